Background: an optimization exercise with open tools, aiming at a short achievable clock period and few clock cycles. Do not read the settings as production practice. Where RTL was checked, it was by simulation tests only, not by an equivalence proof against the original. The runs stand in the order in which they began. Some may have run side by side, so a run need not build on the results above it, and the first need not be the original design. Not every run is shown, and edits may drop behaviour that the tests do not exercise. For run 2, only the layout was checked, not whether the RTL still works. Power and IR drop assume default switching activity.

[flow/flow/run.sh]
#!/bin/bash
# Standard layout, with repair_timing aiming at a setup slack of 6.5 ns
# (a 3.5 ns clock) instead of 0 ns. The constraints are not changed.
set -euo pipefail
bash standard.sh SETUP_SLACK_MARGIN=6.5 finish > standard_flow.log 2>&1
[flow/design.v]
module mc32_core (
  input  wire        clk,
  input  wire        rst,           
  input  wire [31:0] prog_len,      
  output wire [31:0] imem_addr,
  input  wire [63:0] imem_rdata,
  output wire [9:0]  dmem_addr,
  output wire        dmem_we,
  output wire [31:0] dmem_wdata,
  input  wire [31:0] dmem_rdata,
  input  wire        in_valid,
  input  wire        in_eof,
  input  wire [7:0]  in_data,
  output wire        in_ready,
  output wire        out_valid,
  output wire [7:0]  out_data,
  output wire        halted,
  output wire        faulted,
  output wire [2:0]  fault_code,
  output wire [31:0] exit_code
);
  localparam NREG       = 13;
  localparam SP_RESET   = 32'd1020;     
  localparam DEPTH      = 16;           
  localparam [2:0] F_STACK    = 3'd1;
  localparam [2:0] F_RANGE    = 3'd2;
  localparam [2:0] F_ILLEGAL  = 3'd3;
  localparam [2:0] F_FETCH    = 3'd4;
  localparam [2:0] F_CALL     = 3'd5;
  localparam [2:0] F_RET      = 3'd6;
  localparam [2:0] F_PUTBACK  = 3'd7;
  localparam [7:0] OP_MOV  = 8'h01, OP_ADD = 8'h02, OP_SUB = 8'h03, OP_AND = 8'h04,
                   OP_ORR  = 8'h05, OP_EOR = 8'h06, OP_MVN = 8'h07, OP_LSL = 8'h08,
                   OP_LSR  = 8'h09, OP_CMP = 8'h0A, OP_STR = 8'h0B, OP_LDR = 8'h0C,
                   OP_B    = 8'h10, OP_BEQ = 8'h11, OP_BNE = 8'h12, OP_BLT = 8'h13,
                   OP_BGT  = 8'h14, OP_BL  = 8'h15, OP_RET = 8'h16, OP_HALT = 8'h20;
  localparam A_MOV = 0, A_ADD = 1, A_SUB = 2, A_AND = 3, A_ORR = 4, A_EOR = 5,
             A_MVN = 6, A_LSL = 7, A_LSR = 8;
  localparam BTBN = 16;                 
  localparam BTBW = 4;
  integer i;
  reg [31:0] x [0:NREG-1];
  reg        fl_z, fl_lt;                 
  reg [31:0] rs [0:DEPTH-1];
  reg [4:0]  rs_cnt;
  reg        pb_full;
  reg [31:0] pb;
  reg        st_halt, st_fault;
  reg [2:0]  fcode;
  reg [31:0] plen;                        
  reg [31:0] pc_f;                        
  reg [31:0] d_pc;                        
  reg        d_v;                         
  reg        d_end, d_past;               
  reg        d_ptk, d_pret;               
  reg        d_hit;                       
  reg [BTBW-1:0] d_hidx;
  reg             btb_v    [0:BTBN-1];
  reg [31:0]      btb_tag  [0:BTBN-1];
  reg [31:0]      btb_tgt  [0:BTBN-1];
  reg             btb_ret  [0:BTBN-1];
  reg             btb_cond [0:BTBN-1];
  reg [1:0]       btb_ctr  [0:BTBN-1];
  reg [BTBW-1:0]  btb_rr;
  reg             u_v, u_hit, u_tk, u_ret, u_cond;
  reg [BTBW-1:0]  u_idx;
  reg [31:0]      u_pc, u_tgt;
  reg        e_v;                         
  reg        e_wait;                      
  reg [2:0]  e_fault;                     
  reg        e_halt;                      
  reg [8:0]  e_alu;                       
  reg        e_wr;                        
  reg        e_cmp;
  reg        e_str, e_ldr;                
  reg        e_ldm;                       
  reg        e_ldz;                       
  reg        e_ldi;                       
  reg        e_sti;                       
  reg        e_arange, e_afault;          
  reg [3:0]  e_rd;
  reg [31:0] e_a, e_b, e_d;               
  reg        e_a_ld, e_b_ld, e_d_ld;      
  reg        e_ib;
  reg        o_we, o_out, o_inr;          
  reg        m_v;
  reg [3:0]  m_rd;
  wire        e_stall_in = o_inr && !in_valid;           
  wire        e_go       = e_v && !e_wait && !e_stall_in;
  wire        sub_op  = e_alu[A_SUB];
  wire [32:0] addsub  = {1'b0, e_a} + {1'b0, sub_op ? ~e_b : e_b} + {32'd0, sub_op};
  wire [31:0] sum     = addsub[31:0];
  wire        sh_big  = (e_b[31:5] != 27'd0);
  wire [31:0] shl     = e_a << e_b[4:0];
  wire [31:0] shr     = e_a >> e_b[4:0];
  reg  [31:0] alu;
  always @(*) begin
    alu = ({32{e_alu[A_MOV]}} & e_b)
        | ({32{e_alu[A_ADD] | e_alu[A_SUB]}} & sum)
        | ({32{e_alu[A_AND]}} & (e_a & e_b))
        | ({32{e_alu[A_ORR]}} & (e_a | e_b))
        | ({32{e_alu[A_EOR]}} & (e_a ^ e_b))
        | ({32{e_alu[A_MVN]}} & ~e_b)
        | ({32{e_alu[A_LSL] & !sh_big}} & shl)
        | ({32{e_alu[A_LSR] & !sh_big}} & shr);
  end
  wire [31:0] in_word = in_eof ? 32'hFFFF_FFFF : {24'd0, in_data};
  wire [31:0] e_res   = e_ldi ? (pb_full ? pb : in_word) : (e_ldz ? 32'd0 : alu);
  wire        cmp_z  = (e_a == e_b);
  wire        cmp_lt = (e_a[31] != e_b[31]) ? e_a[31] : (e_a[30:0] < e_b[30:0]);
  wire        e_fault_any = (e_fault != 3'd0) || ((e_str || e_ldr) && (e_arange || e_afault))
                            || (e_sti && pb_full);
  wire        e_stop      = e_v && !e_wait && (e_fault_any || e_halt);
  wire [2:0]  e_fcode     = (e_fault != 3'd0) ? e_fault :
                            ((e_str || e_ldr) && e_arange) ? F_RANGE :
                            ((e_str || e_ldr) && e_afault) ? F_STACK : F_PUTBACK;
  wire        e_ok        = e_go && !e_fault_any && !e_halt;
  wire        e_we_reg    = e_ok && (e_wr || e_ldz || e_ldi);
  wire        e_cmp_now   = e_v && !e_wait && e_cmp && (e_fault == 3'd0);
  wire        fz  = e_cmp_now ? cmp_z  : fl_z;
  wire        flt = e_cmp_now ? cmp_lt : fl_lt;
  wire        pb_full_nx  = (e_ok && e_sti) ? 1'b1 : (e_ok && e_ldi && pb_full) ? 1'b0 : pb_full;
  wire [63:0] w    = imem_rdata;
  wire [7:0]  opc  = w[63:56];
  wire [3:0]  rd   = w[55:52];
  wire [3:0]  rn   = w[51:48];
  wire [3:0]  rm   = w[47:44];
  wire [2:0]  z1   = w[43:41];
  wire        ibit = w[40];
  wire [7:0]  z2   = w[39:32];
  wire [31:0] imm  = w[31:0];
  wire f_dp3 = (opc == OP_ADD) || (opc == OP_SUB) || (opc == OP_AND) || (opc == OP_ORR) ||
               (opc == OP_EOR) || (opc == OP_LSL) || (opc == OP_LSR);
  wire f_dp2 = (opc == OP_MOV) || (opc == OP_MVN);
  wire f_cmp = (opc == OP_CMP);
  wire f_mem = (opc == OP_STR) || (opc == OP_LDR);
  wire f_br  = (opc >= OP_B) && (opc <= OP_BL);
  wire f_non = (opc == OP_RET) || (opc == OP_HALT);
  wire known = f_dp3 || f_dp2 || f_cmp || f_mem || f_br || f_non;
  wire illegal = !known
              || (z1 != 3'd0) || (z2 != 8'd0)
              || (!ibit && (imm != 32'd0))
              || ( ibit && (rm  != 4'd0))
              || ((f_dp2 || f_mem || f_br || f_non) && (rn != 4'd0))
              || ((f_cmp || f_br || f_non) && (rd != 4'd0))
              || (f_br && !ibit)
              || (f_non && (ibit || (rm != 4'd0)));
  wire rd_bad  = (f_dp3 || f_dp2 || f_mem) && (rd >= NREG);
  wire rn_bad  = (f_dp3 || f_cmp) && (rn >= NREG);
  wire rm_bad  = (f_dp3 || f_dp2 || f_cmp || f_mem) && !ibit && (rm >= NREG);
  wire reg_bad = rd_bad || rn_bad || rm_bad;
  wire is_bl   = (opc == OP_BL);
  wire is_ret  = (opc == OP_RET);
  wire is_str  = (opc == OP_STR);
  wire is_ldr  = (opc == OP_LDR);
  wire [2:0] d_fault = d_past                      ? F_FETCH   :
                       d_end                       ? 3'd0      :
                       illegal                     ? F_ILLEGAL :
                       reg_bad                     ? F_RANGE   :
                       (is_bl  && rs_cnt == DEPTH) ? F_CALL    :
                       (is_ret && rs_cnt == 5'd0)  ? F_RET     : 3'd0;
  wire       d_clean = !d_past && !d_end && !illegal && !reg_bad;
  wire        e_wb   = e_we_reg;                        
  wire        m_wb   = m_v;                             
  reg  [31:0] xa, xm, xd;
  always @(*) begin
    xa = 32'd0; xm = 32'd0; xd = 32'd0;
    for (i = 0; i < NREG; i = i + 1) begin
      if (rn == i) xa = x[i];
      if (rm == i) xm = x[i];
      if (rd == i) xd = x[i];
    end
  end
  wire [31:0] va   = (e_wb && e_rd == rn) ? e_res : (m_wb && m_rd == rn) ? dmem_rdata : xa;
  wire [31:0] vm   = (e_wb && e_rd == rm) ? e_res : (m_wb && m_rd == rm) ? dmem_rdata : xm;
  wire [31:0] vd   = (e_wb && e_rd == rd) ? e_res : (m_wb && m_rd == rd) ? dmem_rdata : xd;
  wire [31:0] vb   = ibit ? imm : vm;
  wire        ld_e   = e_v && !e_wait && e_ldm;
  wire        use_a  = ld_e && (f_dp3 || f_cmp) && (rn == e_rd);
  wire        use_b  = ld_e && !ibit && (f_dp3 || f_dp2 || f_cmp || f_mem) && (rm == e_rd);
  wire        use_d  = ld_e && is_str && (rd == e_rd);
  wire        d_wait = d_clean && (use_a || use_b || use_d);
  function [2:0] aclass(input [31:0] a);    
    aclass = {(a[31:10] != 22'd0), (a[31:10] == 22'd0) && (a[9:0] == 10'd1021),
              (a[31:10] == 22'd0) && (a[9:0] == 10'd1022)};
  endfunction
  function aout(input [31:0] a);
    aout = (a[31:10] == 22'd0) && (a[9:0] == 10'd1023);
  endfunction
  wire [2:0]  ac_b = aclass(vb);
  wire        ao_b = aout(vb);
  wire [2:0]  ac_r = aclass(dmem_rdata);
  wire        ao_r = aout(dmem_rdata);
  reg take;
  always @(*) begin
    case (opc)
      OP_B, OP_BL: take = 1'b1;
      OP_BEQ:      take = fz;
      OP_BNE:      take = !fz;
      OP_BLT:      take = flt;
      OP_BGT:      take = !fz && !flt;
      default:     take = 1'b0;
    endcase
  end
  wire        e_block  = (e_v && e_wait) || e_stall_in;    
  wire        d_go     = d_v && !e_block && !st_halt && !st_fault && !e_stop;
  wire        d_cond   = (opc >= OP_BEQ) && (opc <= OP_BGT);
  wire        d_call   = d_go && d_clean && is_bl && (rs_cnt != DEPTH);
  wire        d_ret    = d_go && d_clean && is_ret && (rs_cnt != 5'd0);
  wire [31:0] rs_top   = (rs_cnt != 5'd0) ? rs[rs_cnt[3:0] - 4'd1] : 32'd0;
  wire [31:0] d_pc1    = d_pc + 32'd1;
  wire        act_jmp  = f_br && take;                   
  wire        ret_ok   = d_ptk && d_pret && (pc_f == rs_top);
  wire        pred_ok  = act_jmp ? (d_ptk && !d_pret) : is_ret ? ret_ok : !d_ptk;
  wire        d_mis    = d_go && d_clean && !pred_ok;
  wire [31:0] redir    = is_ret ? rs_top : (f_br && !d_ptk) ? imm : d_pc1;
  reg  [BTBN-1:0] hit_oh;
  reg  [31:0]     p_tgt;
  reg             p_ret, p_tk;
  reg  [BTBW-1:0] p_idx;
  always @(*) begin
    p_tgt = 32'd0; p_ret = 1'b0; p_tk = 1'b0; p_idx = {BTBW{1'b0}};
    for (i = 0; i < BTBN; i = i + 1) begin
      hit_oh[i] = btb_v[i] && (btb_tag[i] == pc_f);
      if (hit_oh[i]) begin
        p_tgt = p_tgt | btb_tgt[i];
        p_ret = p_ret | btb_ret[i];
        p_tk  = p_tk  | btb_ret[i] | !btb_cond[i] | btb_ctr[i][1];
        p_idx = p_idx | i[BTBW-1:0];
      end
    end
  end
  wire        p_hit    = |hit_oh;
  wire [31:0] p_next   = !p_tk ? pc_f + 32'd1 : p_ret ? rs_top : p_tgt;
  assign imem_addr  = pc_f;
  assign dmem_addr  = e_b[9:0];
  assign dmem_wdata = e_d;
  assign dmem_we    = o_we;
  assign out_valid  = o_out;
  assign out_data   = e_d[7:0];
  assign in_ready   = o_inr;
  assign halted     = st_halt;
  assign faulted    = st_fault;
  assign fault_code = fcode;
  assign exit_code  = x[0];
  always @(posedge clk) begin
    if (rst) begin
      for (i = 0; i < NREG; i = i + 1)
        x[i] <= (i == NREG - 1) ? SP_RESET : 32'd0;
    end else begin
      for (i = 0; i < NREG; i = i + 1) begin
        if (e_we_reg && e_rd == i)
          x[i] <= e_res;
        else if (m_v && m_rd == i)
          x[i] <= dmem_rdata;
      end
    end
  end
  always @(posedge clk) begin
    if (d_call)
      rs[rs_cnt[3:0]] <= d_pc1;
  end
  always @(posedge clk) begin
    plen <= prog_len;
    if (rst) begin
      fl_z <= 1'b0; fl_lt <= 1'b0;
      rs_cnt <= 5'd0;
      pb_full <= 1'b0;
      pb <= 32'd0;
      st_halt <= 1'b0; st_fault <= 1'b0; fcode <= 3'd0;
      pc_f <= 32'd0; d_pc <= 32'd0; d_v <= 1'b0; d_end <= 1'b0; d_past <= 1'b0;
      e_v <= 1'b0; e_wait <= 1'b0; e_fault <= 3'd0; e_halt <= 1'b0; e_alu <= 9'd0;
      e_wr <= 1'b0; e_cmp <= 1'b0; e_str <= 1'b0; e_ldr <= 1'b0; e_ldm <= 1'b0;
      e_ldz <= 1'b0; e_ldi <= 1'b0; e_sti <= 1'b0; e_arange <= 1'b0; e_afault <= 1'b0;
      e_rd <= 4'd0; e_a <= 32'd0; e_b <= 32'd0; e_d <= 32'd0;
      e_a_ld <= 1'b0; e_b_ld <= 1'b0; e_d_ld <= 1'b0; e_ib <= 1'b0;
      o_we <= 1'b0; o_out <= 1'b0; o_inr <= 1'b0;
      m_v <= 1'b0; m_rd <= 4'd0;
      d_ptk <= 1'b0; d_pret <= 1'b0; d_hit <= 1'b0; d_hidx <= {BTBW{1'b0}};
      u_v <= 1'b0; btb_rr <= {BTBW{1'b0}};
      for (i = 0; i < BTBN; i = i + 1) btb_v[i] <= 1'b0;
    end else begin
      if (e_stop) begin
        if (e_fault_any) begin
          st_fault <= 1'b1;
          fcode    <= e_fcode;
        end else begin
          st_halt  <= 1'b1;
        end
      end
      if (e_ok && e_cmp) begin
        fl_z <= cmp_z; fl_lt <= cmp_lt;
      end
      pb_full <= pb_full_nx;
      if (e_ok && e_sti)
        pb <= e_d;
      m_v  <= e_ok && e_ldm;
      m_rd <= e_rd;
      if (d_call)
        rs_cnt <= rs_cnt + 5'd1;
      else if (d_ret)
        rs_cnt <= rs_cnt - 5'd1;
      d_pc   <= pc_f;
      d_end  <= (pc_f == plen);
      d_past <= (pc_f > plen);
      d_hit  <= p_hit;
      d_hidx <= p_idx;
      d_ptk  <= p_tk;
      d_pret <= p_ret;
      if (d_v && e_block) begin
        if (!(e_v && e_wait)) begin
          pc_f <= d_pc;
          d_v  <= 1'b0;
        end
      end else if (d_go && d_wait) begin
        pc_f <= pc_f;
        d_v  <= 1'b0;
      end else if (d_mis) begin
        pc_f <= redir;
        d_v  <= 1'b0;
      end else begin
        pc_f <= p_next;
        d_v  <= 1'b1;
      end
      u_v    <= d_go && d_clean && (f_br || is_ret);
      u_hit  <= d_hit;
      u_idx  <= d_hidx;
      u_tk   <= act_jmp || is_ret;
      u_ret  <= is_ret;
      u_cond <= d_cond;
      u_pc   <= d_pc;
      u_tgt  <= imm;
      if (u_v) begin
        if (u_hit) begin
          if (btb_cond[u_idx]) begin
            if (u_tk && btb_ctr[u_idx] != 2'd3) btb_ctr[u_idx] <= btb_ctr[u_idx] + 2'd1;
            if (!u_tk && btb_ctr[u_idx] != 2'd0) btb_ctr[u_idx] <= btb_ctr[u_idx] - 2'd1;
          end
        end else if (u_tk) begin
          btb_v[btb_rr]    <= 1'b1;
          btb_tag[btb_rr]  <= u_pc;
          btb_tgt[btb_rr]  <= u_tgt;
          btb_ret[btb_rr]  <= u_ret;
          btb_cond[btb_rr] <= u_cond;
          btb_ctr[btb_rr]  <= 2'd2;
          btb_rr           <= btb_rr + 1'b1;
        end
      end
      if (e_v && e_wait) begin
        e_wait <= 1'b0;
        if (e_a_ld) e_a <= dmem_rdata;
        if (e_b_ld) begin
          e_b      <= dmem_rdata;
          e_arange <= (e_str | e_ldr) && ac_r[2];
          e_afault <= (e_str | e_ldr) && ac_r[1];
          e_ldi    <= e_ldr && ac_r == 3'b001;
          e_ldz    <= e_ldr && ao_r;
          e_ldm    <= e_ldr && ac_r == 3'b000 && !ao_r;
          e_sti    <= e_str && ac_r == 3'b001;
          o_we     <= e_str && ac_r == 3'b000 && !ao_r;
          o_out    <= e_str && ao_r;
          o_inr    <= e_ldr && ac_r == 3'b001 && !pb_full_nx;
        end else begin
          o_we     <= e_str && !e_arange && !e_afault && !e_sti && !aout(e_b);
          o_out    <= e_str && aout(e_b);
          o_inr    <= e_ldi && !pb_full_nx;
        end
        if (e_d_ld) e_d <= dmem_rdata;
      end else if (!e_stall_in) begin
        e_v      <= d_go;
        e_wait   <= d_go && d_wait;
        e_fault  <= d_fault;
        e_halt   <= d_end || (d_clean && opc == OP_HALT);
        e_alu    <= {9{d_clean}} & {(opc == OP_LSR), (opc == OP_LSL), (opc == OP_MVN),
                                    (opc == OP_EOR), (opc == OP_ORR), (opc == OP_AND),
                                    (opc == OP_SUB), (opc == OP_ADD), (opc == OP_MOV)};
        e_wr     <= d_clean && (f_dp3 || f_dp2);
        e_cmp    <= d_clean && f_cmp;
        e_str    <= d_clean && is_str;
        e_ldr    <= d_clean && is_ldr;
        e_rd     <= rd;
        e_a      <= va;
        e_b      <= vb;
        e_d      <= vd;
        e_a_ld   <= use_a;
        e_b_ld   <= use_b;
        e_d_ld   <= use_d;
        e_ib     <= ibit;
        e_arange <= ac_b[2];
        e_afault <= ac_b[1];
        e_ldi    <= d_clean && is_ldr && ac_b == 3'b001;
        e_ldz    <= d_clean && is_ldr && ao_b;
        e_ldm    <= d_clean && is_ldr && ac_b == 3'b000 && !ao_b;
        e_sti    <= d_clean && is_str && ac_b == 3'b001;
        o_we     <= d_go && !d_wait && d_clean && is_str && ac_b == 3'b000 && !ao_b;
        o_out    <= d_go && !d_wait && d_clean && is_str && ao_b;
        o_inr    <= d_go && !d_wait && d_clean && is_ldr && ac_b == 3'b001 && !pb_full_nx;
      end
    end
  end
endmodule
[flow/config.mk]
export PLATFORM = sky130hd
export DESIGN_NAME = mc32_core
export DESIGN_NICKNAME = mc32_core
export VERILOG_FILES = /design/flow/design.v
export SDC_FILE = /design/flow/constraint.sdc
export NUM_CORES = 4
export LEC_CHECK = 0
export CAP_MARGIN = 20
export CORE_MARGIN = 2
export CORE_UTILIZATION = 40
export PLACE_DENSITY = 0.6
export SLEW_MARGIN = 20
[flow/constraint.sdc]
create_clock -name core_clock -period 10.0 [get_ports {clk}]
set_input_delay 2.0000 -clock core_clock [delete_from_list [all_inputs] [get_ports {clk}]]
set_output_delay 2.0000 -clock core_clock [all_outputs]
set_load 0.01 [all_outputs]
[flow/standard.sh]
#!/bin/bash
# synth_recipe.tcl (not shown) runs the flow's synth.tcl, then flattens the netlist and writes it again
# the make line also repeats each setting of config.mk as NAME=value (left out here)
make -C /OpenROAD-flow-scripts/flow DESIGN_CONFIG=/design/flow/config.mk WORK_HOME=/design/flow/orfs CLKGATE_MAP_FILE= SYNTH_SCRIPT=/design/flow/synth_recipe.tcl "${@:-finish}"
==> metrics.md, run 1 <==
| Metric | Value |
|---|---|
| Status | `no timing/DRC/antenna violations` |
| Post-Route WL | `645000 um` |
| RD Place Congestion | `1.06` |
| Critical path endpoint category | `flop` |
| Initial antenna violation count | `55` |
| ANT nets after route | `0` |
| Worst Hold Class | `reg2reg` |
| Tightest Pin Transition | `1.37 ns` |
| CP max FO | `16` |
| Register Area | `65200 um2` |
| Worst r2r path cells | `21` |
| Standard-cell rows | `201` |
| Clock Skew | `0.0960 ns` |
| Die height | `553 um` |
| GR Util All Layers | `40.0%` |
| Syn nets | `10900` |
| Flop and latch count out of synthesis | `2400` |
| Commonest cells after routing, fill and taps aside | `edfxtp_1, buf_4, nor2_1` |
| Vias in the first global route | `103000` |
| CTS Hold Bufs | `0` |
| TritonCTS clock tree | `built` |
| Leak | `58.1 nW` |
| CP required | `10.77 ns` |
| Syn. warnings | `2` |
| Critical path start-end classification | `in2reg` |
| GRT overflow | `0` |
| Crit path time final | `4.96 ns` |
| Design Power | `23.0 mW` |
| CTS sink count | `2400` |
| RSZ-0062 raised after global routing | `yes` |
| Area delta synth->final | `35.1%` |
| Largest net degree at the start of global routing | `119` |
| Hold Startpoint | `d_hit` |
| Routed WL per cell | `40.3 um` |
| Reg-to-reg endpoint | `e_arange` |
| Worst-path clk slew | `0.06 ns` |
| Total CTS buffers | `271` |
| Crit path arrival time | `5.74 ns` |
| Fmax | `0.202 GHz` |
| Synth Flop Type | `edfxtp_1` |
| Synth Cell Area | `121000 um2` |
| Clk buf depth | `4` |
| FILL cells | `24700` |
| Seq/Total Area, Yosys | `53.7%` |
| Setup ws final | `5.04 ns` |
| Crit start category | `input pin` |
| Placeable Area | `300000 um2` |
| Maximum vdd ir drop | `141 uV` |
| Worst Hold Path EP | `u_hit` |
| Most common cell after layout, fill and taps aside | `edfxtp_1` |
| Pins Over Slew Limit | `0` |
| H-tree Lvls | `5` |
| Share of layout cells above drive strength 1 | `33.5%` |
| Hold Vio Cnt, Final | `0` |
| Starting density of the core | `40.2%` |
| Hold depth | `0` |
| Initial DRC Count | `20600` |
| Die X | `553 um` |
| DRT Pass-1 Iters | `11` |
| Num ports | `262` |
| Flop2flop setup slack | `5.13 ns` |
| Number of flops mapped to enable cells by yosys | `1672` |
| Dpl ws | `2.40 ns` |
| First-pass GRT wire length | `859000 um` |
| Fraction of registers with async set/reset | `0%` |
| Post-DP HPWL | `374000 um` |
| Total number of vias | `111000` |
| Die Area | `306000 um2` |
| Setup Viol. Count Final | `0` |
| Start of the worst register-to-register path | `e_alu[2]` |
| Root buffer selected by CTS | `clkbuf_16` |
| Yosys cell types | `94` |
| Vias per cell | `6.96` |
| Remaining DRCs | `0` |
| Syn_area_per_cell | `11.4 um2` |
| Cell Pwr Density | `141 nW/um2` |
| Max-Slew Margin vs Limit | `8.95%` |
| Post-Syn Instances | `10600` |
| Area of the multi-input gates | `60900 um2` |
| PortBufs | `261` |
| Final worst-path cycle share | `49.6%` |
| # nets final | `12100` |
| Setup_tns | `0 ns` |
| Maxcap violations | `0` |
| Skew-Pair Late Insertion Delay | `0.98 ns` |
[power by group]
part	switching [mW]	internal, mW
Sequential	0.142	10.6
Clock	4.51	5.86
Combinational	1.16	0.672
Total	5.82	17.1
[cell type report]
cell class              instances  share of cell area [%]
inverters                     170                   0.424
multi-input cells            7128                    37.4
well taps                    3958                    3.04
clock buffers                 349                    4.55
diodes                         33                  0.0507
flip-flops and latches       2400                    40.0
repair buffers               1824                    13.6
clock inverters               139                    1.00
[cells by family (layout without fill, tap and decap cells)]
group,count (synthesis),after routing,synth area share (%)
buf+inv,1117,2482,3.70
mux,749,749,8.98
fa+ha+maj,174,174,1.82
flops,2400,2400,53.7
other cells,0,33,0
simple gates,2811,2841,11.2
xor+xnor,671,671,4.88
compound gates,2693,2693,15.8
[worst max-delay path, cell delays in order]
cell,delay (ns)
buf_16,0.19
buf_16,0.17
nor2_4,0.09
a22oi_2,0.25
o22ai_2,0.11
a222oi_1,0.77
o21ai_2,0.19
o31ai_2,0.29
a21o_1,0.17
o2111ai_2,0.10
or4_4,0.55
nor4_4,0.36
buf_4,0.20
nor2_1,0.05
o221a_2,0.23
[stage by stage]
step / instances / hold slack (ns) / area, um2 / util (%)
after global placement: 14300 / 0.403 / 130000 / 43.3
final: 16000 / 0.414 / 163000 / 54.3
after global routing: 16000 / 0.422 / 163000 / 54.3
after floorplan: 10600 / 0.386 / 124000 / -
after CTS: 15700 / 0.418 / 157000 / 52.2
after detailed placement: 14300 / 0.408 / 130000 / 43.3
[state kept, by name (all words and copies together), names as in the netlist, 32 cells and up, named ones only]
signal / flops
x: 416
u_tgt: 32
e_b: 32
e_a: 32
btb_tgt: 512
u_pc: 32
pb: 32
d_pc: 32
pc_f: 32
btb_ctr: 32
rs: 512
e_d: 32
btb_tag: 512
plen: 32
[layer usage]
layer	share of wire, %	GRT usage [%]	routed length [um]
met5	0.064	0	414
met4	9.6	28.8	61700
met3	15	14.5	95300
met2	40	56.7	261000
met1	35	50.2	226000
[worst max path at each step]
stage / startpoint / to / slack [ns] / depth (start not counted)
2_1_floorplan: imem_rdata[52] / rs_cnt[4] / 4.70 / 15
3_3_place_gp: imem_rdata[5] / rs[14][0] / 2.52 / 10
3_5_place_dp: imem_rdata[5] / rs[13][2] / 2.40 / 10
4_1_cts: imem_rdata[44] / e_arange / 5.23 / 17
5_1_grt: imem_rdata[5] / rs_cnt[4] / 5.04 / 16
6_report: imem_rdata[45] / e_arange / 5.04 / 15
[synth_stat cells (53+ instances only)]
cell / number / area, um2
a211oi_1: 600 / 4500
a21o_1: 63 / 473
a21oi_1: 454 / 2270
a221oi_1: 188 / 1650
a222oi_1: 65 / 651
a22o_1: 119 / 1040
a22oi_1: 294 / 2210
a31oi_1: 109 / 682
and2_1: 61 / 382
and3_1: 80 / 500
buf_1: 95 / 357
buf_2: 60 / 300
clkbuf_1: 744 / 2790
dfxtp_1: 728 / 14600
edfxtp_1: 1672 / 50200
ha_1: 172 / 2150
inv_1: 166 / 623
mux2_2: 132 / 1490
mux2i_1: 363 / 3630
mux4_2: 254 / 5720
nand2_1: 686 / 2570
nand2b_1: 63 / 394
nand3_1: 233 / 1170
nand4_1: 152 / 951
nor2_1: 842 / 3160
nor2b_1: 201 / 1260
nor3_1: 166 / 831
nor4_1: 180 / 1130
o211ai_1: 96 / 721
o21ai_0: 327 / 1640
o22ai_1: 53 / 332
xnor2_1: 212 / 1860
xor2_1: 458 / 4010
[timing repair]
item | CTS | global route
gates resized for setup | 2543 | 706
gates cloned | 121 | 26
setup buffers | 769 | 263
setup endpoints to repair | 1519 | 1432
hold endpoints to repair | 0 | 0
pin swaps | 520 | 452
Testbench counts, summed over its fixed seeds: cycles 74,557.
==> run 2, diff against run 1 <==
--- a/flow/design.v
+++ b/flow/design.v
@@ -82,6 +82,7 @@
   reg [31:0] e_a, e_b, e_d;               
   reg        e_a_ld, e_b_ld, e_d_ld;      
   reg        e_ib;
+  reg        e_shbig;                     
   reg        o_we, o_out, o_inr;          
   reg        m_v;
   reg [3:0]  m_rd;
@@ -90,7 +91,7 @@
   wire        sub_op  = e_alu[A_SUB];
   wire [32:0] addsub  = {1'b0, e_a} + {1'b0, sub_op ? ~e_b : e_b} + {32'd0, sub_op};
   wire [31:0] sum     = addsub[31:0];
-  wire        sh_big  = (e_b[31:5] != 27'd0);
+  wire        sh_big  = e_shbig;
   wire [31:0] shl     = e_a << e_b[4:0];
   wire [31:0] shr     = e_a >> e_b[4:0];
   reg  [31:0] alu;
@@ -105,9 +106,28 @@
         | ({32{e_alu[A_LSR] & !sh_big}} & shr);
   end
   wire [31:0] in_word = in_eof ? 32'hFFFF_FFFF : {24'd0, in_data};
-  wire [31:0] e_res   = e_ldi ? (pb_full ? pb : in_word) : (e_ldz ? 32'd0 : alu);
+  wire [31:0] e_res   = alu | ({32{e_ldi}} & (pb_full ? pb : in_word));    
   wire        cmp_z  = (e_a == e_b);
-  wire        cmp_lt = (e_a[31] != e_b[31]) ? e_a[31] : (e_a[30:0] < e_b[30:0]);
+  function [1:0] lt_eq(input [1:0] hi, input [1:0] lo);    
+    lt_eq = {hi[1] | (hi[0] & lo[1]), hi[0] & lo[0]};
+  endfunction
+  wire [31:0] ca = {~e_a[31], e_a[30:0]};
+  wire [31:0] cb = {~e_b[31], e_b[30:0]};
+  reg  [1:0]  le1 [0:31];
+  reg  [1:0]  le2 [0:15];
+  reg  [1:0]  le3 [0:7];
+  reg  [1:0]  le4 [0:3];
+  reg  [1:0]  le5 [0:1];
+  reg  [1:0]  le6;
+  always @(*) begin
+    for (i = 0; i < 32; i = i + 1) le1[i] = {~ca[i] & cb[i], ~(ca[i] ^ cb[i])};
+    for (i = 0; i < 16; i = i + 1) le2[i] = lt_eq(le1[2*i+1], le1[2*i]);
+    for (i = 0; i < 8;  i = i + 1) le3[i] = lt_eq(le2[2*i+1], le2[2*i]);
+    for (i = 0; i < 4;  i = i + 1) le4[i] = lt_eq(le3[2*i+1], le3[2*i]);
+    for (i = 0; i < 2;  i = i + 1) le5[i] = lt_eq(le4[2*i+1], le4[2*i]);
+    le6 = lt_eq(le5[1], le5[0]);
+  end
+  wire        cmp_lt = le6[1];
   wire        e_fault_any = (e_fault != 3'd0) || ((e_str || e_ldr) && (e_arange || e_afault))
                             || (e_sti && pb_full);
   wire        e_stop      = e_v && !e_wait && (e_fault_any || e_halt);
@@ -179,7 +199,7 @@
   wire        use_a  = ld_e && (f_dp3 || f_cmp) && (rn == e_rd);
   wire        use_b  = ld_e && !ibit && (f_dp3 || f_dp2 || f_cmp || f_mem) && (rm == e_rd);
   wire        use_d  = ld_e && is_str && (rd == e_rd);
-  wire        d_wait = d_clean && (use_a || use_b || use_d);
+  wire        d_wait = use_a || use_b || use_d;
   function [2:0] aclass(input [31:0] a);    
     aclass = {(a[31:10] != 22'd0), (a[31:10] == 22'd0) && (a[9:0] == 10'd1021),
               (a[31:10] == 22'd0) && (a[9:0] == 10'd1022)};
@@ -187,10 +207,25 @@
   function aout(input [31:0] a);
     aout = (a[31:10] == 22'd0) && (a[9:0] == 10'd1023);
   endfunction
-  wire [2:0]  ac_b = aclass(vb);
-  wire        ao_b = aout(vb);
-  wire [2:0]  ac_r = aclass(dmem_rdata);
-  wire        ao_r = aout(dmem_rdata);
+  function [4:0] vflags(input [31:0] a);    
+    vflags = {aclass(a), aout(a), (a[31:5] != 27'd0)};
+  endfunction
+  reg  [4:0]  xf [0:NREG-1];
+  reg  [4:0]  xmf;
+  always @(*) begin
+    xmf = 5'd0;
+    for (i = 0; i < NREG; i = i + 1) begin
+      xf[i] = vflags(x[i]);
+      if (rm == i) xmf = xf[i];
+    end
+  end
+  wire [4:0]  fl_e = vflags(e_res);
+  wire [4:0]  fl_r = vflags(dmem_rdata);
+  wire [4:0]  fl_b = ibit ? vflags(imm) : (e_wb && e_rd == rm) ? fl_e : (m_wb && m_rd == rm) ? fl_r : xmf;
+  wire [2:0]  ac_b = fl_b[4:2];
+  wire        ao_b = fl_b[1];
+  wire [2:0]  ac_r = fl_r[4:2];
+  wire        ao_r = fl_r[1];
   reg take;
   always @(*) begin
     case (opc)
@@ -205,14 +240,14 @@
   wire        e_block  = (e_v && e_wait) || e_stall_in;    
   wire        d_go     = d_v && !e_block && !st_halt && !st_fault && !e_stop;
   wire        d_cond   = (opc >= OP_BEQ) && (opc <= OP_BGT);
-  wire        d_call   = d_go && d_clean && is_bl && (rs_cnt != DEPTH);
-  wire        d_ret    = d_go && d_clean && is_ret && (rs_cnt != 5'd0);
+  wire        d_call   = d_go && is_bl && (rs_cnt != DEPTH);    
+  wire        d_ret    = d_go && is_ret && (rs_cnt != 5'd0);
   wire [31:0] rs_top   = (rs_cnt != 5'd0) ? rs[rs_cnt[3:0] - 4'd1] : 32'd0;
   wire [31:0] d_pc1    = d_pc + 32'd1;
   wire        act_jmp  = f_br && take;                   
   wire        ret_ok   = d_ptk && d_pret && (pc_f == rs_top);
   wire        pred_ok  = act_jmp ? (d_ptk && !d_pret) : is_ret ? ret_ok : !d_ptk;
-  wire        d_mis    = d_go && d_clean && !pred_ok;
+  wire        d_mis    = d_go && !pred_ok;
   wire [31:0] redir    = is_ret ? rs_top : (f_br && !d_ptk) ? imm : d_pc1;
   reg  [BTBN-1:0] hit_oh;
   reg  [31:0]     p_tgt;
@@ -257,7 +292,7 @@
     end
   end
   always @(posedge clk) begin
-    if (d_call)
+    if (rs_cnt != DEPTH)
       rs[rs_cnt[3:0]] <= d_pc1;
   end
   always @(posedge clk) begin
@@ -273,7 +308,7 @@
       e_wr <= 1'b0; e_cmp <= 1'b0; e_str <= 1'b0; e_ldr <= 1'b0; e_ldm <= 1'b0;
       e_ldz <= 1'b0; e_ldi <= 1'b0; e_sti <= 1'b0; e_arange <= 1'b0; e_afault <= 1'b0;
       e_rd <= 4'd0; e_a <= 32'd0; e_b <= 32'd0; e_d <= 32'd0;
-      e_a_ld <= 1'b0; e_b_ld <= 1'b0; e_d_ld <= 1'b0; e_ib <= 1'b0;
+      e_a_ld <= 1'b0; e_b_ld <= 1'b0; e_d_ld <= 1'b0; e_ib <= 1'b0; e_shbig <= 1'b0;
       o_we <= 1'b0; o_out <= 1'b0; o_inr <= 1'b0;
       m_v <= 1'b0; m_rd <= 4'd0;
       d_ptk <= 1'b0; d_pret <= 1'b0; d_hit <= 1'b0; d_hidx <= {BTBW{1'b0}};
@@ -351,6 +386,7 @@
         if (e_a_ld) e_a <= dmem_rdata;
         if (e_b_ld) begin
           e_b      <= dmem_rdata;
+          e_shbig  <= fl_r[0];
           e_arange <= (e_str | e_ldr) && ac_r[2];
           e_afault <= (e_str | e_ldr) && ac_r[1];
           e_ldi    <= e_ldr && ac_r == 3'b001;
@@ -386,6 +422,7 @@
         e_b_ld   <= use_b;
         e_d_ld   <= use_d;
         e_ib     <= ibit;
+        e_shbig  <= fl_b[0];
         e_arange <= ac_b[2];
         e_afault <= ac_b[1];
         e_ldi    <= d_clean && is_ldr && ac_b == 3'b001;
--- a/flow/config.mk
+++ b/flow/config.mk
@@ -5,6 +5,7 @@
 export SDC_FILE = /design/flow/constraint.sdc
 export NUM_CORES = 4
 export LEC_CHECK = 0
+export ABC_CLOCK_PERIOD_IN_PS = 2500
 export CAP_MARGIN = 20
 export CORE_MARGIN = 2
 export CORE_UTILIZATION = 40
==> metrics.md, run 2 <==
| Metric | Value |
|---|---|
| Standard-cell rows | `201` |
| Post-DP HPWL | `374000 um` |
| Yosys top cell by area | `edfxtp_1` |
| Dpl ws | `3.18 ns` |
| CTS sink count | `2401` |
| H-tree Lvls | `5` |
| Mux contribution to synthesized area | `8.25%` |
| Synth Cell Area | `121000 um2` |
| Number of flops mapped to enable cells by yosys | `1672` |
| Stop stage | `global routing (5_1_grt)` |
| Yosys cell types | `97` |
| Synth Flop Type | `edfxtp_1` |
| Top cells by count, synth | `edfxtp_1, nor2_1, clkbuf_1` |
| Syn nets | `11000` |
| Syn_area_per_cell | `11.4 um2` |
| Largest net degree at the start of global routing | `101` |
| Root buffer selected by CTS | `clkbuf_16` |
| GR Util All Layers | `42.7%` |
| RD Place Congestion | `1.04` |
| Yosys top cell area share | `41.5%` |
| Syn. warnings | `8` |
| Most frequent cell after synthesis | `edfxtp_1` |
| Clk buf depth | `4` |
| GRT overflow | `7` |
| Num ports | `262` |
| Cells after DPL | `14400` |
| Simple-Gate Fraction of Synth Area | `11.6%` |
| XOR/XNOR Fraction of Synth Area | `4.92%` |
| Seq/Total Area, Yosys | `53.6%` |
| Main combinational cell family by area after synthesis | `compound AO/OA/AOI/OAI gates` |
| Compound-Gate Fraction of Synth Area | `16.2%` |
| Starting density of the core | `40.3%` |
| Status | `stopped before the end` |
| Adder-cell share of the synthesized area | `1.82%` |
| PortBufs | `261` |
| Flop and latch count out of synthesis | `2401` |
| Post-Syn Instances | `10600` |
| Die X | `554 um` |
| Area contributors post-synth | `edfxtp_1, dfxtp_1, a211oi_1` |
| Die height | `554 um` |
| Placed Area | `131000 um2` |
| Total CTS buffers | `271` |
| Err | `[ERROR GRT-0232] Routing congestion too high. Check the congestion heatmap in the GUI.` |
| Fraction of registers with async set/reset | `0%` |
==> run 2: changes by cell type after synthesis, moves of 33 or more <==
cell / previous run / this run
nor2_1: 842 / 788
a21oi_1: 454 / 384
nand4_1: 152 / 185
nor4_1: 180 / 237
a22oi_1: 294 / 350
mux4_2: 254 / 205
a211oi_1: 600 / 646
==> run 2: timing repair <==
| action | CTS |
|---|---|
| setup endpoints to repair | 1490 |
| cloned | 164 |
| endpoints found under the hold margin | 0 |
| pin swaps | 551 |
| resized for setup | 2795 |
| setup buffers | 732 |
| hold buffers | 0 |
==> run 2: logic make-up after synthesis <==
family	after synthesis
compound gates	2726
xor+xnor	679
fa+ha+maj	175
buf+inv	1119
flops	2401
mux	696
simple gates	2841
==> run 2: how the worst min path moves through the flow <==
| stage | to | slack, ns | cells after the start | startpoint |
|---|---|---|---|---|
| global placement | u_hit | 0.40 | 0 | d_hit |
| floorplan | u_hit | 0.39 | 0 | d_hit |
| CTS | u_idx[0] | 0.42 | 0 | d_hidx[0] |
| detailed placement | u_hit | 0.41 | 0 | d_hit |
==> run 2: metal layers <==
metal  GRT overflow  global-route usage [%]
met1              0                    49.5
met2              0                    60.9
met3              0                    19.1
met4              0                    33.1
met5              7                    4.81
==> run 2: power groups by stage <==
stage	Clock [mW]	Sequential (mW)	Combinational, mW
CTS	10.3	10.8	1.58
detailed placement	0	11.0	1.18
global placement	0	11.0	1.17
floorplan	0	10.9	0.625
==> run 3, diff against run 2 <==
--- a/flow/design.v
+++ b/flow/design.v
@@ -36,13 +36,14 @@
                    OP_BGT  = 8'h14, OP_BL  = 8'h15, OP_RET = 8'h16, OP_HALT = 8'h20;
   localparam A_MOV = 0, A_ADD = 1, A_SUB = 2, A_AND = 3, A_ORR = 4, A_EOR = 5,
              A_MVN = 6, A_LSL = 7, A_LSR = 8;
-  localparam BTBN = 16;                 
-  localparam BTBW = 4;
+  localparam BTBN = 8;                 
+  localparam BTBW = 3;
   integer i;
   reg [31:0] x [0:NREG-1];
   reg        fl_z, fl_lt;                 
   reg [31:0] rs [0:DEPTH-1];
   reg [4:0]  rs_cnt;
+  reg [31:0] rs_topr;                     
   reg        pb_full;
   reg [31:0] pb;
   reg        st_halt, st_fault;
@@ -83,30 +84,44 @@
   reg        e_a_ld, e_b_ld, e_d_ld;      
   reg        e_ib;
   reg        e_shbig;                     
+  reg        e_sum;                       
+  reg [31:0] e_bx;                        
+  reg        e_sh;                        
   reg        o_we, o_out, o_inr;          
   reg        m_v;
   reg [3:0]  m_rd;
   wire        e_stall_in = o_inr && !in_valid;           
   wire        e_go       = e_v && !e_wait && !e_stall_in;
   wire        sub_op  = e_alu[A_SUB];
-  wire [32:0] addsub  = {1'b0, e_a} + {1'b0, sub_op ? ~e_b : e_b} + {32'd0, sub_op};
-  wire [31:0] sum     = addsub[31:0];
-  wire        sh_big  = e_shbig;
+  wire [31:0] bx      = e_bx;                  
+  wire [31:0] sum     = e_a + bx + {31'd0, sub_op};
   wire [31:0] shl     = e_a << e_b[4:0];
   wire [31:0] shr     = e_a >> e_b[4:0];
-  reg  [31:0] alu;
-  always @(*) begin
-    alu = ({32{e_alu[A_MOV]}} & e_b)
-        | ({32{e_alu[A_ADD] | e_alu[A_SUB]}} & sum)
-        | ({32{e_alu[A_AND]}} & (e_a & e_b))
-        | ({32{e_alu[A_ORR]}} & (e_a | e_b))
-        | ({32{e_alu[A_EOR]}} & (e_a ^ e_b))
-        | ({32{e_alu[A_MVN]}} & ~e_b)
-        | ({32{e_alu[A_LSL] & !sh_big}} & shl)
-        | ({32{e_alu[A_LSR] & !sh_big}} & shr);
-  end
   wire [31:0] in_word = in_eof ? 32'hFFFF_FFFF : {24'd0, in_data};
-  wire [31:0] e_res   = alu | ({32{e_ldi}} & (pb_full ? pb : in_word));    
+  wire [31:0] res_oth = ({32{e_alu[A_MOV]}} & e_b)
+                      | ({32{e_alu[A_AND]}} & (e_a & e_b))
+                      | ({32{e_alu[A_ORR]}} & (e_a | e_b))
+                      | ({32{e_alu[A_EOR]}} & (e_a ^ e_b))
+                      | ({32{e_alu[A_MVN]}} & ~e_b)
+                      | ({32{e_ldi}} & (pb_full ? pb : in_word));    
+  wire [31:0] e_res   = ({32{e_sum}} & sum)
+                      | ({32{e_alu[A_LSL] & !e_shbig}} & shl)
+                      | ({32{e_alu[A_LSR] & !e_shbig}} & shr)
+                      | res_oth;                                     
+  wire [10:0] sum_lo  = {1'b0, e_a[9:0]} + {1'b0, bx[9:0]} + {10'd0, sub_op};
+  wire [5:0]  sum_l5  = {1'b0, e_a[4:0]} + {1'b0, bx[4:0]} + {5'd0, sub_op};
+  wire [31:0] hx      = e_a ^ bx;
+  wire [31:0] ho      = e_a | bx;
+  wire [31:0] zt      = hx ^ {ho[30:0], 1'b0};                       
+  wire        z11     = (zt[31:11] == 21'd0);
+  wire        z6      = (zt[31:6] == 26'd0) ;
+  wire        zero10  = z11 && (hx[10] == sum_lo[10]);               
+  wire        zero5   = z6  && (hx[5]  == sum_l5[5]);                
+  wire [4:0]  fl_sum  = {!zero10,
+                         zero10 && sum_lo[9:0] == 10'd1021,
+                         zero10 && sum_lo[9:0] == 10'd1022,
+                         zero10 && sum_lo[9:0] == 10'd1023,
+                         !zero5};
   wire        cmp_z  = (e_a == e_b);
   function [1:0] lt_eq(input [1:0] hi, input [1:0] lo);    
     lt_eq = {hi[1] | (hi[0] & lo[1]), hi[0] & lo[0]};
@@ -182,24 +197,26 @@
   wire       d_clean = !d_past && !d_end && !illegal && !reg_bad;
   wire        e_wb   = e_we_reg;                        
   wire        m_wb   = m_v;                             
-  reg  [31:0] xa, xm, xd;
+  reg  [31:0] xp [0:15];
   always @(*) begin
-    xa = 32'd0; xm = 32'd0; xd = 32'd0;
-    for (i = 0; i < NREG; i = i + 1) begin
-      if (rn == i) xa = x[i];
-      if (rm == i) xm = x[i];
-      if (rd == i) xd = x[i];
-    end
+    for (i = 0; i < 16; i = i + 1)
+      xp[i] = (i < NREG) ? x[i] : 32'd0;
   end
+  wire [31:0] xa = xp[rn];
+  wire [31:0] xm = xp[rm];
+  wire [31:0] xd = xp[rd];
   wire [31:0] va   = (e_wb && e_rd == rn) ? e_res : (m_wb && m_rd == rn) ? dmem_rdata : xa;
   wire [31:0] vm   = (e_wb && e_rd == rm) ? e_res : (m_wb && m_rd == rm) ? dmem_rdata : xm;
   wire [31:0] vd   = (e_wb && e_rd == rd) ? e_res : (m_wb && m_rd == rd) ? dmem_rdata : xd;
-  wire [31:0] vb   = ibit ? imm : vm;
+  wire [31:0] vb   = (!ibit && e_wb && e_rd == rm) ? e_res :
+                     ibit ? imm : (m_wb && m_rd == rm) ? dmem_rdata : xm;
   wire        ld_e   = e_v && !e_wait && e_ldm;
   wire        use_a  = ld_e && (f_dp3 || f_cmp) && (rn == e_rd);
   wire        use_b  = ld_e && !ibit && (f_dp3 || f_dp2 || f_cmp || f_mem) && (rm == e_rd);
   wire        use_d  = ld_e && is_str && (rd == e_rd);
-  wire        d_wait = use_a || use_b || use_d;
+  wire        use_f  = e_v && !e_wait && e_sh && !ibit && (f_mem || opc == OP_LSL || opc == OP_LSR)
+                       && (rm == e_rd);
+  wire        d_wait = use_a || use_b || use_d || use_f;
   function [2:0] aclass(input [31:0] a);    
     aclass = {(a[31:10] != 22'd0), (a[31:10] == 22'd0) && (a[9:0] == 10'd1021),
               (a[31:10] == 22'd0) && (a[9:0] == 10'd1022)};
@@ -210,21 +227,22 @@
   function [4:0] vflags(input [31:0] a);    
     vflags = {aclass(a), aout(a), (a[31:5] != 27'd0)};
   endfunction
-  reg  [4:0]  xf [0:NREG-1];
+  reg  [4:0]  xf [0:15];
   reg  [4:0]  xmf;
   always @(*) begin
-    xmf = 5'd0;
-    for (i = 0; i < NREG; i = i + 1) begin
-      xf[i] = vflags(x[i]);
-      if (rm == i) xmf = xf[i];
-    end
+    for (i = 0; i < 16; i = i + 1)
+      xf[i] = vflags(xp[i]);
+    xmf = xf[rm];
   end
-  wire [4:0]  fl_e = vflags(e_res);
+  wire [4:0]  fl_e = e_sum ? fl_sum : vflags(res_oth);
   wire [4:0]  fl_r = vflags(dmem_rdata);
   wire [4:0]  fl_b = ibit ? vflags(imm) : (e_wb && e_rd == rm) ? fl_e : (m_wb && m_rd == rm) ? fl_r : xmf;
   wire [2:0]  ac_b = fl_b[4:2];
   wire        ao_b = fl_b[1];
   wire [2:0]  ac_r = fl_r[4:2];
+  wire [4:0]  fl_w = vflags(e_b);           
+  wire [2:0]  ac_w = fl_w[4:2];
+  wire        ao_w = fl_w[1];
   wire        ao_r = fl_r[1];
   reg take;
   always @(*) begin
@@ -242,7 +260,7 @@
   wire        d_cond   = (opc >= OP_BEQ) && (opc <= OP_BGT);
   wire        d_call   = d_go && is_bl && (rs_cnt != DEPTH);    
   wire        d_ret    = d_go && is_ret && (rs_cnt != 5'd0);
-  wire [31:0] rs_top   = (rs_cnt != 5'd0) ? rs[rs_cnt[3:0] - 4'd1] : 32'd0;
+  wire [31:0] rs_top   = rs_topr;
   wire [31:0] d_pc1    = d_pc + 32'd1;
   wire        act_jmp  = f_br && take;                   
   wire        ret_ok   = d_ptk && d_pret && (pc_f == rs_top);
@@ -267,12 +285,20 @@
   end
   wire        p_hit    = |hit_oh;
   wire [31:0] p_next   = !p_tk ? pc_f + 32'd1 : p_ret ? rs_top : p_tgt;
-  assign imem_addr  = pc_f;
-  assign dmem_addr  = e_b[9:0];
-  assign dmem_wdata = e_d;
+  wire [31:0] pc_nx = (d_v && e_block) ? ((e_v && e_wait) ? pc_f : d_pc) :
+                      (d_go && d_wait) ? pc_f :
+                      d_mis            ? redir : p_next;
+  reg  [31:0] o_pc;
+  reg  [9:0]  o_addr;
+  reg  [31:0] o_wd;
+  always @(posedge clk)
+    o_pc <= pc_nx & {32{!rst}};
+  assign imem_addr  = o_pc;
+  assign dmem_addr  = o_addr;
+  assign dmem_wdata = o_wd;
   assign dmem_we    = o_we;
   assign out_valid  = o_out;
-  assign out_data   = e_d[7:0];
+  assign out_data   = o_wd[7:0];
   assign in_ready   = o_inr;
   assign halted     = st_halt;
   assign faulted    = st_fault;
@@ -300,6 +326,7 @@
     if (rst) begin
       fl_z <= 1'b0; fl_lt <= 1'b0;
       rs_cnt <= 5'd0;
+      rs_topr <= 32'd0;
       pb_full <= 1'b0;
       pb <= 32'd0;
       st_halt <= 1'b0; st_fault <= 1'b0; fcode <= 3'd0;
@@ -308,7 +335,7 @@
       e_wr <= 1'b0; e_cmp <= 1'b0; e_str <= 1'b0; e_ldr <= 1'b0; e_ldm <= 1'b0;
       e_ldz <= 1'b0; e_ldi <= 1'b0; e_sti <= 1'b0; e_arange <= 1'b0; e_afault <= 1'b0;
       e_rd <= 4'd0; e_a <= 32'd0; e_b <= 32'd0; e_d <= 32'd0;
-      e_a_ld <= 1'b0; e_b_ld <= 1'b0; e_d_ld <= 1'b0; e_ib <= 1'b0; e_shbig <= 1'b0;
+      e_a_ld <= 1'b0; e_b_ld <= 1'b0; e_d_ld <= 1'b0; e_ib <= 1'b0; e_shbig <= 1'b0; e_sum <= 1'b0; e_sh <= 1'b0; e_bx <= 32'd0;
       o_we <= 1'b0; o_out <= 1'b0; o_inr <= 1'b0;
       m_v <= 1'b0; m_rd <= 4'd0;
       d_ptk <= 1'b0; d_pret <= 1'b0; d_hit <= 1'b0; d_hidx <= {BTBW{1'b0}};
@@ -331,10 +358,13 @@
         pb <= e_d;
       m_v  <= e_ok && e_ldm;
       m_rd <= e_rd;
-      if (d_call)
-        rs_cnt <= rs_cnt + 5'd1;
-      else if (d_ret)
-        rs_cnt <= rs_cnt - 5'd1;
+      if (d_call) begin
+        rs_cnt  <= rs_cnt + 5'd1;
+        rs_topr <= d_pc1;
+      end else if (d_ret) begin
+        rs_cnt  <= rs_cnt - 5'd1;
+        rs_topr <= (rs_cnt >= 5'd2) ? rs[rs_cnt[3:0] - 4'd2] : 32'd0;
+      end
       d_pc   <= pc_f;
       d_end  <= (pc_f == plen);
       d_past <= (pc_f > plen);
@@ -342,19 +372,15 @@
       d_hidx <= p_idx;
       d_ptk  <= p_tk;
       d_pret <= p_ret;
+      pc_f <= pc_nx;
       if (d_v && e_block) begin
-        if (!(e_v && e_wait)) begin
-          pc_f <= d_pc;
+        if (!(e_v && e_wait))
           d_v  <= 1'b0;
-        end
       end else if (d_go && d_wait) begin
-        pc_f <= pc_f;
         d_v  <= 1'b0;
       end else if (d_mis) begin
-        pc_f <= redir;
         d_v  <= 1'b0;
       end else begin
-        pc_f <= p_next;
         d_v  <= 1'b1;
       end
       u_v    <= d_go && d_clean && (f_br || is_ret);
@@ -386,6 +412,8 @@
         if (e_a_ld) e_a <= dmem_rdata;
         if (e_b_ld) begin
           e_b      <= dmem_rdata;
+          e_bx     <= e_alu[A_SUB] ? ~dmem_rdata : dmem_rdata;
+          o_addr   <= dmem_rdata[9:0];
           e_shbig  <= fl_r[0];
           e_arange <= (e_str | e_ldr) && ac_r[2];
           e_afault <= (e_str | e_ldr) && ac_r[1];
@@ -397,11 +425,21 @@
           o_out    <= e_str && ao_r;
           o_inr    <= e_ldr && ac_r == 3'b001 && !pb_full_nx;
         end else begin
-          o_we     <= e_str && !e_arange && !e_afault && !e_sti && !aout(e_b);
-          o_out    <= e_str && aout(e_b);
-          o_inr    <= e_ldi && !pb_full_nx;
+          e_shbig  <= fl_w[0];
+          e_arange <= (e_str | e_ldr) && ac_w[2];
+          e_afault <= (e_str | e_ldr) && ac_w[1];
+          e_ldi    <= e_ldr && ac_w == 3'b001;
+          e_ldz    <= e_ldr && ao_w;
+          e_ldm    <= e_ldr && ac_w == 3'b000 && !ao_w;
+          e_sti    <= e_str && ac_w == 3'b001;
+          o_we     <= e_str && ac_w == 3'b000 && !ao_w;
+          o_out    <= e_str && ao_w;
+          o_inr    <= e_ldr && ac_w == 3'b001 && !pb_full_nx;
+        end
+        if (e_d_ld) begin
+          e_d  <= dmem_rdata;
+          o_wd <= dmem_rdata;
         end
-        if (e_d_ld) e_d <= dmem_rdata;
       end else if (!e_stall_in) begin
         e_v      <= d_go;
         e_wait   <= d_go && d_wait;
@@ -417,12 +455,17 @@
         e_rd     <= rd;
         e_a      <= va;
         e_b      <= vb;
+        e_bx     <= (d_clean && opc == OP_SUB) ? ~vb : vb;
         e_d      <= vd;
+        o_addr   <= vb[9:0];
+        o_wd     <= vd;
         e_a_ld   <= use_a;
         e_b_ld   <= use_b;
         e_d_ld   <= use_d;
         e_ib     <= ibit;
         e_shbig  <= fl_b[0];
+        e_sum    <= d_clean && (opc == OP_ADD || opc == OP_SUB);
+        e_sh     <= d_clean && (opc == OP_LSL || opc == OP_LSR);
         e_arange <= ac_b[2];
         e_afault <= ac_b[1];
         e_ldi    <= d_clean && is_ldr && ac_b == 3'b001;
==> flow/flow/run.sh (replaced) <==
#!/bin/bash
# Standard layout, with repair_timing aiming at a setup slack of 6.5 ns
# (a 3.5 ns clock) instead of 0 ns, and the port buffers made buf_8 cells
# instead of the default choice. The constraints are not changed.
set -euo pipefail
bash standard.sh SETUP_SLACK_MARGIN=6.5 "BUFFER_PORTS_ARGS=-buffer_cell sky130_fd_sc_hd__buf_8" finish > standard_flow.log 2>&1
--- a/flow/config.mk
+++ b/flow/config.mk
@@ -8,6 +8,7 @@
 export ABC_CLOCK_PERIOD_IN_PS = 2500
 export CAP_MARGIN = 20
 export CORE_MARGIN = 2
-export CORE_UTILIZATION = 40
-export PLACE_DENSITY = 0.6
+export CORE_UTILIZATION = 35
+export GPL_ROUTABILITY_DRIVEN = 1
+export PLACE_DENSITY = 0.55
 export SLEW_MARGIN = 20
==> metrics.md, run 3 <==
| Metric | Value |
|---|---|
| Num ports | `262` |
| Yosys cell types | `90` |
| Placed Area | `115000 um2` |
| Fraction of registers with async set/reset | `0%` |
| PortBufs | `261` |
| CTS sink count | `1984` |
| Most frequent cell after synthesis | `edfxtp_1` |
| Syn nets | `9991` |
| Die X | `548 um` |
| Largest net degree at the start of global routing | `158` |
| Err | `[ERROR GRT-0232] Routing congestion too high. Check the congestion heatmap in the GUI.` |
| Top cells by count, synth | `edfxtp_1, nor2_1, dfxtp_1` |
| Syn_area_per_cell | `10.7 um2` |
| Die height | `548 um` |
| Yosys top cell area share | `33.9%` |
| Yosys top cell by area | `edfxtp_1` |
| Synth Flop Type | `edfxtp_1` |
| RD Place Congestion | `1.06` |
| Number of flops mapped to enable cells by yosys | `1169` |
| Starting density of the core | `35.2%` |
| Flop and latch count out of synthesis | `1984` |
| Status | `stopped before the end` |
| Standard-cell rows | `199` |
| Root buffer selected by CTS | `clkbuf_16` |
| H-tree Lvls | `4` |
| GR Util All Layers | `40.6%` |
| Stop stage | `global routing (5_1_grt)` |
| Clk buf depth | `4` |
| Seq/Total Area, Yosys | `49.7%` |
| Total CTS buffers | `220` |
| Syn. warnings | `9` |
| Post-Syn Instances | `9656` |
| Area contributors post-synth | `edfxtp_1, dfxtp_1, mux4_2` |
| CTS Hold Bufs | `0` |
| Cells after DPL | `13300` |
| GRT overflow | `1` |
| Synth Cell Area | `103000 um2` |
| Post-DP HPWL | `381000 um` |
run 3: cells by family after synthesis:
| family | Yosys count | share of synthesized area (%) |
|---|---|---|
| mux | 658 | 9.34 |
| simple gates | 2791 | 13.2 |
| fa+ha+maj | 195 | 2.38 |
| xor+xnor | 466 | 3.95 |
| buf+inv | 1066 | 3.96 |
| flops | 1984 | 49.7 |
| compound gates | 2496 | 17.5 |
run 3: worst max path at each step:
stage          slack, ns          end            from  cells past startpoint
2_1_floorplan       5.34  btb_cond[0]             rst                      3
3_3_place_gp        3.80     e_afault  imem_rdata[47]                     12
3_5_place_dp        4.19     o_pc[26]  imem_rdata[57]                     11
4_1_cts             5.47      o_pc[3]         e_a[27]                     14
run 3: power by group through the flow:
stage | sequential, mW | combinational (mW) | clock (mW)
after global placement | 8.96 | 0.932 | 0
after detailed placement | 8.97 | 0.935 | 0
after floorplan | 8.89 | 0.501 | 0
after CTS | 8.77 | 1.13 | 8.67
run 3: routing by layer:
metal / overflow / track usage [%]
met5: 0 / 7.76
met4: 0 / 28.6
met3: 1 / 18.6
met2: 0 / 54.8
met1: 0 / 50.3
run 3: repair_timing:
item	4_1_cts
cloned	88
gates resized for setup	1459
pin swaps	350
setup buffers	502
setup endpoints to repair	1152
run 3: stage by stage:
stage               power [mW]  setup slack [ns]  utilization [%]
global placement          9.89              3.80             39.0
detailed placement        9.90              4.19             39.0
floorplan                 9.39              5.34                -
CTS                       18.6              5.47             46.0
Testbench counts for the RTL of run 3, summed over its fixed seeds: cycles 74,557.
==> run 4, diff against run 3 <==
--- a/flow/design.v
+++ b/flow/design.v
@@ -197,14 +197,15 @@
   wire       d_clean = !d_past && !d_end && !illegal && !reg_bad;
   wire        e_wb   = e_we_reg;                        
   wire        m_wb   = m_v;                             
-  reg  [31:0] xp [0:15];
+  reg  [31:0] xa, xm, xd;
   always @(*) begin
-    for (i = 0; i < 16; i = i + 1)
-      xp[i] = (i < NREG) ? x[i] : 32'd0;
+    xa = 32'd0; xm = 32'd0; xd = 32'd0;
+    for (i = 0; i < NREG; i = i + 1) begin
+      if (rn == i) xa = x[i];
+      if (rm == i) xm = x[i];
+      if (rd == i) xd = x[i];
+    end
   end
-  wire [31:0] xa = xp[rn];
-  wire [31:0] xm = xp[rm];
-  wire [31:0] xd = xp[rd];
   wire [31:0] va   = (e_wb && e_rd == rn) ? e_res : (m_wb && m_rd == rn) ? dmem_rdata : xa;
   wire [31:0] vm   = (e_wb && e_rd == rm) ? e_res : (m_wb && m_rd == rm) ? dmem_rdata : xm;
   wire [31:0] vd   = (e_wb && e_rd == rd) ? e_res : (m_wb && m_rd == rd) ? dmem_rdata : xd;
@@ -227,12 +228,14 @@
   function [4:0] vflags(input [31:0] a);    
     vflags = {aclass(a), aout(a), (a[31:5] != 27'd0)};
   endfunction
-  reg  [4:0]  xf [0:15];
+  reg  [4:0]  xf [0:NREG-1];
   reg  [4:0]  xmf;
   always @(*) begin
-    for (i = 0; i < 16; i = i + 1)
-      xf[i] = vflags(xp[i]);
-    xmf = xf[rm];
+    xmf = 5'd0;
+    for (i = 0; i < NREG; i = i + 1) begin
+      xf[i] = vflags(x[i]);
+      if (rm == i) xmf = xf[i];
+    end
   end
   wire [4:0]  fl_e = e_sum ? fl_sum : vflags(res_oth);
   wire [4:0]  fl_r = vflags(dmem_rdata);
==> flow/flow/run.sh (replaced) <==
#!/bin/bash
# Standard layout, with repair_timing aiming at a setup slack of 6.5 ns
# (a 3.5 ns clock) instead of 0 ns. The constraints are not changed.
set -euo pipefail
bash standard.sh SETUP_SLACK_MARGIN=6.5 finish > standard_flow.log 2>&1
==> metrics.md, run 4 <==
| Metric | Value |
|---|---|
| CP required | `10.81 ns` |
| Setup Viol. Count Final | `0` |
| Die Area | `303000 um2` |
| Most common cell after layout, fill and taps aside | `edfxtp_1` |
| Placeable Area | `297000 um2` |
| Syn_area_per_cell | `10.7 um2` |
| Standard-cell rows | `200` |
| Largest net degree at the start of global routing | `80` |
| Synth Flop Type | `edfxtp_1` |
| Root buffer selected by CTS | `clkbuf_16` |
| Cell Pwr Density | `137 nW/um2` |
| Critical Path Most Common Cell | `buf_16` |
| FILL cells | `26500` |
| Starting density of the core | `35.2%` |
| GR Util All Layers | `38.7%` |
| Cell breakdown of the critical path | `buf_16, buf_16, and4b_2, buf_12, a222oi_1, o211ai_1, a221oi_2, a211oi_2, a221o_1, mux2i_1, a2111oi_0` |
| Remaining DRCs | `0` |
| Max-Slew Margin vs Limit | `11.5%` |
| Worst path top cell family by delay | `compound AO/OA/AOI/OAI gates` |
| Critical path start-end classification | `in2reg` |
| Area delta synth->final | `36.1%` |
| PortBufs | `261` |
| First-pass GRT wire length | `813000 um` |
| Maximum vdd ir drop | `162 uV` |
| RSZ-0062 raised after global routing | `yes` |
| RD Place Congestion | `1.06` |
| CTS Hold Bufs | `0` |
| Max reg flops | `512` |
| Top cells by count, synth | `edfxtp_1, nor2_1, dfxtp_1` |
| Worst Hold Class | `reg2reg` |
| Syn nets | `10100` |
| H-tree Lvls | `4` |
| DRT Pass-1 Iters | `11` |
| Fmax | `0.229 GHz` |
| Vias in the first global route | `93000` |
| Total number of vias | `101000` |
| Hold Vio Cnt, Final | `0` |
| Critical Path Stages | `11` |
| Setup ws final | `5.64 ns` |
| Worst-path clk slew | `0.07 ns` |
| Crit start category | `input pin` |
| Die X | `551 um` |
| Worst r2r path cells | `10` |
| Leak | `50.8 nW` |
| Initial DRC Count | `16400` |
| Post-DP HPWL | `388000 um` |
| Pins Over Slew Limit | `0` |
| Post-Route WL | `616000 um` |
| Register Area | `51800 um2` |
| # nets final | `11000` |
| CP max FO | `6` |
| Crit path arrival time | `5.17 ns` |
| Maxcap violations | `0` |
| TritonCTS clock tree | `built` |
| Final worst-path cycle share | `43.6%` |
| Total CTS buffers | `222` |
| Seq/Total Area, Yosys | `49.2%` |
| Commonest cells after routing, fill and taps aside | `edfxtp_1, nor2_1, dfxtp_1` |
| Dpl ws | `3.41 ns` |
| Status | `no timing/DRC/antenna violations` |
| Non-filler cells in the finished layout | `14900` |
| Worst Path Buf+Inv | `3` |
| Crit path largest cell delay | `0.75 ns` |
| Yosys cell types | `99` |
| Area contributors post-synth | `edfxtp_1, dfxtp_1, mux4_2` |
| Cells after DPL | `13500` |
| Flop and latch count out of synthesis | `1984` |
| Critical path endpoint category | `flop` |
| Design Power | `19.5 mW` |
| Share of layout cells above drive strength 1 | `35.0%` |
| ANT nets after route | `0` |
| Die height | `551 um` |
| Slowest cell on crit path | `a222oi_1` |
| Yosys top cell area share | `33.6%` |
| Fraction of registers with async set/reset | `0%` |
| Clk buf depth | `4` |
| Yosys top cell by area | `edfxtp_1` |
| Initial antenna violation count | `34` |
| Post-Syn Instances | `9814` |
| Clock Skew | `0.0839 ns` |
| Synth Cell Area | `105000 um2` |
| Area of the multi-input gates | `60000 um2` |
| Tightest Pin Transition | `1.32 ns` |
| Routed WL per cell | `41.5 um` |
| Most frequent cell after synthesis | `edfxtp_1` |
| Num ports | `262` |
| Skew-Pair Late Insertion Delay | `0.96 ns` |
| Crit path time final | `4.36 ns` |
| Setup_tns | `0 ns` |
| CTS sink count | `1984` |
| Vias per cell | `6.79` |
| Number of flops mapped to enable cells by yosys | `1169` |
| Hold depth | `0` |
| GRT overflow | `0` |
| Syn. warnings | `8` |
## run 4: worst paths after layout
check / start / endpoint / slack (ns)
worst max-delay path: imem_rdata[44] / e_bx[19] / 5.64
worst max register to register: x[12][21] / e_ldm / 5.65
worst min register to register: d_hit / u_hit / 0.40
worst min-delay path: d_hit / u_hit / 0.40
## run 4: cell type report
cell class                      count  area share (%)
Inverter                          191           0.545
Multi-Input combinational cell   6798            42.2
Sequential cell                  1984            36.4
Tap cell                         3939            3.46
Timing Repair Buffer             1497            12.0
Antenna cell                       24          0.0422
Clock inverter                    137            1.07
Clock buffer                      280            4.29
## run 4: cells by family after synthesis
family	count (synthesis)	synth area share (%)
simple gates	2806	12.9
compound gates	2547	17.3
flops	1984	49.2
buf+inv	1075	4.09
mux	743	10.3
xor+xnor	464	3.89
fa+ha+maj	195	2.35
## run 4: repair_timing
| item | 4_1_cts | 5_1_grt |
|---|---|---|
| resized for setup | 2421 | 662 |
| setup endpoints to repair | 1144 | 648 |
| gates cloned | 91 | 23 |
| pin swaps | 451 | 424 |
| setup buffers | 559 | 214 |
## run 4: per-stage QoR
stage                     hold slack [ns]  utilization (%)  area, um2
after global placement              0.393             38.8     115000
final                               0.400             47.9     142000
after detailed placement            0.389             38.8     115000
after floorplan                     0.386                -     110000
after CTS                           0.403             46.1     137000
after global routing                0.408             47.9     142000
## run 4: where the power goes
part	switching, mW	internal (mW)
logic	1.25	0.721
clock network	3.72	5.02
registers	0.139	8.70
## run 4: routing by layer
| metal | wire length (um) | global-route usage (%) |
|---|---|---|
| met2 | 262000 | 58.2 |
| met5 | 899 | 0.782 |
| met3 | 71400 | 11.4 |
| met4 | 57300 | 27.6 |
| met1 | 225000 | 47.3 |
## run 4: worst reg2reg max path, stage by stage, from the launching register on
cell	delay, ns
dfxtp_1	0.43
nor4_1	0.66
nand4_1	0.19
nor4_2	1.01
nand2_1	0.48
a31oi_1	0.31
nor2_1	0.09
a311oi_2	0.33
a211oi_2	0.09
or4_4	0.47
o22ai_2	0.17
Testbench counts for the RTL of run 4, summed over its fixed seeds: cycles 74,557.
==> run 5, diff against run 4 <==
--- a/flow/design.v
+++ b/flow/design.v
@@ -458,7 +458,7 @@
         e_rd     <= rd;
         e_a      <= va;
         e_b      <= vb;
-        e_bx     <= (d_clean && opc == OP_SUB) ? ~vb : vb;
+        e_bx     <= (opc == OP_SUB) ? ~vb : vb;    
         e_d      <= vd;
         o_addr   <= vb[9:0];
         o_wd     <= vd;
==> metrics.md, run 5 <==
| Metric | Value |
|---|---|
| CTS sink count | `1984` |
| Worst r2r path cells | `11` |
| Most frequent cell after synthesis | `edfxtp_1` |
| Total CTS buffers | `227` |
| Starting density of the core | `35.2%` |
| CP max FO | `5` |
| Syn nets | `10300` |
| Maxcap violations | `1` |
| First-pass GRT wire length | `824000 um` |
| Simple-Gate Fraction of Synth Area | `13.5%` |
| Sequential group share of total power | `45.4%` |
| Yosys cell types | `99` |
| Met3 usage | `13.5%` |
| Final Cell Area | `145000 um2` |
| Clock Power Share | `44.5%` |
| Switching power | `5.05 mW` |
| Compound-Gate Fraction of Synth Area | `18.3%` |
| Syn. warnings | `8` |
| Pins Over Slew Limit | `2` |
| Initial DRC Count | `17700` |
| GR Util All Layers | `38.6%` |
| Crit path arrival time | `5.86 ns` |
| Worst Hold Path EP | `u_hit` |
| Synth Cell Area | `105000 um2` |
| Flop2flop setup slack | `4.93 ns` |
| Placeable Area | `300000 um2` |
| Vias per cell | `6.79` |
| Placed Area | `115000 um2` |
| Yosys top cell by area | `edfxtp_1` |
| Die X | `552 um` |
| M2 GR Usage | `53.2%` |
| RSZ-0062 raised after global routing | `yes` |
| FILL cells | `26800` |
| Post-Syn Instances | `9947` |
| Commonest cells after routing, fill and taps aside | `edfxtp_1, buf_4, dfxtp_1` |
| Post-DP HPWL | `395000 um` |
| Max-Slew Margin vs Limit | `-31.7%` |
| Setup Viol. Count Final | `0` |
| Seq/Total Area, Yosys | `48.8%` |
| Critical Path Most Common Cell | `o211ai_1` |
| GRT overflow | `0` |
| Crit path time final | `5.07 ns` |
| Status | `failed layout checks` |
| Hold Startpoint | `d_hit` |
| Die height | `552 um` |
| Reg-to-reg endpoint | `o_we` |
| Number of flops mapped to enable cells by yosys | `1169` |
| CP required | `10.79 ns` |
| Busiest grt layer | `met2` |
| Start of the worst register-to-register path | `x[5][17]` |
| Leak | `51.4 nW` |
| Adder-cell share of the synthesized area | `2.34%` |
| Hold Vio Cnt, Final | `0` |
| Total number of vias | `102000` |
| Critical path endpoint category | `flop` |
| Clock Skew | `0.0769 ns` |
| Int Pwr | `14.4 mW` |
| Hold depth | `0` |
| Standard-cell rows | `201` |
| Largest net degree at the start of global routing | `108` |
| Tightest Pin Transition | `1.96 ns` |
| Grt met1 use | `51.1%` |
| Worst-path clk slew | `0.07 ns` |
| Maximum vdd ir drop | `138 uV` |
| Critical path start-end classification | `reg2reg` |
| Area delta synth->final | `37.6%` |
| Final worst-path cycle share | `50.7%` |
| Layout check failures | `capacitance limit, slew limit` |
| Clk buf depth | `4` |
| Root buffer selected by CTS | `clkbuf_16` |
| Cell breakdown of the critical path | `nor4_1, nand4_1, nor3_4, buf_12, a2111oi_2, o211ai_1, and4_4, o211ai_1, a21oi_1, nand4b_1, o31ai_1` |
| Comb power frac | `10.1%` |
| Share of layout cells above drive strength 1 | `35.6%` |
| Initial antenna violation count | `48` |
| Post-Route WL | `620000 um` |
| Routed WL per cell | `41.0 um` |
| Remaining DRCs | `0` |
| Fmax | `0.197 GHz` |
| Sw Ratio | `26.0%` |
| Top cells by count, synth | `edfxtp_1, dfxtp_1, nor2_1` |
| Syn_area_per_cell | `10.6 um2` |
| XOR/XNOR Fraction of Synth Area | `3.95%` |
| Worst Hold Class | `reg2reg` |
| Skew-Pair Late Insertion Delay | `0.95 ns` |
| Most common cell after layout, fill and taps aside | `edfxtp_1` |
| Synth Flop Type | `edfxtp_1` |
| Max reg flops | `512` |
| Area contributors post-synth | `edfxtp_1, dfxtp_1, mux4_2` |
| Setup_tns | `0 ns` |
| Yosys top cell area share | `33.3%` |
| Cell Pwr Density | `134 nW/um2` |
| # nets final | `11300` |
| Main combinational cell family by area after synthesis | `compound AO/OA/AOI/OAI gates` |
| TritonCTS clock tree | `built` |
| DRT Pass-1 Iters | `17` |
| RD Place Congestion | `1.04` |
| PortBufs | `261` |
| Design Power | `19.4 mW` |
| H-tree Lvls | `4` |
| ANT nets after route | `0` |
| Die Area | `305000 um2` |
| Fraction of registers with async set/reset | `0%` |
| Mux contribution to synthesized area | `9.06%` |
| Slowest cell on crit path | `nor4_1` |
| Flop and latch count out of synthesis | `1984` |
| Num ports | `262` |
| Crit start category | `flop` |
| Vias in the first global route | `94200` |
| Crit path largest cell delay | `1.60 ns` |
[run 5: cell count changes in the layout (fill, tap and decap cells not counted), moves of 97 or more]
cell / previous run / this run
xnor2_1: 155 / 252
nor2b_1: 130 / 241
a211oi_1: 294 / 391
mux2i_1: 372 / 197
nor2_1: 738 / 608
xor2_1: 293 / 174
[run 5: power groups by stage]
stage / Sequential [mW] / Combinational [mW] / Clock (mW)
2_1_floorplan: 8.92 / 0.695 / 0
3_3_place_gp: 9.01 / 1.27 / 0
3_5_place_dp: 9.01 / 1.27 / 0
4_1_cts: 8.81 / 1.72 / 8.70
5_1_grt: 8.81 / 1.95 / 8.99
6_report: 8.82 / 1.96 / 8.63
[run 5: kinds of logic after synthesis]
family,after synthesis
AND/OR/NAND/NOR,2856
buffers and inverters,1108
adder cells (fa/ha/maj),195
multiplexers,626
AO/OA/AOI/OAI,2703
XOR/XNOR,475
flip-flops,1984
[run 5: stage by stage]
stage / util (%) / setup slack (ns) / hold slack, ns / instances
finish: 48.4 / 4.93 / 0.406 / 15100
global route: 48.3 / 5.33 / 0.414 / 15100
CTS: 46.6 / 5.90 / 0.405 / 14900
detailed placement: 38.5 / 2.92 / 0.390 / 13600
global placement: 38.5 / 2.84 / 0.387 / 13600
floorplan: - / 5.34 / 0.386 / 9947
[run 5: layout make-up]
type                            count  area, um2  area share, %
Antenna cell                       28       70.1         0.0484
Clock inverter                    119       1260          0.868
Sequential cell                  1984      51800           35.8
Inverter                          202        852          0.588
Clock buffer                      303       6330           4.37
Multi-Input combinational cell   6861      59900           41.3
Timing Repair Buffer             1640      19700           13.6
Tap cell                         3958       4950           3.42
[run 5: worst max-delay path by stage]
stage,startpoint,to,slack (ns),cells after the start
6_report,x[5][17],o_we,4.93,11
5_1_grt,x[5][17],o_we,5.33,11
3_3_place_gp,imem_rdata[45],e_bx[30],2.84,13
4_1_cts,in_eof,o_out,5.90,13
3_5_place_dp,imem_rdata[45],e_bx[30],2.92,13
2_1_floorplan,rst,btb_cond[0],5.34,3
[run 5: what timing repair did]
| item | CTS | global route |
|---|---|---|
| setup buffers | 727 | 196 |
| pin swaps | 503 | 443 |
| hold buffers | 0 | 0 |
| setup endpoints to repair | 1119 | 753 |
| gates cloned | 83 | 15 |
| resized for setup | 2627 | 689 |
[run 5: layer usage]
metal  wire, um  vias to the layer above
met3      82800                     2234
met2     245000                     8287
li1           -                    40400
met4      50300                       43
met5       1070                        -
met1     240000                    51400
[run 5: critical path: cells and delay by family, from the launching register on]
family / cells / cell delay (ns)
simple gates: 5 / 3.33
compound gates: 5 / 0.99
buf+inv: 1 / 0.16
flops: 1 / 0.42
Testbench counts for the RTL of run 5, summed over its fixed seeds: cycles 74,557.

[port drivers added, routing unchanged]
In the flow no input, the clock included, has a driving cell. The finished layouts below were timed again as built, in two steps.
Step 1 (the two cells are an assumption about what drives the block):
set clk [get_ports {clk}]
set_driving_cell -lib_cell sky130_fd_sc_hd__clkbuf_16 $clk
set_driving_cell -lib_cell sky130_fd_sc_hd__buf_2 [delete_from_list [all_inputs] $clk]
Step 2 times the ports against the registers' clock, not the clock port: input delays grow and output delays shrink by t, the midpoint of the rising clock arrivals with the driver on.
Slacks: ideal ports / drivers / drivers and shift; pairs: ideal ports / drivers.
| run | t, ns | slack for setup (ns) | slew at the worst register clock pin (ns) | worst data-port slew with drivers (ns) |
|---|---|---|---|---|
| run 1 | 1.034 | 5.038 / 4.777 / 3.743 | 0.07 / 0.07 | 0.38 |
| run 4 | 1.030 | 5.640 / 5.641 / 4.611 | 0.07 / 0.07 | 0.23 |
| run 5 | 1.030 | 4.927 / 4.927 / 4.288 | 0.07 / 0.07 | 0.36 |
For run 1, which loses most, drivers alone change the setup slack by -0.261 ns; drivers and shift together by -1.295 ns.
